This is an optimization exercise on Yosys and OpenROAD, whose aim is a short achievable clock period and few clock cycles, not a production implementation. The RTL was checked by simulation tests, not by an equivalence proof against the original design. The runs stand in the order in which they began. Some may have run side by side, so a run need not build on the results above it, and the first need not be the original design. The series may have gaps, and a smaller design here may also do less where the tests do not look. Power is estimated from default activity; no workload was simulated.

$ cat design/flow/run.sh
#!/bin/bash
# synth_recipe.tcl (not shown) runs the flow's synth.tcl, then flattens the netlist and writes it again
# the make line also repeats each setting of config.mk as NAME=value (left out here)
make -C /OpenROAD-flow-scripts/flow DESIGN_CONFIG=/design/flow/config.mk WORK_HOME=/design/flow/orfs CLKGATE_MAP_FILE= SYNTH_SCRIPT=/design/flow/synth_recipe.tcl finish
$ cat design/flow/config.mk
export PLATFORM = sky130hd
export DESIGN_NAME = bjt_cpu
export DESIGN_NICKNAME = bjt_cpu
export VERILOG_FILES = /design/flow/design.v
export SDC_FILE = /design/flow/constraint.sdc
export NUM_CORES = 4
export LEC_CHECK = 0
export CAP_MARGIN = 20
export CORE_MARGIN = 2
export CORE_UTILIZATION = 40
export SLEW_MARGIN = 20
$ cat design/flow/design.v
module bjt_cpu (
    input  wire        clk,
    input  wire        rst,         
    output wire [15:0] rom_addr,
    input  wire [7:0]  rom_rdata,
    output reg  [15:0] ram_addr,
    output reg  [7:0]  ram_wdata,
    output reg         ram_we,
    input  wire [7:0]  ram_rdata,
    output wire        halted,
    input  wire [4:0]  dbg_sel,
    output reg  [7:0]  dbg_data
);
    reg [15:0] pc;
    reg [7:0]  stage0, stage1, stage2;
    reg [1:0]  fcount;
    reg [2:0]  mstep;
    reg        halt_r;
    reg [7:0]  ra, rb, rc, rsp, rbp, rbnk, radr;
    reg        fz, fc, fo, fn;
    assign halted = halt_r;
    function [7:0] rdreg;
        input [3:0] idx;
        begin
            case (idx)
                4'h0:    rdreg = ra;
                4'h1:    rdreg = rb;
                4'h2:    rdreg = rc;
                4'hA:    rdreg = rsp;
                4'hB:    rdreg = rbp;
                4'hE:    rdreg = rbnk;
                4'hF:    rdreg = radr;
                default: rdreg = 8'h00;
            endcase
        end
    endfunction
    function [1:0] ilen;
        input [3:0] fam;
        begin
            case (fam)
                4'h0, 4'h2, 4'h3, 4'hF: ilen = 2'd1;
                4'hC, 4'hD, 4'hE:       ilen = 2'd3;
                default:                ilen = 2'd2;
            endcase
        end
    endfunction
    wire [3:0] fam   = stage0[7:4];
    wire [3:0] sub   = stage0[3:0];
    wire [3:0] f_d   = stage0[3:0];
    wire [3:0] f_a   = stage1[7:4];
    wire [3:0] f_b   = stage1[3:0];
    wire [15:0] target = {stage1, stage2};
    wire fetching = (fcount == 2'd0) || (fcount < ilen(fam));
    wire exec     = !halt_r && !fetching;
    wire is_stop  = (fam == 4'h0) && (sub == 4'h0);
    wire is_ret   = (fam == 4'h0) && (sub == 4'h1);
    wire is_pcall = (fam == 4'h0) && (sub == 4'h2);
    wire is_push  = (fam == 4'h1) && (sub == 4'h0);
    wire is_sto   = (fam == 4'h1) && (sub == 4'h1);
    wire is_cmp   = (fam == 4'h1) && (sub == 4'h2);
    wire is_pop   = (fam == 4'h2);
    wire is_ldrom = (fam == 4'h3);
    wire is_add   = (fam == 4'h4);
    wire is_adc   = (fam == 4'h5);
    wire is_stidx = (fam == 4'h6);
    wire is_sub   = (fam == 4'h7);
    wire is_sbc   = (fam == 4'h8);
    wire is_ldidx = (fam == 4'h9);
    wire is_imm   = (fam == 4'hA);
    wire is_nand  = (fam == 4'hB);
    wire is_iadd  = (fam == 4'hC);
    wire is_isub  = (fam == 4'hD);
    wire is_ldram = (fam == 4'hF);
    wire is_jmp   = (fam == 4'hE) && (sub == 4'h0);
    wire is_call  = (fam == 4'hE) && (sub == 4'h1);
    wire is_jz    = (fam == 4'hE) && (sub == 4'h2);
    wire is_jn    = (fam == 4'hE) && (sub == 4'h3);
    wire is_jc    = (fam == 4'hE) && (sub == 4'h4);
    wire is_jo    = (fam == 4'hE) && (sub == 4'h5);
    wire is_link  = is_call || is_pcall;
    wire [7:0] va    = rdreg(f_a);
    wire [7:0] vb    = rdreg(f_b);
    wire [7:0] vd    = rdreg(f_d);
    wire [7:0] idx_sum = va + vb;
    wire [7:0] rsp_inc = rsp + 8'd1;
    wire [7:0] rsp_dec = rsp - 8'd1;
    reg  [7:0] alu_res;
    reg  [7:0] alu_prev;
    reg        alu_additive;
    always @(*) begin
        alu_prev     = vd;
        alu_additive = 1'b1;
        case (fam)
            4'h4:    alu_res = va + vb;
            4'h5:    alu_res = va + vb + {7'd0, fc};
            4'h7:    alu_res = va - vb;
            4'h8:    alu_res = va - vb - {7'd0, fc};
            4'hC:    alu_res = va + stage2;
            4'hD:    alu_res = va - stage2;
            default: begin             
                alu_res      = va - vb;
                alu_prev     = va;
                alu_additive = 1'b0;
            end
        endcase
    end
    wire alu_flags = is_add || is_adc || is_sub || is_sbc ||
                     is_iadd || is_isub || is_cmp;
    assign rom_addr = fetching ? pc : {rbnk, radr};
    always @(*) begin
        ram_addr  = {rbnk, radr};
        ram_wdata = 8'h00;
        ram_we    = 1'b0;
        if (is_stidx || is_ldidx)
            ram_addr = {rbnk, idx_sum};
        else if (is_push || is_pop || is_link || is_ret)
            ram_addr = {8'hFF, rsp};
        if (exec) begin
            if (is_sto) begin
                ram_we    = 1'b1;
                ram_wdata = va;
            end
            if (is_stidx) begin
                ram_we    = 1'b1;
                ram_wdata = vd;
            end
            if (is_push && mstep == 3'd0) begin
                ram_we    = 1'b1;
                ram_wdata = va;
            end
            if (is_link) begin
                case (mstep)
                    3'd0: begin ram_we = 1'b1; ram_wdata = rbp;       end
                    3'd2: begin ram_we = 1'b1; ram_wdata = pc[7:0];   end
                    3'd4: begin ram_we = 1'b1; ram_wdata = pc[15:8];  end
                    default: ;
                endcase
            end
        end
    end
    reg       wb_en;
    reg [7:0] wb_val;
    always @(*) begin
        wb_en  = 1'b0;
        wb_val = alu_res;
        if (exec) begin
            if (is_add || is_adc || is_sub || is_sbc || is_iadd || is_isub || is_nand)
                wb_en = 1'b1;
            if (is_nand)
                wb_val = ~(va & vb);
            if (is_imm) begin
                wb_en  = 1'b1;
                wb_val = stage1;
            end
            if (is_ldrom) begin
                wb_en  = 1'b1;
                wb_val = rom_rdata;
            end
            if (is_ldram || is_ldidx) begin
                wb_en  = 1'b1;
                wb_val = ram_rdata;
            end
            if (is_pop && mstep == 3'd1) begin
                wb_en  = 1'b1;
                wb_val = ram_rdata;
            end
        end
    end
    reg done;
    always @(*) begin
        if (is_link)
            done = (mstep == 3'd6);
        else if (is_ret)
            done = (mstep == 3'd5);
        else if (is_push || is_pop)
            done = (mstep == 3'd1);
        else
            done = 1'b1;
    end
    always @(posedge clk) begin
        if (rst) begin
            pc     <= 16'h0000;
            stage0 <= 8'h00;
            stage1 <= 8'h00;
            stage2 <= 8'h00;
            fcount <= 2'd0;
            mstep  <= 3'd0;
            halt_r <= 1'b0;
            ra     <= 8'h00;
            rb     <= 8'h00;
            rc     <= 8'h00;
            rsp    <= 8'h00;
            rbp    <= 8'h00;
            rbnk   <= 8'h00;
            radr   <= 8'h00;
            fz     <= 1'b0;
            fc     <= 1'b0;
            fo     <= 1'b0;
            fn     <= 1'b0;
        end else if (!halt_r) begin
            if (fetching) begin
                case (fcount)
                    2'd0:    stage0 <= rom_rdata;
                    2'd1:    stage1 <= rom_rdata;
                    default: stage2 <= rom_rdata;
                endcase
                fcount <= fcount + 2'd1;
                pc     <= pc + 16'd1;
            end else if (is_stop) begin
                halt_r <= 1'b1;
            end else begin
                if (wb_en) begin
                    case (f_d)
                        4'h0: ra   <= wb_val;
                        4'h1: rb   <= wb_val;
                        4'h2: rc   <= wb_val;
                        4'hA: rsp  <= wb_val;
                        4'hB: rbp  <= wb_val;
                        4'hE: rbnk <= wb_val;
                        4'hF: radr <= wb_val;
                        default: ;
                    endcase
                end
                if (alu_flags) begin
                    fz <= (alu_res == 8'h00);
                    fn <= alu_res[7];
                    fo <= alu_res[7] && !alu_prev[7];
                    fc <= alu_additive && (alu_prev > alu_res);
                end
                if (is_jmp || (is_jz && fz) || (is_jn && fn) ||
                    (is_jc && fc) || (is_jo && fo))
                    pc <= target;
                if (is_push && mstep == 3'd1)
                    rsp <= rsp_inc;
                if (is_pop && mstep == 3'd0)
                    rsp <= rsp_dec;
                if (is_link) begin
                    case (mstep)
                        3'd1, 3'd3: rsp <= rsp_inc;
                        3'd5: begin
                            rsp <= rsp_inc;
                            pc  <= is_call ? target : {rbnk, radr};
                        end
                        3'd6: rbp <= rsp;
                        default: ;
                    endcase
                end
                if (is_ret) begin
                    case (mstep)
                        3'd0:       rsp <= rbp - 8'd1;
                        3'd1:       pc[15:8] <= ram_rdata;
                        3'd2, 3'd4: rsp <= rsp_dec;
                        3'd3:       pc[7:0] <= ram_rdata;
                        3'd5:       rbp <= ram_rdata;
                        default: ;
                    endcase
                end
                if (done) begin
                    stage0 <= 8'h00;
                    stage1 <= 8'h00;
                    stage2 <= 8'h00;
                    fcount <= 2'd0;
                    mstep  <= 3'd0;
                end else begin
                    mstep  <= mstep + 3'd1;
                end
            end
        end
    end
    always @(*) begin
        if (!dbg_sel[4])
            dbg_data = rdreg(dbg_sel[3:0]);
        else begin
            case (dbg_sel[3:0])
                4'h0:    dbg_data = {4'h0, fn, fo, fc, fz};
                4'h1:    dbg_data = pc[15:8];
                4'h2:    dbg_data = pc[7:0];
                default: dbg_data = 8'h00;
            endcase
        end
    end
endmodule
$ cat design/flow/constraint.sdc
create_clock -name core_clock -period 7.0 [get_ports {clk}]
set_input_delay 1.4000 -clock core_clock [delete_from_list [all_inputs] [get_ports {clk}]]
set_output_delay 1.4000 -clock core_clock [all_outputs]
set_load 0.01 [all_outputs]
==> results of run 1 <==
-- layout make-up --
| class | count | area share |
|---|---|---|
| multi-input combinational | 1318 | 0.669 |
| sequential | 106 | 0.166 |
| timing repair buffer | 125 | 0.0871 |
| tap | 378 | 0.0369 |
| clock buffer | 9 | 0.0176 |
| inverter | 56 | 0.0164 |
| clock inverter | 7 | 0.00674 |
| antenna | 4 | 0.000781 |
-- worst register-to-register path, cell delays in order, from the launching register on --
cell and delay [ns]:
dfxtp_1 0.95, mux4_2 0.61, a22oi_1 0.40, inv_1 0.25, ha_1 0.67, nor2b_1 0.16
a221o_1 0.35, a211oi_1 0.53, nand3_1 0.23, xor2_1 0.20, o221ai_1 0.47, nand2_1 0.20
ha_1 0.35, nand3_1 0.10, o31a_1 0.28, a31oi_1 0.17, nor2_1 0.06
-- worst min-delay path by stage --
stage / end / startpoint / cells past startpoint / slack [ns]
floorplan: fn / fn / 2 / 0.47
finish: fcount[1] / fcount[1] / 2 / 0.55
global placement: fcount[1] / fcount[1] / 2 / 0.54
global route: fcount[1] / fcount[1] / 2 / 0.60
CTS: fcount[1] / fcount[1] / 2 / 0.56
detailed placement: fcount[1] / fcount[1] / 2 / 0.54
-- cells in the mapped netlist (12+ instances only) --
cell type / n / area [µm²]
a21oi_1: 109 / 546
dfxtp_1: 106 / 2120
nor3_1: 57 / 285
nand3_1: 47 / 235
a222oi_1: 32 / 320
buf_1: 20 / 75.1
xnor2_1: 22 / 193
o21ai_0: 90 / 450
mux2_2: 12 / 135
a31oi_1: 17 / 106
a221oi_1: 20 / 175
o22ai_1: 33 / 206
or3_1: 20 / 125
a22oi_1: 26 / 195
a21o_1: 14 / 105
nor2b_1: 18 / 113
nor2_1: 203 / 762
clkbuf_1: 107 / 402
xor2_1: 20 / 175
o31ai_1: 16 / 120
a211oi_1: 41 / 308
nand2_1: 164 / 616
and3_1: 19 / 119
nand2b_1: 19 / 119
inv_1: 55 / 206
o221ai_1: 13 / 114
mux2i_1: 94 / 941
o21a_1: 12 / 90.1
ha_1: 48 / 601
-- logic make-up after synthesis --
| logic type | Yosys count |
|---|---|
| AND/OR/NAND/NOR | 610 |
| AO/OA/AOI/OAI | 506 |
| multiplexers | 109 |
| buffers and inverters | 195 |
| XOR/XNOR | 42 |
| adder cells (fa/ha/maj) | 51 |
| flip-flops | 106 |
-- through the flow --
stage | util | worst slack [ns] | cell area, µm²
final | 0.459 | 0.512 | 12800
after global routing | 0.458 | 0.268 | 12800
after CTS | 0.458 | 0.615 | 12800
after detailed placement | 0.447 | 1.03 | 12500
after global placement | 0.446 | 0.547 | 12500
after floorplan | - | 1.69 | 11400
-- flip-flops by register name, indices dropped and copies added, names as in the netlist, 2 cells and up --
name and cells:
fcount 2, mstep 3, pc 16, ra 8, radr 8, rb 8
rbnk 8, rbp 8, rc 8, rsp 8, stage0 8, stage1 8
stage2 8
-- layer usage --
| metal | global-route usage | share of wire |
|---|---|---|
| met5 | 0 | 0 |
| met4 | 0.194 | 0.062 |
| met3 | 0.107 | 0.12 |
| met2 | 0.563 | 0.41 |
| met1 | 0.497 | 0.40 |
-- power by group through the flow --
stage	clock network [W]	registers (W)	logic, W
global placement	0	0.00110	0.00445
finish	0.000558	0.00111	0.00463
floorplan	0	0.000826	0.00314
global route	0.000582	0.00111	0.00494
detailed placement	0	0.00110	0.00445
CTS	0.000561	0.00109	0.00448
==> out/metrics.yaml, run 1 <==
status:
  status: "no timing/DRC/antenna violations"
final_layout:
  area_delta_synth_final_pct: 12.1
  nets: 1690
  final_common_cell: "nor2_1"
  final_cells: 2003
  drive_gt1_frac: 0.0672
  final_cell_mix: "202 x nor2_1, 164 x nand2_1, 107 x a21oi_1"
  multi_input_area_um2: 8570
  fill_cells: 2923
  seq_area_um2: 2120
timing:
  hold_ws_ns: 0.553
  fin_skew_ns: 0.0199
  fin_setup_tns_ns: 0
  max_clock_freq_ghz: 0.154
  relSlewSlack: 0.316
  tightest_slew_ns: 1.02
  period_share: 0.927
  fin_crit_ns: 6.49
  setup_violations: 0
  rsz0062_at_grt: "false"
  hold_violations: 0
  maxSlewViolCount: 0
drt:
  ant_nets: 0
  postRouteWirelength_um: 58600
  avgRoutedWirePerCell_um: 29.2
  drt_pre_antenna_iters: 10
  viasPerCell: 6.78
  drc: 0
  drtIter0Drc: 2001
  vias: 13577
logic_synthesis:
  synth_seq_cells: 106
  synth_edf_count: 0
  synth-compound-area-share: 0.307
  synth-simple-area-share: 0.250
  syn_inst: 1619
  async_flop_share: 0
  syn_nets: 1693
  netlist_area_um2: 11400
  synthMuxAreaShare: 0.100
  synth_xor_area_frac: 0.0322
  ys_seq_area_frac: 0.186
  synth_cell_types: 81
  synth_warnings: 1
  synth_comb_area_leader: "compound AO/OA/AOI/OAI gates"
  synth_top_flop_cell: "dfxtp_1"
  synth.avg_cell_area_um2: 7.06
  synthAdderAreaFrac: 0.0578
clocking:
  htreeDepth: 3
  clkTransAtPathRegs_ns: 0.09
  cts_buffers: 9
  cts_resized: 0
  cts_hold_buf: 0
  clk_path_buf_depth: 2
  cts_tree: "built"
  worstSkewPairLatency_ns: 0.38
  postCtsSetupRepairBufs: 0
  cts_sinks: 106
  root_buffer: "clkbuf_16"
global_route:
  grt_pass1_wl_um: 84700
  grt_overflow: 0
  antenna_found_initial: 4
  grt_util_all_layers: 0.378
  grt_max_degree: 66
  grt_pass1_vias: 12450
worst_setup_path:
  r2r_start: "stage1[6]"
  crit_arrival_ns: 5.09
  reg2reg_to: "fc"
  crit_start: "stage1[6]"
  crit_path_end: "ram_addr[5]"
  critPathMaxStageDelay_ns: 0.95
  path_buf_inv: 2
  critPathLaunchType: "register"
  cp_slowest_cell: "dfxtp_1"
  crit_path_end_kind: "output port"
  required_ns: 5.60
  cp_max_fo: 18
  r2r_slack_ns: 0.88
  worst-setup-path-type: "reg -> out"
  crit_cells: 10
  worstPathCellList: "mux4_2 -> a22oi_1 -> inv_1 -> ha_1 -> nor2b_1 -> a221o_1 -> a211oi_1 -> nor2_1 -> a21oi_1 -> clkdlybuf4s50_1"
  crit_family: "compound AO/OA/AOI/OAI gates"
  reg2reg_depth: 16
floorplanning:
  io_pins: 73
  start_util: 0.409
  design.die.area_um2: 29900
  rows: 61
  die_h_um: 173
  core-area_um2: 27900
  fp.dieW_um: 173
power:
  internal-power_w: 0.00269
  powerDensity_nw_per_um2: 492
  p_switching_w: 0.00362
  power_frac_seq: 0.177
  p_sw_frac: 0.574
  p_clk_frac: 0.088
  peakVddDrop_v: 0.000559
  comb_power_share: 0.735
  p_leak_nw: 4.71
  fin_total_pwr_w: 0.00630
run:
  max_cap_violations: 0
place:
  portBuffers: 72
  gp_congestion: 1.03
  hpwl_um: 43500
  placedCellCount: 1983
worst_hold_path:
  hold_class: "reg -> reg"
Testbench counts, summed over its fixed seeds: cycles 221,819.
==> run 2: changes to the inputs <==
==> design/flow/design.v (replaced) <==
module bjt_cpu (
    input  wire        clk,
    input  wire        rst,         
    output wire [15:0] rom_addr,
    input  wire [7:0]  rom_rdata,
    output reg  [15:0] ram_addr,
    output reg  [7:0]  ram_wdata,
    output reg         ram_we,
    input  wire [7:0]  ram_rdata,
    output wire        halted,
    input  wire [4:0]  dbg_sel,
    output reg  [7:0]  dbg_data
);
    localparam IB = 6;                  
    localparam NE = 1 << IB;
    localparam TB = 16 - IB;
    reg [7:0]  ra, rb, rc, rsp, rbp, rbnk, radr;
    reg        fz, fc, fo, fn;
    function [7:0] rdreg;
        input [3:0] idx;
        begin
            case (idx)
                4'h0:    rdreg = ra;
                4'h1:    rdreg = rb;
                4'h2:    rdreg = rc;
                4'hA:    rdreg = rsp;
                4'hB:    rdreg = rbp;
                4'hE:    rdreg = rbnk;
                4'hF:    rdreg = radr;
                default: rdreg = 8'h00;
            endcase
        end
    endfunction
    function [1:0] ilen;
        input [3:0] fam;
        begin
            case (fam)
                4'h0, 4'h2, 4'h3, 4'hF: ilen = 2'd1;
                4'hC, 4'hD, 4'hE:       ilen = 2'd3;
                default:                ilen = 2'd2;
            endcase
        end
    endfunction
    reg [15:0] fpc;         
    reg [15:0] fbpc;        
    reg [1:0]  fcnt;        
    reg [7:0]  fb0, fb1;
    reg [NE-1:0] c_v;
    reg [TB-1:0] c_tag [0:NE-1];
    reg [23:0]   c_d   [0:NE-1];
    reg        xv;
    reg [7:0]  xop, xb1, xb2;
    reg [15:0] xnpc;        
    reg [1:0]  xs;          
    wire [3:0] fam = xop[7:4];
    wire [3:0] sub = xop[3:0];
    wire f0 = (fam == 4'h0);
    wire f1 = (fam == 4'h1);
    wire fe = (fam == 4'hE);
    wire is_stop  = f0 && (sub == 4'h0);
    wire is_ret   = f0 && (sub == 4'h1);
    wire is_pcall = f0 && (sub == 4'h2);
    wire is_push  = f1 && (sub == 4'h0);
    wire is_sto   = f1 && (sub == 4'h1);
    wire is_cmp   = f1 && (sub == 4'h2);
    wire is_pop   = (fam == 4'h2);
    wire is_ldrom = (fam == 4'h3);
    wire is_stidx = (fam == 4'h6);
    wire is_ldidx = (fam == 4'h9);
    wire is_imm   = (fam == 4'hA);
    wire is_nand  = (fam == 4'hB);
    wire is_ldram = (fam == 4'hF);
    wire is_call  = fe && (sub == 4'h1);
    wire is_link  = is_call || is_pcall;
    wire is_arith = (fam == 4'h4) || (fam == 4'h5) || (fam == 4'h7) ||
                    (fam == 4'h8) || (fam == 4'hC) || (fam == 4'hD);
    wire halt_x = xv && is_stop;
    assign halted = halt_x;
    wire [7:0] va = rdreg(xb1[7:4]);
    wire [7:0] vb = rdreg(xb1[3:0]);
    wire [7:0] vd = rdreg(sub);
    wire [7:0] idx_sum = va + vb;
    wire [7:0] rbp_m   = rbp + {6'h3f, ~xs};      
    reg  [7:0] alu_res;
    reg  [7:0] alu_prev;
    reg        alu_additive;
    always @(*) begin
        alu_prev     = vd;
        alu_additive = 1'b1;
        case (fam)
            4'h4:    alu_res = va + vb;
            4'h5:    alu_res = va + vb + {7'd0, fc};
            4'h7:    alu_res = va - vb;
            4'h8:    alu_res = va - vb - {7'd0, fc};
            4'hC:    alu_res = va + xb2;
            4'hD:    alu_res = va - xb2;
            default: begin             
                alu_res      = va - vb;
                alu_prev     = va;
                alu_additive = 1'b0;
            end
        endcase
    end
    wire alu_flags = is_arith || is_cmp;
    wire cond = (sub == 4'h2 && fz) || (sub == 4'h3 && fn) ||
                (sub == 4'h4 && fc) || (sub == 4'h5 && fo);
    wire x_multi = is_link || is_ret;
    wire x_done  = !is_stop && (!x_multi || xs == 2'd2);
    wire x_accept = !xv || x_done;
    wire rd_br   = xv && fe && cond;
    wire rd_pc   = xv && is_pcall && xs == 2'd0;
    wire rd_rhi  = xv && is_ret && xs == 2'd0;
    wire rd_rlo  = xv && is_ret && xs == 2'd1;
    wire redirect = rd_br || rd_pc || rd_rhi || rd_rlo;
    reg [15:0] rd_tgt;
    always @(*) begin
        if (rd_pc)       rd_tgt = {rbnk, radr};
        else if (rd_rhi) rd_tgt = {ram_rdata, fpc[7:0]};
        else if (rd_rlo) rd_tgt = {fpc[15:8], ram_rdata};
        else             rd_tgt = {xb1, xb2};
    end
    wire x_rom = xv && is_ldrom;       
    assign rom_addr = x_rom ? {rbnk, radr} : fbpc;
    always @(*) begin
        ram_addr  = {rbnk, radr};
        ram_wdata = va;
        ram_we    = 1'b0;
        if (is_stidx || is_ldidx)
            ram_addr = {rbnk, idx_sum};
        else if (is_pop)
            ram_addr = {8'hFF, rsp - 8'd1};
        else if (is_push || is_link)
            ram_addr = {8'hFF, rsp};
        else if (is_ret)
            ram_addr = {8'hFF, rbp_m};
        if (is_stidx)
            ram_wdata = vd;
        else if (is_link)
            ram_wdata = (xs == 2'd0) ? rbp : (xs == 2'd1) ? xnpc[7:0] : xnpc[15:8];
        if (xv && (is_sto || is_stidx || is_push || is_link))
            ram_we = 1'b1;
    end
    wire [IB-1:0] fi = fpc[IB-1:0];
    wire [23:0] c_rd  = c_d[fi];
    wire hit = (fcnt == 2'd0) && c_v[fi] && (c_tag[fi] == fpc[15:IB]);
    wire rom_ok = !x_rom;
    reg [7:0] i_op, i_b1, i_b2;
    reg       complete;
    always @(*) begin
        if (hit) begin
            {i_op, i_b1, i_b2} = c_rd;
            complete = 1'b1;
        end else begin
            case (fcnt)
                2'd0: begin
                    i_op = rom_rdata; i_b1 = rom_rdata; i_b2 = rom_rdata;
                    complete = rom_ok && ilen(rom_rdata[7:4]) == 2'd1;
                end
                2'd1: begin
                    i_op = fb0; i_b1 = rom_rdata; i_b2 = rom_rdata;
                    complete = rom_ok && ilen(fb0[7:4]) == 2'd2;
                end
                default: begin
                    i_op = fb0; i_b1 = fb1; i_b2 = rom_rdata;
                    complete = rom_ok;
                end
            endcase
        end
    end
    wire [1:0] i_len = ilen(i_op[7:4]);
    wire i_jmp  = (i_op == 8'hE0);
    wire i_call = (i_op == 8'hE1);
    wire fill = !hit && complete;
    wire deliver = complete && x_accept && !redirect && !halt_x;
    wire [15:0] seq_pc = fpc + {14'd0, i_len};
    wire [15:0] nxt_pc = (i_jmp || i_call) ? {i_b1, i_b2} : seq_pc;
    always @(posedge clk) begin
        if (fill) begin
            c_d[fi]   <= {i_op, i_b1, i_b2};
            c_tag[fi] <= fpc[15:IB];
        end
    end
    always @(posedge clk) begin
        if (rst) begin
            c_v  <= {NE{1'b0}};
            fpc  <= 16'h0000;
            fbpc <= 16'h0000;
            fcnt <= 2'd0;
            xv   <= 1'b0;
        end else begin
            if (fill)
                c_v[fi] <= 1'b1;
            if (redirect) begin
                fpc  <= rd_tgt;
                fbpc <= rd_tgt;
                fcnt <= 2'd0;
            end else if (deliver) begin
                fpc  <= nxt_pc;
                fbpc <= nxt_pc;
                fcnt <= 2'd0;
            end else if (fill) begin
                fbpc <= fpc;
                fcnt <= 2'd0;
            end else if (!hit && rom_ok && !halt_x) begin
                fbpc <= fbpc + 16'd1;
                fcnt <= fcnt + 2'd1;
            end
            if (x_accept)
                xv <= deliver && !i_jmp;
        end
    end
    always @(posedge clk) begin
        if (fcnt == 2'd0) fb0 <= rom_rdata;
        if (fcnt == 2'd1) fb1 <= rom_rdata;
        if (x_accept) begin
            xop  <= i_op;
            xb1  <= i_b1;
            xb2  <= i_b2;
            xnpc <= seq_pc;
        end
    end
    reg       wb_en;
    reg [7:0] wb_val;
    always @(*) begin
        wb_en  = is_arith || is_nand || is_imm || is_ldrom || is_ldram ||
                 is_ldidx || is_pop;
        wb_val = alu_res;
        if (is_nand)
            wb_val = ~(va & vb);
        else if (is_imm)
            wb_val = xb1;
        else if (is_ldrom)
            wb_val = rom_rdata;
        else if (is_ldram || is_ldidx || is_pop)
            wb_val = ram_rdata;
    end
    always @(posedge clk) begin
        if (rst) begin
            xs   <= 2'd0;
            ra   <= 8'h00;
            rb   <= 8'h00;
            rc   <= 8'h00;
            rsp  <= 8'h00;
            rbp  <= 8'h00;
            rbnk <= 8'h00;
            radr <= 8'h00;
            fz   <= 1'b0;
            fc   <= 1'b0;
            fo   <= 1'b0;
            fn   <= 1'b0;
        end else if (xv && !is_stop) begin
            if (x_multi)
                xs <= x_done ? 2'd0 : xs + 2'd1;
            if (is_push || is_link)
                rsp <= rsp + 8'd1;
            if (is_pop)
                rsp <= rsp - 8'd1;
            if (is_link && xs == 2'd2)
                rbp <= rsp + 8'd1;
            if (is_ret && xs == 2'd2) begin
                rsp <= rbp_m;
                rbp <= ram_rdata;
            end
            if (wb_en) begin
                case (sub)
                    4'h0: ra   <= wb_val;
                    4'h1: rb   <= wb_val;
                    4'h2: rc   <= wb_val;
                    4'hA: rsp  <= wb_val;
                    4'hB: rbp  <= wb_val;
                    4'hE: rbnk <= wb_val;
                    4'hF: radr <= wb_val;
                    default: ;
                endcase
            end
            if (alu_flags) begin
                fz <= (alu_res == 8'h00);
                fn <= alu_res[7];
                fo <= alu_res[7] && !alu_prev[7];
                fc <= alu_additive && (alu_prev > alu_res);
            end
        end
    end
    always @(*) begin
        if (!dbg_sel[4])
            dbg_data = rdreg(dbg_sel[3:0]);
        else begin
            case (dbg_sel[3:0])
                4'h0:    dbg_data = {4'h0, fn, fo, fc, fz};
                4'h1:    dbg_data = xnpc[15:8];
                4'h2:    dbg_data = xnpc[7:0];
                default: dbg_data = 8'h00;
            endcase
        end
    end
endmodule
==> run 2 against run 1 <==
Effect of this change: synthesized cell count rose to 3.5 times the previous value; count of clock-buffer cells in the layout up 326; clock power rose to 25 times the previous value; via count rose to 4.4 times the previous value; sequential share of layout area up 44 points; routed wire length rose to 5.7 times the previous value; setup slack worse by 0.38 ns; largest power group is now registers.
==> out/metrics.yaml, run 2 <==
drt:
  postRouteWirelength_um: 333000
  ant_nets: 0
  avgRoutedWirePerCell_um: 34.6
  drt_pre_antenna_iters: 8
  vias: 60049
  viasPerCell: 6.25
  drtIter0Drc: 8639
  drc: 0
final_layout:
  top_regs: "c_d: 1536 flops, c_tag: 640 flops, c_v: 64 flops"
  top_register: "c_d"
  nets: 6153
  final_cell_mix: "2,224 x edfxtp_1, 581 x mux4_2, 325 x buf_4"
  largest_reg_flops: 1536
  drive_gt1_frac: 0.249
  final_common_cell: "edfxtp_1"
  area_delta_synth_final_pct: 15.7
timing:
  maxSlewViolCount: 0
  rsz0062_at_grt: "false"
  hold_ws_ns: 0.453
  setup_violations: 0
  fin_setup_tns_ns: 0
  fin_crit_ns: 6.87
  fin_skew_ns: 0.101
  hold_violations: 0
  max_clock_freq_ghz: 0.146
  worst_slack_ns: 0.131
  tightest_slew_ns: 1.17
  relSlewSlack: 0.214
  period_share: 0.981
place:
  portBuffers: 72
  post-place-ws_ns: 0.315
  hpwl_um: 207000
  gp_congestion: 0.972
floorplanning:
  fp.dieW_um: 507
  die_h_um: 507
  design.die.area_um2: 257000
  core-area_um2: 251000
  rows: 184
  io_pins: 73
  start_util: 0.402
power:
  p_clk_frac: 0.316
  internal-power_w: 0.0296
  comb_power_share: 0.292
  p_switching_w: 0.0142
  peakVddDrop_v: 0.000265
  power_frac_seq: 0.392
  powerDensity_nw_per_um2: 374
  fin_total_pwr_w: 0.0437
  p_sw_frac: 0.324
  p_leak_nw: 37.3
worst_setup_path:
  crit_path_end_kind: "output port"
  worst-setup-path-type: "reg -> out"
  worstPathCellList: "buf_4 -> mux2i_2 -> o21ai_0 -> a22oi_1 -> o221ai_1 -> ha_1 -> nand2_1 -> a21oi_1 -> mux2i_1 -> nand2_1 -> buf_4 -> a31o_2 -> and3_1 -> o31ai_1 -> clkdlybuf4s50_1"
  required_ns: 5.60
  crit_arrival_ns: 5.47
  critPathLaunchType: "register"
  cp_slowest_cell: "clkdlybuf4s50_1"
  critPathMaxStageDelay_ns: 0.57
  cp_max_fo: 8
logic_synthesis:
  ys_seq_area_frac: 0.695
  synth_top_area_share: 0.661
  syn_inst: 5721
  yosys-top-cells-count: "2,224 x edfxtp_1, 581 x mux4_2, 330 x nor2_1"
  synth_seq_cells: 2399
  async_flop_share: 0
  synth_cell_types: 101
  syn_nets: 5799
  netlist_area_um2: 101000
  synth_top_flop_cell: "edfxtp_1"
  synth_edf_count: 2224
  synth_area_leaders: "edfxtp_1 66%, mux4_2 13%, dfxtp_1 3.5%"
  synth.avg_cell_area_um2: 17.7
  yosysMostFrequentCell: "edfxtp_1"
  synth.largest_area_cell: "edfxtp_1"
  synth_warnings: 1
global_route:
  grt_overflow: 0
  grt_pass1_wl_um: 463000
  antenna_found_initial: 14
  grt_util_all_layers: 0.256
  grt_pass1_vias: 57895
  grt_max_degree: 71
status:
  status: "no timing/DRC/antenna violations"
run:
  max_cap_violations: 0
clocking:
  worstSkewPairLatency_ns: 0.96
  htreeDepth: 5
  cts_tree: "built"
  clk_path_buf_depth: 4
  root_buffer: "clkbuf_16"
  cts_sinks: 2399
  clkTransAtPathRegs_ns: 0.06
  cts_buffers: 276
worst_hold_path:
  hold_class: "reg -> reg"
run 2: cell types whose count changed after synthesis, sizes merged, moves of 69 or more:
cell    before   now
edfxtp       0  2224
mux2i       94   187
clkbuf     109   209
dfxtp      106   175
nand2      164   289
nor2       204   331
buf         30   159
a21oi      110   197
mux4         3   608
run 2: final timing paths:
path	startpoint	endpoint	slack, ns	cells past startpoint
setup / recovery	xb1[6]	ram_addr[7]	0.13	15
hold / removal	c_v[34]	c_v[34]	0.45	2
setup reg to reg	register	fpc[2]	0.38	21
hold reg to reg	c_v[34]	c_v[34]	0.45	2
run 2: worst max-delay path: cells and delay by family (launching register included):
kind / cells / cell delay (ns)
fa+ha+maj: 1 / 0.51
mux: 2 / 0.65
buf+inv: 3 / 1.06
flops: 1 / 0.53
compound gates: 6 / 1.32
simple gates: 3 / 0.51
run 2: layout make-up:
| type | instances | area, µm² |
|---|---|---|
| clock buffer | 335 | 7320 |
| clock inverter | 130 | 1190 |
| antenna | 3 | 7.51 |
| fill | 21267 | 134000 |
| sequential | 2399 | 70300 |
| tap | 3348 | 4190 |
| timing repair buffer | 444 | 4120 |
| inverter | 66 | 253 |
| multi-input combinational | 2888 | 29500 |
run 2: cell families after synthesis:
family / after synthesis / synth area share
mux: 859 / 0.162
fa+ha+maj: 55 / 0.00703
compound gates: 880 / 0.0607
simple gates: 1010 / 0.0474
xor+xnor: 84 / 0.00743
buf+inv: 434 / 0.0200
flops: 2399 / 0.695
run 2: what timing repair did:
action / in CTS / in global routing
hold buffers: 0 / 0
endpoints found under the setup margin: 1 / 7
setup buffers: 0 / 5
resized for setup: 2 / 4
run 2: power by group through the flow:
stage | Clock [W] | Combinational, W | Sequential, W
floorplan | 0 | 0.00771 | 0.0171
global placement | 0 | 0.0125 | 0.0174
detailed placement | 0 | 0.0126 | 0.0174
CTS | 0.0140 | 0.0126 | 0.0171
global route | 0.0146 | 0.0133 | 0.0172
finish | 0.0138 | 0.0128 | 0.0171
run 2: through the flow:
step                      utilization  instances  area, µm²
after floorplan                     -       5721     101000
after global placement          0.431       9139     108000
after detailed placement        0.431       9139     108000
after CTS                       0.465       9604     117000
after global routing            0.465       9610     117000
final                           0.465       9613     117000
run 2: per-layer routing:
metal,vias up,GRT usage,share of wire
li1,24209,-,-
met1,31962,0.370,0.41
met2,3326,0.398,0.46
met3,546,0.0448,0.095
met4,6,0.0732,0.031
met5,-,0,0.000087
Testbench counts for the RTL of run 2, summed over its fixed seeds: cycles 71,501.
==> run 3: changes to the inputs <==
==> design/flow/design.v (replaced) <==
module bjt_cpu (
    input  wire        clk,
    input  wire        rst,         
    output wire [15:0] rom_addr,
    input  wire [7:0]  rom_rdata,
    output wire [15:0] ram_addr,
    output wire [7:0]  ram_wdata,
    output wire        ram_we,
    input  wire [7:0]  ram_rdata,
    output wire        halted,
    input  wire [4:0]  dbg_sel,
    output reg  [7:0]  dbg_data
);
    localparam IB = 6;                  
    localparam NE = 1 << IB;
    localparam TB = 16 - IB;
    function [1:0] ilen;
        input [3:0] fam;
        begin
            case (fam)
                4'h0, 4'h2, 4'h3, 4'hF: ilen = 2'd1;
                4'hC, 4'hD, 4'hE:       ilen = 2'd3;
                default:                ilen = 2'd2;
            endcase
        end
    endfunction
    function [7:0] rdsel;
        input [3:0] idx;
        input [7:0] a, b, c, sp, bp, bnk, adr;
        begin
            case (idx)
                4'h0:    rdsel = a;
                4'h1:    rdsel = b;
                4'h2:    rdsel = c;
                4'hA:    rdsel = sp;
                4'hB:    rdsel = bp;
                4'hE:    rdsel = bnk;
                4'hF:    rdsel = adr;
                default: rdsel = 8'h00;
            endcase
        end
    endfunction
    function [16:0] ks;
        input [15:0] a, b;
        input        ci;
        reg [16:0] g, p, g2, p2;
        integer i, d;
        begin
            g = {a & b, ci};
            p = {a ^ b, 1'b0};
            for (d = 1; d < 17; d = d * 2) begin
                g2 = g; p2 = p;
                for (i = d; i < 17; i = i + 1) begin
                    g2[i] = g[i] | (p[i] & g[i - d]);
                    p2[i] = p[i] & p[i - d];
                end
                g = g2; p = p2;
            end
            ks = {g[16], (a ^ b) ^ g[15:0]};
        end
    endfunction
    function [7:0] add8;
        input [7:0] a, b;
        reg [16:0] t;
        begin
            t = ks({8'd0, a}, {8'd0, b}, 1'b0);
            add8 = t[7:0];
        end
    endfunction
    function [6:0] slot;
        input [3:0] idx;
        begin
            case (idx)
                4'h0:    slot = 7'b0000001;
                4'h1:    slot = 7'b0000010;
                4'h2:    slot = 7'b0000100;
                4'hA:    slot = 7'b0001000;
                4'hB:    slot = 7'b0010000;
                4'hE:    slot = 7'b0100000;
                4'hF:    slot = 7'b1000000;
                default: slot = 7'b0000000;
            endcase
        end
    endfunction
    function [7:0] rdoh;
        input [6:0] oh;
        input [7:0] a, b, c, sp, bp, bnk, adr;
        begin
            rdoh = ({8{oh[0]}} & a)  | ({8{oh[1]}} & b)   | ({8{oh[2]}} & c) |
                   ({8{oh[3]}} & sp) | ({8{oh[4]}} & bp)  |
                   ({8{oh[5]}} & bnk) | ({8{oh[6]}} & adr);
        end
    endfunction
    reg [7:0]  ra, rb, rc, rsp, rbp, rbnk, radr;
    reg        fz, fc, fo, fn;
    reg [15:0] fpc;         
    reg [15:0] fbpc;        
    reg [1:0]  fcnt;        
    reg [7:0]  fb0, fb1;
    reg [NE-1:0] c_v;
    reg [TB-1:0] c_tag [0:NE-1];
    reg [23:0]   c_d   [0:NE-1];
    reg [15:0]   c_n   [0:NE-1];    
    reg        xv;
    reg [7:0]  xop, xb1, xb2;
    reg [15:0] xnpc;        
    reg [1:0]  xs;          
    reg [6:0]  xa_oh, xb_oh, xd_oh;    
    reg        x_haz;       
    reg        xc_sub, xc_imm, xc_adc, xc_sbc, xc_arith, xc_flags, xc_aluw;
    reg [1:0]  pq;          
    reg [7:0]  pq_hi;       
    reg [15:0] rom_addr_r;      
    reg        o_rom_dir;       
    reg        o_hi_ff;         
    reg [7:0]  o_lo;            
    reg [2:0]  o_lo_sel;        
    reg [6:0]  o_wd_oh;         
    reg        o_wd_q;          
    reg [7:0]  o_wd;
    reg        ram_we_r, halt_r;
    assign rom_addr  = o_rom_dir ? {rbnk, radr} : rom_addr_r;
    assign ram_addr  = {o_hi_ff ? 8'hFF : rbnk,
                        ({8{o_lo_sel[0]}} & radr) | ({8{o_lo_sel[1]}} & rsp) |
                        ({8{o_lo_sel[2]}} & o_lo)};
    assign ram_wdata = rdoh(o_wd_oh, ra, rb, rc, rsp, rbp, rbnk, radr) |
                       ({8{o_wd_q}} & o_wd);
    assign ram_we    = ram_we_r;
    assign halted    = halt_r;
    wire [3:0] fam = xop[7:4];
    wire [3:0] sub = xop[3:0];
    wire f0 = (fam == 4'h0);
    wire f1 = (fam == 4'h1);
    wire fe = (fam == 4'hE);
    wire is_stop  = f0 && (sub == 4'h0);
    wire is_ret   = f0 && (sub == 4'h1);
    wire is_pcall = f0 && (sub == 4'h2);
    wire is_push  = f1 && (sub == 4'h0);
    wire is_sto   = f1 && (sub == 4'h1);
    wire is_cmp   = f1 && (sub == 4'h2);
    wire is_pop   = (fam == 4'h2);
    wire is_ldrom = (fam == 4'h3);
    wire is_ldidx = (fam == 4'h9);
    wire is_stidx = (fam == 4'h6);
    wire is_imm   = (fam == 4'hA);
    wire is_nand  = (fam == 4'hB);
    wire is_ldram = (fam == 4'hF);
    wire is_call  = fe && (sub == 4'h1);
    wire is_link  = is_call || is_pcall;
    wire is_arith = (fam == 4'h4) || (fam == 4'h5) || (fam == 4'h7) ||
                    (fam == 4'h8) || (fam == 4'hC) || (fam == 4'hD);
    wire [7:0] va = rdoh(xa_oh, ra, rb, rc, rsp, rbp, rbnk, radr);
    wire [7:0] vb = rdoh(xb_oh, ra, rb, rc, rsp, rbp, rbnk, radr);
    wire [7:0] vd = rdoh(xd_oh, ra, rb, rc, rsp, rbp, rbnk, radr);
    wire [7:0] b_op = xc_imm ? xb2 : vb;
    wire [7:0] b_in = xc_sub ? ~b_op : b_op;
    wire       c_in = xc_adc ? fc : xc_sbc ? !fc : xc_sub;
    wire [16:0] sum_ks = ks({8'd0, va}, {8'd0, b_in}, c_in);
    wire [8:0] sum9 = {sum_ks[8], sum_ks[7:0]};
    wire [7:0] alu_res = sum9[7:0];
    wire       alu_co  = sum9[8];
    wire [7:0] alu_prev = f1 ? va : vd;
    wire [9:0] cs_x = {2'b00, vd};
    wire [9:0] cs_y = ~{2'b00, va};
    wire [9:0] cs_z = ~{2'b00, b_in};
    wire [9:0] cs_s = cs_x ^ cs_y ^ cs_z;
    wire [9:0] cs_c = (cs_x & cs_y) | (cs_x & cs_z) | (cs_y & cs_z);
    wire [16:0] u_ks = ks({6'd0, cs_s}, {6'd0, cs_c[8:0], !c_in}, 1'b0);
    wire [9:0] u_m1 = u_ks[9:0];
    wire       alu_c = alu_co ? !(u_m1[9] && !u_m1[8]) : !u_m1[9];
    wire [7:0] z_k = {va[6:0] | b_in[6:0], c_in};
    wire       alu_z = &(~(va ^ b_in ^ z_k));
    wire cond = (sub == 4'h2 && fz) || (sub == 4'h3 && fn) ||
                (sub == 4'h4 && fc) || (sub == 4'h5 && fo);
    wire x_ram    = is_push || is_pop || is_sto || is_stidx || is_ldidx ||
                    is_ldram || is_link || is_ret;
    wire x_wait   = (x_ram && pq != 2'd0) || x_haz;    
    wire x_go     = xv && !x_wait;
    wire x_done   = !is_stop && !x_wait && (!is_ret || xs == 2'd2);
    wire x_accept = !xv || x_done;
    wire x_rom    = xv && is_ldrom;       
    wire [7:0] rbp_m  = add8(rbp, {6'h3f, ~xs});    
    wire [7:0] rsp_p1 = add8(rsp, 8'h01);
    wire [7:0] rsp_m1 = add8(rsp, 8'hFF);
    wire [7:0] rsp_p3 = add8(rsp, 8'h03);
    wire [7:0] rbp_m1 = add8(rbp, 8'hFF);
    wire rd_br  = x_go && fe && cond;
    wire rd_pc  = x_go && is_pcall;
    wire rd_rhi = x_go && is_ret && xs == 2'd0;
    wire rd_rlo = x_go && is_ret && xs == 2'd1;
    wire redirect = rd_br || rd_pc || rd_rhi || rd_rlo;
    reg [15:0] rd_tgt;
    always @(*) begin
        if (rd_pc)       rd_tgt = {rbnk, radr};
        else if (rd_rhi) rd_tgt = {ram_rdata, fpc[7:0]};
        else if (rd_rlo) rd_tgt = {fpc[15:8], ram_rdata};
        else             rd_tgt = {xb1, xb2};
    end
    reg       wb_en;
    reg [7:0] wb_val;
    always @(*) begin
        wb_en  = xc_arith || is_nand || is_imm || is_ldrom || is_ldram ||
                 is_ldidx || is_pop;
        wb_val = alu_res;
        if (xc_arith)
            wb_val = alu_res;
        else if (is_nand)
            wb_val = ~(va & vb);
        else if (is_imm)
            wb_val = xb1;
        else if (is_ldrom)
            wb_val = rom_rdata;
        else if (is_ldram || is_ldidx || is_pop)
            wb_val = ram_rdata;
    end
    reg [7:0] ra_d, rb_d, rc_d, rsp_d, rbp_d, rbnk_d, radr_d;
    reg       fz_d, fc_d, fo_d, fn_d;
    always @(*) begin
        ra_d = ra; rb_d = rb; rc_d = rc; rsp_d = rsp; rbp_d = rbp;
        rbnk_d = rbnk; radr_d = radr;
        fz_d = fz; fc_d = fc; fo_d = fo; fn_d = fn;
        if (rst) begin
            ra_d = 8'h00; rb_d = 8'h00; rc_d = 8'h00; rsp_d = 8'h00;
            rbp_d = 8'h00; rbnk_d = 8'h00; radr_d = 8'h00;
            fz_d = 1'b0; fc_d = 1'b0; fo_d = 1'b0; fn_d = 1'b0;
        end else if (x_go && !is_stop) begin
            if (is_push)
                rsp_d = rsp_p1;
            if (is_pop)
                rsp_d = rsp_m1;
            if (is_link) begin
                rsp_d = rsp_p3;
                rbp_d = rsp_p3;
            end
            if (is_ret && xs == 2'd2) begin
                rsp_d = rbp_m;
                rbp_d = ram_rdata;
            end
            if (wb_en) begin
                if (xd_oh[0]) ra_d   = wb_val;
                if (xd_oh[1]) rb_d   = wb_val;
                if (xd_oh[2]) rc_d   = wb_val;
                if (xd_oh[3]) rsp_d  = wb_val;
                if (xd_oh[4]) rbp_d  = wb_val;
                if (xd_oh[5]) rbnk_d = wb_val;
                if (xd_oh[6]) radr_d = wb_val;
            end
            if (xc_flags) begin
                fz_d = alu_z;
                fn_d = alu_res[7];
                fo_d = alu_res[7] && !alu_prev[7];
                fc_d = !is_cmp && alu_c;
            end
        end
    end
    wire fwb_en = is_imm || is_ldrom || is_ldram || is_ldidx || is_pop;
    wire [7:0] fwb_val = is_imm ? xb1 : is_ldrom ? rom_rdata : ram_rdata;
    reg [7:0] fa_d, fb_d, fcr_d, fsp_d, fbp_d, fbnk_d, fadr_d;
    always @(*) begin
        fa_d = ra; fb_d = rb; fcr_d = rc; fsp_d = rsp; fbp_d = rbp;
        fbnk_d = rbnk; fadr_d = radr;
        if (x_go && !is_stop) begin
            if (is_push)
                fsp_d = rsp_p1;
            if (is_pop)
                fsp_d = rsp_m1;
            if (is_link) begin
                fsp_d = rsp_p3;
                fbp_d = rsp_p3;
            end
            if (is_ret && xs == 2'd2) begin
                fsp_d = rbp_m;
                fbp_d = ram_rdata;
            end
            if (fwb_en) begin
                if (xd_oh[0]) fa_d   = fwb_val;
                if (xd_oh[1]) fb_d   = fwb_val;
                if (xd_oh[2]) fcr_d  = fwb_val;
                if (xd_oh[3]) fsp_d  = fwb_val;
                if (xd_oh[4]) fbp_d  = fwb_val;
                if (xd_oh[5]) fbnk_d = fwb_val;
                if (xd_oh[6]) fadr_d = fwb_val;
            end
        end
    end
    wire [6:0] alu_wmask = (x_go && xc_aluw) ? xd_oh : 7'd0;
    always @(posedge clk) begin
        ra <= ra_d; rb <= rb_d; rc <= rc_d; rsp <= rsp_d; rbp <= rbp_d;
        rbnk <= rbnk_d; radr <= radr_d;
        fz <= fz_d; fc <= fc_d; fo <= fo_d; fn <= fn_d;
        if (rst)
            xs <= 2'd0;
        else if (x_go && is_ret)
            xs <= x_done ? 2'd0 : xs + 2'd1;
        pq <= pq_d;
        if (rst)
            x_haz <= 1'b0;
        else
            x_haz <= x_accept && n_v && n_haz;
        if (x_go && is_link)
            pq_hi <= xnpc[15:8];
    end
    wire [IB-1:0] fi = fpc[IB-1:0];
    wire hit = (fcnt == 2'd0) && c_v[fi] && (c_tag[fi] == fpc[15:IB]);
    wire rom_ok = !x_rom;
    reg [7:0] r_b1;
    reg       r_done;
    always @(*) begin
        r_b1 = rom_rdata;
        r_done = 1'b0;
        case (fcnt)
            2'd1: r_done = ilen(fb0[7:4]) == 2'd1 ||
                           (rom_ok && ilen(fb0[7:4]) == 2'd2);
            2'd2: begin
                r_b1 = fb1;
                r_done = rom_ok;
            end
            default: ;
        endcase
    end
    wire [7:0]  r_op   = fb0;
    wire [7:0]  r_b2   = rom_rdata;
    wire [16:0] r_seq_ks = ks(fpc, {14'd0, ilen(r_op[7:4])}, 1'b0);
    wire [15:0] r_seq  = r_seq_ks[15:0];
    wire [15:0] r_next = (r_op == 8'hE0 || r_op == 8'hE1) ? {r_b1, r_b2} : r_seq;
    wire fill = r_done;
    reg [7:0]  i_op, i_b1, i_b2;
    reg [15:0] i_next;
    always @(*) begin
        if (fcnt == 2'd0) begin
            {i_op, i_b1, i_b2} = c_d[fi];
            i_next = c_n[fi];
        end else begin
            {i_op, i_b1, i_b2} = {r_op, r_b1, r_b2};
            i_next = r_next;
        end
    end
    wire complete = hit || r_done;
    wire i_jmp = (i_op == 8'hE0);
    wire i_arith = i_op[7:4] == 4'h4 || i_op[7:4] == 4'h5 || i_op[7:4] == 4'h7 ||
                   i_op[7:4] == 4'h8 || i_op[7:4] == 4'hC || i_op[7:4] == 4'hD;
    wire is_stop_x = xv && is_stop;
    wire deliver = complete && x_accept && !redirect && !is_stop_x;
    reg          lk_v;
    reg [IB-1:0] lk_i;
    reg          lw_v;
    reg [IB-1:0] lw_i;
    reg [15:0]   lw_t;
    integer e;
    always @(posedge clk) begin
        if (fill) begin
            c_d[fi]   <= {r_op, r_b1, r_b2};
            c_tag[fi] <= fpc[15:IB];
        end
        for (e = 0; e < NE; e = e + 1) begin
            if (fill && fi == e)
                c_n[e] <= r_next;
            else if (lw_v && lw_i == e)
                c_n[e] <= lw_t;
        end
        lw_i <= lk_i;
        lw_t <= {i_b1, i_b2};
    end
    wire [16:0] fbpc_p1 = ks(fbpc, 16'd1, 1'b0);
    wire [16:0] x_npc_ks = ks(fpc, {14'd0, ilen(i_op[7:4])}, 1'b0);
    reg [15:0] fpc_d, fbpc_d;
    reg [1:0]  fcnt_d;
    always @(*) begin
        fpc_d  = fpc;
        fbpc_d = fbpc;
        fcnt_d = fcnt;
        if (rst) begin
            fpc_d  = 16'h0000;
            fbpc_d = 16'h0000;
            fcnt_d = 2'd0;
        end else if (redirect) begin
            fpc_d  = rd_tgt;
            fbpc_d = rd_tgt;
            fcnt_d = 2'd0;
        end else if (deliver) begin
            fpc_d  = i_next;
            fbpc_d = i_next;
            fcnt_d = 2'd0;
        end else if (fill) begin
            fbpc_d = fpc;
            fcnt_d = 2'd0;
        end else if (!hit && rom_ok && !is_stop_x) begin
            fbpc_d = fbpc_p1[15:0];
            fcnt_d = fcnt + 2'd1;
        end
    end
    always @(posedge clk) begin
        fpc  <= fpc_d;
        fbpc <= fbpc_d;
        fcnt <= fcnt_d;
        if (rst) begin
            c_v  <= {NE{1'b0}};
            xv   <= 1'b0;
            lk_v <= 1'b0;
            lw_v <= 1'b0;
        end else begin
            if (fill)
                c_v[fi] <= 1'b1;
            lw_v <= lk_v && complete && i_jmp;
            if (redirect) begin
                lk_v <= 1'b0;
            end else if (deliver) begin
                lk_v <= 1'b1;
                lk_i <= fi;
            end
            if (x_accept)
                xv <= deliver && !i_jmp;
        end
    end
    always @(posedge clk) begin
        if (fcnt == 2'd0) fb0 <= rom_rdata;
        if (fcnt == 2'd1) fb1 <= rom_rdata;
        if (x_accept) begin
            xop  <= i_op;
            xb1  <= i_b1;
            xb2  <= i_b2;
            xnpc <= x_npc_ks[15:0];
            xa_oh <= slot(i_b1[7:4]);
            xb_oh <= slot(i_b1[3:0]);
            xd_oh <= slot(i_op[3:0]);
            xc_sub   <= i_op[7:4] == 4'h7 || i_op[7:4] == 4'h8 ||
                        i_op[7:4] == 4'hD || i_op[7:4] == 4'h1;
            xc_imm   <= i_op[7:4] == 4'hC || i_op[7:4] == 4'hD;
            xc_adc   <= i_op[7:4] == 4'h5;
            xc_sbc   <= i_op[7:4] == 4'h8;
            xc_arith <= i_arith;
            xc_flags <= i_arith || i_op == 8'h12;
            xc_aluw  <= i_arith || i_op[7:4] == 4'hB;
        end
    end
    wire       n_v   = deliver && !i_jmp;
    wire [3:0] n_fam = i_op[7:4];
    wire [3:0] n_sub = i_op[3:0];
    wire n_f0 = (n_fam == 4'h0);
    wire n_f1 = (n_fam == 4'h1);
    wire n_stop  = n_f0 && (n_sub == 4'h0);
    wire n_pcall = n_f0 && (n_sub == 4'h2);
    wire n_ret   = n_f0 && (n_sub == 4'h1);
    wire n_push  = n_f1 && (n_sub == 4'h0);
    wire n_sto   = n_f1 && (n_sub == 4'h1);
    wire n_pop   = (n_fam == 4'h2);
    wire n_ldrom = (n_fam == 4'h3);
    wire n_stidx = (n_fam == 4'h6);
    wire n_ldidx = (n_fam == 4'h9);
    wire n_ldram = (n_fam == 4'hF);
    wire n_call  = (i_op == 8'hE1);
    wire n_link  = n_call || n_pcall;
    wire [6:0] na_oh = slot(i_b1[7:4]);
    wire [6:0] nb_oh = slot(i_b1[3:0]);
    wire [6:0] nd_oh = slot(n_sub);
    reg [6:0] n_rmask;
    always @(*) begin
        n_rmask = 7'd0;
        if (n_pop)   n_rmask = 7'b0001000;
        if (n_ret)   n_rmask = 7'b0010000;
    end
    wire n_haz = (n_rmask & alu_wmask) != 7'd0 || n_stidx || n_ldidx;
    reg [1:0] pq_d;
    always @(*) begin
        if (rst)
            pq_d = 2'd0;
        else if (x_go && is_link)
            pq_d = 2'd2;
        else if (pq != 2'd0)
            pq_d = pq - 2'd1;
        else
            pq_d = 2'd0;
    end
    reg [15:0] n_rom_addr;
    reg        n_rom_dir, n_hi_ff, n_wd_q, n_ram_we, n_halt;
    reg [7:0]  n_lo, n_wd;
    reg [2:0]  n_lo_sel;
    reg [6:0]  n_wd_oh;
    always @(*) begin
        n_rom_addr = fbpc_d;
        n_rom_dir  = 1'b0;
        n_wd_q     = 1'b0;
        n_wd       = 8'h00;
        n_hi_ff    = 1'b0;
        n_lo_sel   = 3'b001;
        n_wd_oh    = 7'd0;
        if (x_accept) begin
            if (n_pop) begin
                n_lo = add8(fsp_d, 8'hFF);
                n_lo_sel = 3'b100;
            end else begin
                n_lo = add8(fbp_d, 8'hFF);
                if (n_ret)
                    n_lo_sel = 3'b100;
                else if (n_push || n_link)
                    n_lo_sel = 3'b010;
            end
            n_hi_ff  = n_pop || n_ret || n_push || n_link;
            n_wd_oh  = n_stidx ? nd_oh : n_link ? 7'b0010000 : na_oh;
            n_ram_we = n_v && !n_haz && (n_sto || n_stidx || n_push || n_link);
            n_halt   = n_v && n_stop;
            n_rom_dir = n_v && n_ldrom;
        end else if (x_wait) begin
            if (is_stidx || is_ldidx) begin
                n_lo = add8(va, vb);
                n_lo_sel = 3'b100;
            end else if (is_pop) begin
                n_lo = rsp_m1;
                n_lo_sel = 3'b100;
            end else begin
                n_lo = rbp_m1;
                if (is_ret)
                    n_lo_sel = 3'b100;
                else if (is_push || is_link)
                    n_lo_sel = 3'b010;
            end
            n_hi_ff  = is_pop || is_ret || is_push || is_link;
            n_wd_oh  = is_stidx ? xd_oh : is_link ? 7'b0010000 : xa_oh;
            n_ram_we = is_sto || is_stidx || is_push || is_link;
            n_halt   = 1'b0;
            n_rom_dir = is_ldrom;
        end else begin
            n_lo     = add8(rbp, {6'h3f, ~(xs + 2'd1)});
            n_lo_sel = 3'b100;
            n_hi_ff  = 1'b1;
            n_ram_we = 1'b0;
            n_halt   = is_stop;
        end
        if (pq_d == 2'd2) begin
            n_lo     = rsp_p1;
            n_wd     = xnpc[7:0];
        end else begin
            n_lo     = (pq_d == 2'd1) ? add8(o_lo, 8'h01) : n_lo;
            n_wd     = pq_hi;
        end
        if (pq_d != 2'd0) begin
            n_lo_sel = 3'b100;
            n_hi_ff  = 1'b1;
            n_wd_oh  = 7'd0;
            n_wd_q   = 1'b1;
            n_ram_we = 1'b1;
            n_halt   = 1'b0;
        end
        if (rst) begin
            n_ram_we = 1'b0;
            n_halt   = 1'b0;
            n_rom_dir = 1'b0;
        end
    end
    always @(posedge clk) begin
        rom_addr_r <= n_rom_addr;
        o_rom_dir  <= n_rom_dir;
        o_hi_ff    <= n_hi_ff;
        o_lo       <= n_lo;
        o_lo_sel   <= n_lo_sel;
        o_wd_oh    <= n_wd_oh;
        o_wd_q     <= n_wd_q;
        o_wd       <= n_wd;
        ram_we_r   <= n_ram_we;
        halt_r     <= n_halt;
    end
    wire [31:0] ds = 32'd1 << dbg_sel;
    always @(*) begin
        dbg_data = ({8{ds[5'h00]}} & ra)  | ({8{ds[5'h01]}} & rb)   |
                   ({8{ds[5'h02]}} & rc)  | ({8{ds[5'h0A]}} & rsp)  |
                   ({8{ds[5'h0B]}} & rbp) | ({8{ds[5'h0E]}} & rbnk) |
                   ({8{ds[5'h0F]}} & radr) |
                   ({8{ds[5'h10]}} & {4'h0, fn, fo, fc, fz}) |
                   ({8{ds[5'h11]}} & xnpc[15:8]) | ({8{ds[5'h12]}} & xnpc[7:0]);
    end
endmodule
--- a/design/flow/config.mk
+++ b/design/flow/config.mk
@@ -6,6 +6,8 @@
 export NUM_CORES = 4
 export LEC_CHECK = 0
+export ABC_CLOCK_PERIOD_IN_PS = 3800
 export CAP_MARGIN = 20
 export CORE_MARGIN = 2
-export CORE_UTILIZATION = 40
+export CORE_UTILIZATION = 35
+export SETUP_SLACK_MARGIN = 3.0
 export SLEW_MARGIN = 20
==> run 3 against run 2 <==
Effect of this change: total power is 65% higher; area after synthesis up 52%; clock skew increased by 0.036 ns; clock power grew 41%; maximum frequency increased by 53%; global-route usage up 1.8 points; critical path depth decreased by 2; the layout now fails its checks (max-capacitance violations, max-slew violations); cell area up 57%; sequential cell count is 1124 higher; via count grew 83%.
==> out/metrics.yaml, run 3 <==
final_layout:
  fill_cells: 38915
  final_common_cell: "edfxtp_1"
  area_delta_synth_final_pct: 19.8
  multi_input_area_um2: 50100
  top_regs: "c_d: 1536 flops, c_n: 1024 flops, c_tag: 640 flops"
  nets: 11221
  drive_gt1_frac: 0.255
  largest_reg_flops: 1536
  top_register: "c_d"
  seq_area_um2: 104000
  final_cell_mix: "3,298 x edfxtp_1, 1,422 x nand2_1, 1,084 x o21ai_0"
worst_setup_path:
  critPathMaxStageDelay_ns: 0.72
  crit_family: "simple AND/OR/NAND/NOR gates"
  critPathLaunchType: "register"
  path_buf_inv: 2
  worst-setup-path-type: "reg -> reg"
  cp_slowest_cell: "nand4_1"
  r2r_slack_ns: 2.52
  cp_max_fo: 14
  r2r_start: "fpc[0]"
  worstPathCellList: "clkinv_4 -> ha_4 -> nand3_1 -> nor2_1 -> buf_4 -> a222oi_1 -> nand3_2 -> nor2_2 -> nand4_1 -> a211oi_2 -> a211oi_1 -> a21oi_4 -> a21oi_2"
  crit_path_end_kind: "register"
  required_ns: 7.77
  crit_arrival_ns: 5.25
  crit_start: "fpc[0]"
status:
  so_faults: "max-capacitance violations, max-slew violations"
  status: "finished with violations"
timing:
  period_share: 0.640
  setup_violations: 0
  tightest_slew_ns: 1.54
  fin_skew_ns: 0.137
  max_clock_freq_ghz: 0.223
  fin_crit_ns: 4.48
  hold_violations: 0
  relSlewSlack: -0.0335
  maxSlewViolCount: 4
  rsz0062_at_grt: "true"
  fin_setup_tns_ns: 0
drt:
  drc: 0
  vias: 109783
  met1_length_um: 221000
  viasPerCell: 6.37
  avgRoutedWirePerCell_um: 36.8
  ant_nets: 0
  top_layer_used: "met5"
  drt_pre_antenna_iters: 11
  postRouteWirelength_um: 635000
  met3WireLength_um: 93600
  drtIter0Drc: 21111
  met2_length_um: 268000
logic_synthesis:
  synth_edf_count: 3298
  netlist_area_um2: 154000
  synth_warnings: 2
  synth.largest_area_cell: "edfxtp_1"
  syn_nets: 10784
  async_flop_share: 0
  synth_cell_types: 108
  synth_seq_cells: 3523
  synth_top_area_share: 0.645
  synth.avg_cell_area_um2: 14.4
  synth_area_leaders: "edfxtp_1 65%, mux4_2 9.3%, o21ai_0 3.9%"
  yosysMostFrequentCell: "edfxtp_1"
  syn_inst: 10691
  synth_top_flop_cell: "edfxtp_1"
  ys_seq_area_frac: 0.674
  yosys-top-cells-count: "3,298 x edfxtp_1, 1,463 x nand2_1, 1,186 x o21ai_0"
clocking:
  cts_buffers: 363
  cts_sinks: 3523
  cts_hold_buf: 0
  htreeDepth: 5
  clk_path_buf_depth: 4
  root_buffer: "clkbuf_16"
  worstSkewPairLatency_ns: 1.00
  cts_tree: "built"
  clkTransAtPathRegs_ns: 0.06
power:
  p_leak_nw: 61.7
  peakVddDrop_v: 0.000360
  fin_total_pwr_w: 0.0722
  powerDensity_nw_per_um2: 392
global_route:
  grt_pass1_vias: 99694
  grt_util_all_layers: 0.274
  grt_overflow: 0
  grt_pass1_wl_um: 846000
  antenna_found_initial: 71
  grt_max_degree: 98
run:
  max_cap_violations: 1
floorplanning:
  rows: 243
  design.die.area_um2: 444000
  die_h_um: 666
  io_pins: 73
  fp.dieW_um: 666
  start_util: 0.351
  core-area_um2: 438000
place:
  gp_congestion: 1.03
  portBuffers: 72
  hpwl_um: 374000
worst_hold_path:
  hold_class: "reg -> reg"
  hold_path_startpoint: "lk_i[3]"
## run 3: changes by cell type in the layout (fill, tap and decap cells not counted), sizes merged, moves of 134 or more
cell,delta
edfxtp,+1074
clkbuf,+134
a22oi,+460
nand2,+1174
buf,+566
o21ai,+1051
## run 3: timing repair
action / 4_1_cts / 5_1_grt
pin swaps: 155 / 161
setup buffers: 215 / 160
gates cloned: 25 / 21
resized for setup: 720 / 340
endpoints found under the setup margin: 3959 / 803
## run 3: metal layers
metal  vias up  track usage
li1      42620            -
met1     55031        0.346
met2      9644        0.397
met3      2452        0.102
met4        36        0.173
met5         -      0.00619
## run 3: worst reg2reg max path: cells and delay by family (launching register included)
kind / cells / cell delay (ns)
flip-flops: 1 / 0.38
AO/OA/AOI/OAI: 5 / 1.61
buffers and inverters: 2 / 0.38
AND/OR/NAND/NOR: 5 / 1.73
adder cells (fa/ha/maj): 1 / 0.25
## run 3: where the power goes
part / switching [W] / internal [W] / leakage [nW]
Sequential: 0.00151 / 0.0256 / 31.8
Combinational: 0.0160 / 0.00964 / 24.2
Clock: 0.00850 / 0.0109 / 5.68
## run 3: worst paths after layout
check	cells after the start	to
hold reg to reg	0	lw_i[3]
setup / recovery	13	fpc[2]
hold / removal	0	lw_i[3]
setup reg to reg	13	fpc[2]
## run 3: kinds of logic (layout without fill, tap and decap cells)
logic type               count (synthesis)  in the layout  synth area share
adder cells (fa/ha/maj)                 72             72           0.00652
AO/OA/AOI/OAI                         2467           2473             0.100
XOR/XNOR                               121            121           0.00690
buffers and inverters                 1067           1799            0.0290
other                                    0             51                 0
multiplexers                           850            850             0.108
flip-flops                            3523           3523             0.674
AND/OR/NAND/NOR                       2591           2593            0.0750
## run 3: layout make-up
type | count | area share
diodes | 51 | 0.000694
clock buffers | 448 | 0.0522
clock inverters | 220 | 0.0113
inverters | 123 | 0.00275
multi-input cells | 6109 | 0.272
flip-flops and latches | 3523 | 0.564
well taps | 5757 | 0.0392
repair buffers | 1008 | 0.0577
## run 3: through the flow
step           cell area (µm²)   util  hold slack [ns]  std cells  worst slack, ns
5_1_grt                 184000  0.420            0.350      17210             2.47
2_1_floorplan           154000      -            0.323      10691             2.17
6_report                184000  0.420            0.341      17239             2.52
4_1_cts                 180000  0.412            0.342      16995             2.37
3_3_place_gp            163000  0.373            0.327      16075            0.299
3_5_place_dp            163000  0.373            0.327      16087            0.622
Testbench counts for the RTL of run 3, summed over its fixed seeds: cycles 63,130.
==> run 4: changes to the inputs <==
--- a/design/flow/design.v
+++ b/design/flow/design.v
@@ -98,4 +98,7 @@
     reg [1:0]  fcnt;        
     reg [7:0]  fb0, fb1;
+    reg [1:0]  fb0_len;     
+    reg        fb0_jc;      
+    reg [15:0] r_seq;       
     reg [NE-1:0] c_v;
     reg [TB-1:0] c_tag [0:NE-1];
@@ -104,8 +107,14 @@
     reg        xv;
     reg [7:0]  xop, xb1, xb2;
-    reg [15:0] xnpc;        
+    reg [15:0] xpc;         
     reg [1:0]  xs;          
     reg [6:0]  xa_oh, xb_oh, xd_oh;    
     reg        x_haz;       
+    localparam NR = 8;                  
+    reg [NR-1:0] fr_v;
+    reg [7:0]    fr_a  [0:NR-1];        
+    reg [7:0]    fr_bp [0:NR-1];
+    reg [15:0]   fr_pc [0:NR-1];
+    reg [2:0]    fr_ptr;
     reg        xc_sub, xc_imm, xc_adc, xc_sbc, xc_arith, xc_flags, xc_aluw;
     reg [1:0]  pq;          
@@ -129,4 +138,6 @@
     assign halted    = halt_r;
     wire [3:0] fam = xop[7:4];
+    wire [16:0] xnpc_ks = ks(xpc, {14'd0, ilen(xop[7:4])}, 1'b0);
+    wire [15:0] xnpc = xnpc_ks[15:0];       
     wire [3:0] sub = xop[3:0];
     wire f0 = (fam == 4'h0);
@@ -177,8 +188,34 @@
     wire x_wait   = (x_ram && pq != 2'd0) || x_haz;    
     wire x_go     = xv && !x_wait;
-    wire x_done   = !is_stop && !x_wait && (!is_ret || xs == 2'd2);
+    wire x_done   = !is_stop && !x_wait && (!is_ret || xs == 2'd2 || ret_hit);
     wire x_accept = !xv || x_done;
     wire x_rom    = xv && is_ldrom;       
+    wire wr_chk = ram_we && !o_wd_q && !(xv && is_link) && ram_addr[15:8] == 8'hFF;
     wire [7:0] rbp_m  = add8(rbp, {6'h3f, ~xs});    
+    wire [7:0] rbp_m3 = add8(rbp, 8'hFD);
+    reg          rh_v;
+    reg [7:0]    rh_bp;
+    reg [15:0]   rh_pc;
+    wire         ret_hit = is_ret && xs == 2'd0 && rh_v;
+    wire [7:0]   fh_bp = rh_bp;
+    wire [15:0]  fh_pc = rh_pc;
+    reg          lu_hit;
+    reg [7:0]    lu_bp;
+    reg [15:0]   lu_pc;
+    reg [NR-1:0] fr_inv;            
+    integer r;
+    always @(*) begin
+        lu_hit = 1'b0;
+        lu_bp = 8'h00;
+        lu_pc = 16'h0000;
+        for (r = 0; r < NR; r = r + 1) begin
+            fr_inv[r] = wr_chk && add8(ram_addr[7:0], ~fr_a[r] + 8'd1) < 8'd3;
+            if (fr_v[r] && !fr_inv[r] && fr_a[r] == rbp_m3) begin
+                lu_hit = 1'b1;
+                lu_bp = lu_bp | fr_bp[r];
+                lu_pc = lu_pc | fr_pc[r];
+            end
+        end
+    end
     wire [7:0] rsp_p1 = add8(rsp, 8'h01);
     wire [7:0] rsp_m1 = add8(rsp, 8'hFF);
@@ -187,10 +224,12 @@
     wire rd_br  = x_go && fe && cond;
     wire rd_pc  = x_go && is_pcall;
-    wire rd_rhi = x_go && is_ret && xs == 2'd0;
+    wire rd_rfc = x_go && ret_hit;
+    wire rd_rhi = x_go && is_ret && xs == 2'd0 && !ret_hit;
     wire rd_rlo = x_go && is_ret && xs == 2'd1;
-    wire redirect = rd_br || rd_pc || rd_rhi || rd_rlo;
+    wire redirect = rd_br || rd_pc || rd_rhi || rd_rlo || rd_rfc;
     reg [15:0] rd_tgt;
     always @(*) begin
         if (rd_pc)       rd_tgt = {rbnk, radr};
+        else if (rd_rfc) rd_tgt = fh_pc;
         else if (rd_rhi) rd_tgt = {ram_rdata, fpc[7:0]};
         else if (rd_rlo) rd_tgt = {fpc[15:8], ram_rdata};
@@ -237,4 +276,8 @@
                 rbp_d = ram_rdata;
             end
+            if (ret_hit) begin
+                rsp_d = rbp_m3;
+                rbp_d = fh_bp;
+            end
             if (wb_en) begin
                 if (xd_oh[0]) ra_d   = wb_val;
@@ -273,4 +316,8 @@
                 fbp_d = ram_rdata;
             end
+            if (ret_hit) begin
+                fsp_d = rbp_m3;
+                fbp_d = fh_bp;
+            end
             if (fwb_en) begin
                 if (xd_oh[0]) fa_d   = fwb_val;
@@ -284,4 +331,7 @@
         end
     end
+    wire x_mod_rbp = x_go && !is_stop &&
+                     (is_link || (is_ret && (xs == 2'd2 || ret_hit)) ||
+                      (wb_en && xd_oh[4]));
     wire [6:0] alu_wmask = (x_go && xc_aluw) ? xd_oh : 7'd0;
     always @(posedge clk) begin
@@ -293,6 +343,33 @@
         else if (x_go && is_ret)
             xs <= x_done ? 2'd0 : xs + 2'd1;
+        for (r = 0; r < NR; r = r + 1) begin
+            if (rst)
+                fr_v[r] <= 1'b0;
+            else if (x_go && is_link) begin
+                if (fr_ptr == r) begin
+                    fr_v[r]  <= 1'b1;
+                    fr_a[r]  <= rsp;
+                    fr_bp[r] <= rbp;
+                    fr_pc[r] <= xnpc;
+                end else if (add8(rsp, ~fr_a[r] + 8'd1) < 8'd3 ||
+                             add8(fr_a[r], ~rsp + 8'd1) < 8'd3)
+                    fr_v[r] <= 1'b0;
+            end else if (fr_inv[r])
+                fr_v[r] <= 1'b0;
+        end
+        if (rst)
+            fr_ptr <= 3'd0;
+        else if (x_go && is_link)
+            fr_ptr <= fr_ptr + 3'd1;
         pq <= pq_d;
         if (rst)
+            rh_v <= 1'b0;
+        else if (x_accept)
+            rh_v <= n_v && i_op == 8'h01 && lu_hit && !x_mod_rbp;
+        if (x_accept) begin
+            rh_bp <= lu_bp;
+            rh_pc <= lu_pc;
+        end
+        if (rst)
             x_haz <= 1'b0;
         else
@@ -302,6 +379,25 @@
     end
     wire [IB-1:0] fi = fpc[IB-1:0];
-    wire hit = (fcnt == 2'd0) && c_v[fi] && (c_tag[fi] == fpc[15:IB]);
-    wire rom_ok = !x_rom;
+    reg [NE-1:0] foh;
+    reg [23:0]   rd_d;
+    reg [15:0]   rd_n;
+    reg [TB-1:0] rd_t;
+    reg          rd_v;
+    integer q;
+    always @(*) begin
+        rd_d = 24'd0;
+        rd_n = 16'd0;
+        rd_t = {TB{1'b0}};
+        rd_v = 1'b0;
+        for (q = 0; q < NE; q = q + 1) begin
+            rd_d = rd_d | ({24{foh[q]}} & c_d[q]);
+            rd_n = rd_n | ({16{foh[q]}} & c_n[q]);
+            rd_t = rd_t | ({TB{foh[q]}} & c_tag[q]);
+            rd_v = rd_v | (foh[q] & c_v[q]);
+        end
+    end
+    wire hit = (fcnt == 2'd0) && rd_v && (rd_t == fpc[15:IB]);
+    reg  pm;                
+    wire rom_ok = !x_rom && !pm;
     reg [7:0] r_b1;
     reg       r_done;
@@ -310,6 +406,5 @@
         r_done = 1'b0;
         case (fcnt)
-            2'd1: r_done = ilen(fb0[7:4]) == 2'd1 ||
-                           (rom_ok && ilen(fb0[7:4]) == 2'd2);
+            2'd1: r_done = fb0_len == 2'd1 || (rom_ok && fb0_len == 2'd2);
             2'd2: begin
                 r_b1 = fb1;
@@ -321,7 +416,6 @@
     wire [7:0]  r_op   = fb0;
     wire [7:0]  r_b2   = rom_rdata;
-    wire [16:0] r_seq_ks = ks(fpc, {14'd0, ilen(r_op[7:4])}, 1'b0);
-    wire [15:0] r_seq  = r_seq_ks[15:0];
-    wire [15:0] r_next = (r_op == 8'hE0 || r_op == 8'hE1) ? {r_b1, r_b2} : r_seq;
+    wire [15:0] r_next = fb0_jc ? {r_b1, r_b2} : r_seq;
+    wire [16:0] r_seq_ks = ks(fpc, {14'd0, ilen(rom_rdata[7:4])}, 1'b0);
     wire fill = r_done;
     reg [7:0]  i_op, i_b1, i_b2;
@@ -329,6 +423,6 @@
     always @(*) begin
         if (fcnt == 2'd0) begin
-            {i_op, i_b1, i_b2} = c_d[fi];
-            i_next = c_n[fi];
+            {i_op, i_b1, i_b2} = rd_d;
+            i_next = rd_n;
         end else begin
             {i_op, i_b1, i_b2} = {r_op, r_b1, r_b2};
@@ -347,13 +441,44 @@
     reg [IB-1:0] lw_i;
     reg [15:0]   lw_t;
+    localparam PFN = 6'd40;
+    reg          pf_v;
+    reg [5:0]    pf_left;
+    reg [15:0]   pf_pc, pf_bpc, p_seq;
+    reg [1:0]    pf_cnt, pb0_len;
+    reg [7:0]    pb0, pb1;
+    reg          pb0_jc;
+    wire [IB-1:0] pfi = pf_pc[IB-1:0];
+    reg  [7:0]   p_b1;
+    reg          p_done;
+    always @(*) begin
+        p_b1 = rom_rdata;
+        p_done = 1'b0;
+        case (pf_cnt)
+            2'd1: p_done = pm && pb0_len != 2'd3;
+            2'd2: begin
+                p_b1 = pb1;
+                p_done = pm;
+            end
+            default: ;
+        endcase
+    end
+    wire [15:0] p_next = pb0_jc ? {p_b1, rom_rdata} : p_seq;
+    wire [16:0] p_seq_ks = ks(pf_pc, {14'd0, ilen(rom_rdata[7:4])}, 1'b0);
+    wire [16:0] pf_bpc_p1 = ks(pf_bpc, 16'd1, 1'b0);
+    wire pfill = p_done && pf_v;
+    wire [IB-1:0] wi   = fill ? fi : pfi;
+    wire          wen  = fill || pfill;
+    wire [23:0]   wdat = fill ? {r_op, r_b1, rom_rdata} : {pb0, p_b1, rom_rdata};
+    wire [TB-1:0] wtag = fill ? fpc[15:IB] : pf_pc[15:IB];
+    wire [15:0]   wnxt = fill ? r_next : p_next;
     integer e;
     always @(posedge clk) begin
-        if (fill) begin
-            c_d[fi]   <= {r_op, r_b1, r_b2};
-            c_tag[fi] <= fpc[15:IB];
+        if (wen) begin
+            c_d[wi]   <= wdat;
+            c_tag[wi] <= wtag;
         end
         for (e = 0; e < NE; e = e + 1) begin
-            if (fill && fi == e)
-                c_n[e] <= r_next;
+            if (wen && wi == e)
+                c_n[e] <= wnxt;
             else if (lw_v && lw_i == e)
                 c_n[e] <= lw_t;
@@ -363,5 +488,4 @@
     end
     wire [16:0] fbpc_p1 = ks(fbpc, 16'd1, 1'b0);
-    wire [16:0] x_npc_ks = ks(fpc, {14'd0, ilen(i_op[7:4])}, 1'b0);
     reg [15:0] fpc_d, fbpc_d;
     reg [1:0]  fcnt_d;
@@ -392,4 +516,5 @@
     always @(posedge clk) begin
         fpc  <= fpc_d;
+        foh  <= {{(NE-1){1'b0}}, 1'b1} << fpc_d[IB-1:0];
         fbpc <= fbpc_d;
         fcnt <= fcnt_d;
@@ -400,6 +525,6 @@
             lw_v <= 1'b0;
         end else begin
-            if (fill)
-                c_v[fi] <= 1'b1;
+            if (wen)
+                c_v[wi] <= 1'b1;
             lw_v <= lk_v && complete && i_jmp;
             if (redirect) begin
@@ -413,6 +538,65 @@
         end
     end
+    reg        pf_v_d;
+    reg [5:0]  pf_left_d;
+    reg [15:0] pf_pc_d, pf_bpc_d;
+    reg [1:0]  pf_cnt_d;
+    always @(*) begin
+        pf_v_d   = pf_v;
+        pf_pc_d  = pf_pc;
+        pf_bpc_d = pf_bpc;
+        pf_cnt_d = pf_cnt;
+        pf_left_d = pf_left;
+        if (rst) begin
+            pf_v_d = 1'b0;
+        end else if (fill) begin
+            pf_v_d   = 1'b1;
+            pf_pc_d  = r_seq;
+            pf_bpc_d = r_seq;
+            pf_cnt_d = 2'd0;
+            pf_left_d = PFN;
+        end else if (pm && pf_v) begin
+            if (pfill) begin
+                pf_pc_d  = p_seq;
+                pf_bpc_d = p_seq;
+                pf_cnt_d = 2'd0;
+            end else if (pf_cnt == 2'd0) begin
+                pf_left_d = pf_left - 6'd1;
+                if (pf_left == 6'd0)
+                    pf_v_d = 1'b0;
+                else if (c_v[pfi]) begin
+                    pf_pc_d  = p_seq_ks[15:0];
+                    pf_bpc_d = p_seq_ks[15:0];
+                end else begin
+                    pf_bpc_d = pf_bpc_p1[15:0];
+                    pf_cnt_d = 2'd1;
+                end
+            end else begin
+                pf_bpc_d = pf_bpc_p1[15:0];
+                pf_cnt_d = 2'd2;
+            end
+        end
+    end
     always @(posedge clk) begin
-        if (fcnt == 2'd0) fb0 <= rom_rdata;
+        pf_v   <= pf_v_d;
+        pf_pc  <= pf_pc_d;
+        pf_bpc <= pf_bpc_d;
+        pf_cnt <= pf_cnt_d;
+        pf_left <= pf_left_d;
+        if (pf_cnt == 2'd0) begin
+            pb0     <= rom_rdata;
+            pb0_len <= ilen(rom_rdata[7:4]);
+            pb0_jc  <= rom_rdata == 8'hE0 || rom_rdata == 8'hE1;
+            p_seq   <= p_seq_ks[15:0];
+        end
+        if (pf_cnt == 2'd1) pb1 <= rom_rdata;
+    end
+    always @(posedge clk) begin
+        if (fcnt == 2'd0) begin
+            fb0     <= rom_rdata;
+            fb0_len <= ilen(rom_rdata[7:4]);
+            fb0_jc  <= rom_rdata == 8'hE0 || rom_rdata == 8'hE1;
+            r_seq   <= r_seq_ks[15:0];
+        end
         if (fcnt == 2'd1) fb1 <= rom_rdata;
         if (x_accept) begin
@@ -420,5 +604,5 @@
             xb1  <= i_b1;
             xb2  <= i_b2;
-            xnpc <= x_npc_ks[15:0];
+            xpc  <= fpc;
             xa_oh <= slot(i_b1[7:4]);
             xb_oh <= slot(i_b1[3:0]);
@@ -477,6 +661,7 @@
     reg [2:0]  n_lo_sel;
     reg [6:0]  n_wd_oh;
+    wire n_pm = pf_v_d && hit && fcnt_d == 2'd0 && !n_rom_dir && !rst;
     always @(*) begin
-        n_rom_addr = fbpc_d;
+        n_rom_addr = n_pm ? pf_bpc_d : fbpc_d;
         n_rom_dir  = 1'b0;
         n_wd_q     = 1'b0;
@@ -499,5 +684,5 @@
             n_wd_oh  = n_stidx ? nd_oh : n_link ? 7'b0010000 : na_oh;
             n_ram_we = n_v && !n_haz && (n_sto || n_stidx || n_push || n_link);
-            n_halt   = n_v && n_stop;
+            n_halt   = 1'b0;
             n_rom_dir = n_v && n_ldrom;
         end else if (x_wait) begin
@@ -550,4 +735,5 @@
     always @(posedge clk) begin
         rom_addr_r <= n_rom_addr;
+        pm         <= n_pm;
         o_rom_dir  <= n_rom_dir;
         o_hi_ff    <= n_hi_ff;
@@ -560,12 +746,21 @@
         halt_r     <= n_halt;
     end
+    reg [7:0]  sh_ra, sh_rb, sh_rc, sh_rsp, sh_rbp, sh_rbnk, sh_radr;
+    reg [3:0]  sh_fl;
+    reg [15:0] sh_pc;
+    always @(posedge clk) begin
+        sh_ra <= ra; sh_rb <= rb; sh_rc <= rc; sh_rsp <= rsp; sh_rbp <= rbp;
+        sh_rbnk <= rbnk; sh_radr <= radr;
+        sh_fl <= {fn, fo, fc, fz};
+        sh_pc <= xnpc;
+    end
     wire [31:0] ds = 32'd1 << dbg_sel;
     always @(*) begin
-        dbg_data = ({8{ds[5'h00]}} & ra)  | ({8{ds[5'h01]}} & rb)   |
-                   ({8{ds[5'h02]}} & rc)  | ({8{ds[5'h0A]}} & rsp)  |
-                   ({8{ds[5'h0B]}} & rbp) | ({8{ds[5'h0E]}} & rbnk) |
-                   ({8{ds[5'h0F]}} & radr) |
-                   ({8{ds[5'h10]}} & {4'h0, fn, fo, fc, fz}) |
-                   ({8{ds[5'h11]}} & xnpc[15:8]) | ({8{ds[5'h12]}} & xnpc[7:0]);
+        dbg_data = ({8{ds[5'h00]}} & sh_ra)  | ({8{ds[5'h01]}} & sh_rb)   |
+                   ({8{ds[5'h02]}} & sh_rc)  | ({8{ds[5'h0A]}} & sh_rsp)  |
+                   ({8{ds[5'h0B]}} & sh_rbp) | ({8{ds[5'h0E]}} & sh_rbnk) |
+                   ({8{ds[5'h0F]}} & sh_radr) |
+                   ({8{ds[5'h10]}} & {4'h0, sh_fl}) |
+                   ({8{ds[5'h11]}} & sh_pc[15:8]) | ({8{ds[5'h12]}} & sh_pc[7:0]);
     end
 endmodule
--- a/design/flow/config.mk
+++ b/design/flow/config.mk
@@ -9,5 +9,5 @@
 export CAP_MARGIN = 20
 export CORE_MARGIN = 2
-export CORE_UTILIZATION = 35
-export SETUP_SLACK_MARGIN = 3.0
+export CORE_UTILIZATION = 30
+export SETUP_SLACK_MARGIN = 3.2
 export SLEW_MARGIN = 20
==> run 4 against run 3 <==
Effect of this change: the run now finishes clean; count of clock-buffer cells in the layout increased by 71; cell count increased by 29%; worst hold slack got worse by 0.0049 ns; non-clock buffer count increased by 563; die area increased by 32%; setup slack got worse by 0.28 ns; largest cell class unchanged; largest power group unchanged.
==> out/metrics.yaml, run 4 <==
worst_setup_path:
  cp_max_fo: 10
  crit_start: "foh[58]"
  required_ns: 7.96
  critPathLaunchType: "register"
  crit_arrival_ns: 5.71
  r2r_start: "foh[58]"
  crit_path_end_kind: "register"
  worst-setup-path-type: "reg -> reg"
logic_synthesis:
  synth.avg_cell_area_um2: 13.2
  netlist_area_um2: 174000
  ys_seq_area_frac: 0.679
  synth_warnings: 5
  yosys-top-cells-count: "3,656 x edfxtp_1, 1,494 x nand2_1, 1,213 x o21ai_0"
  syn_inst: 13166
  synth.largest_area_cell: "edfxtp_1"
  synth_top_area_share: 0.632
  syn_nets: 13466
  synth_area_leaders: "edfxtp_1 63%, dfxtp_1 4.7%, a22oi_1 3.6%"
  yosysMostFrequentCell: "edfxtp_1"
  synth_edf_count: 3656
  synth_cell_types: 112
  synth_top_flop_cell: "edfxtp_1"
  async_flop_share: 0
  synth_seq_cells: 4061
power:
  peakVddDrop_v: 0.000314
  p_leak_nw: 75.5
  fin_total_pwr_w: 0.0794
  powerDensity_nw_per_um2: 364
status:
  status: "no timing/DRC/antenna violations"
drt:
  avgRoutedWirePerCell_um: 40.5
  vias: 145055
  drt_pre_antenna_iters: 13
  drc: 0
  drtIter0Drc: 31428
  postRouteWirelength_um: 904000
  ant_nets: 0
  viasPerCell: 6.51
floorplanning:
  fp.dieW_um: 765
  io_pins: 73
  core-area_um2: 577000
  start_util: 0.301
  rows: 279
  die_h_um: 765
  design.die.area_um2: 585000
final_layout:
  final_cell_mix: "3,656 x edfxtp_1, 1,432 x nand2_1, 1,103 x o21ai_0"
  area_delta_synth_final_pct: 25.7
  top_register: "c_d"
  fin_util: 0.378
  final_common_cell: "edfxtp_1"
  largest_reg_flops: 1536
  top_regs: "c_d: 1536 flops, c_n: 1024 flops, c_tag: 640 flops"
  nets: 14423
  drive_gt1_frac: 0.228
worst_hold_path:
  hold_path_startpoint: "lk_i[3]"
  hold_class: "reg -> reg"
clocking:
  cts_buffers: 414
  cts_tree: "built"
  worstSkewPairLatency_ns: 1.08
  htreeDepth: 5
  clk_path_buf_depth: 4
  cts_hold_buf: 0
  clkTransAtPathRegs_ns: 0.08
  cts_sinks: 4061
  root_buffer: "clkbuf_16"
timing:
  worst_slack_ns: 2.25
  fin_skew_ns: 0.0786
  period_share: 0.679
  maxSlewViolCount: 0
  hold_ws_ns: 0.336
  fin_crit_ns: 4.75
  rsz0062_at_grt: "true"
  tightest_slew_ns: 1.43
  relSlewSlack: 0.0485
  max_clock_freq_ghz: 0.210
  setup_violations: 0
  hold_violations: 0
  fin_setup_tns_ns: 0
run:
  max_cap_violations: 0
global_route:
  grt_pass1_vias: 127906
  grt_overflow: 0
  grt_pass1_wl_um: 1170000
  antenna_found_initial: 99
  grt_max_degree: 84
  grt_util_all_layers: 0.292
place:
  gp_congestion: 1.02
  portBuffers: 72
  post-place-ws_ns: 1.04
  hpwl_um: 511000
==> run 4: routing by layer <==
layer | vias up | wire (µm) | GRT usage
li1 | 53631 | - | -
met2 | 16172 | 356000 | 0.402
met3 | 4273 | 167000 | 0.145
met5 | - | 1880 | 0.00755
met1 | 70881 | 298000 | 0.357
met4 | 98 | 80900 | 0.196
==> run 4: what timing repair did <==
| action | CTS | global route |
|---|---|---|
| setup buffers | 602 | 234 |
| pin swaps | 275 | 336 |
| gates resized for setup | 1100 | 639 |
| setup endpoints to repair | 6249 | 2456 |
| cloned | 38 | 17 |
==> run 4: logic make-up (layout without fill, tap and decap cells) <==
kind of cell	Yosys count	count (layout)	share of synthesized area
compound gates	3920	3922	0.156
xor+xnor	433	433	0.0220
fa+ha+maj	277	277	0.0216
buf+inv	1254	2551	0.0283
flops	4061	4061	0.679
mux	174	175	0.0123
other cells	0	95	0
simple gates	3047	3057	0.0810
==> run 4: critical path: stages, from the launching register on <==
cell and delay, ns:
dfxtp_4 0.47, buf_4 0.26, buf_4 0.25, a221oi_1 0.35
nand4_1 0.82, nor3_4 0.79, a21oi_4 0.12, o31a_1 0.38
buf_4 0.17, buf_6 0.11, o21ai_4 0.25, nor2b_4 0.37
nor3b_4 0.28
==> run 4: metrics by stage <==
| step | instance area [µm²] | instances |
|---|---|---|
| after floorplan | 175000 | 13166 |
| after global placement | 187000 | 20532 |
| after detailed placement | 187000 | 20539 |
| after CTS | 212000 | 21948 |
| after global routing | 218000 | 22212 |
| final | 218000 | 22298 |
==> run 4: where the power goes <==
part | total (W) | switching, W | internal, W
combinational | 0.0253 | 0.0169 | 0.00839
sequential | 0.0312 | 0.00202 | 0.0292
clock | 0.0229 | 0.0101 | 0.0128
==> run 4: cell type report <==
type                            count  area (µm²)
Clock inverter                    250        2480
Inverter                          210         833
Multi-Input combinational cell   7864       57700
Fill cell                       53537      359000
Clock buffer                      519       11100
Tap cell                         7727        9670
Timing Repair Buffer             1571       18000
Sequential cell                  4061      118000
Timing Repair inverter              1        20.0
Antenna cell                       95         238
==> run 4: final timing paths <==
| path | endpoint | slack, ns | cells after the start |
|---|---|---|---|
| worst max-delay path | foh[56] | 2.25 | 12 |
| worst max register to register | foh[56] | 2.25 | 12 |
| worst min register to register | lw_i[3] | 0.34 | 0 |
| worst min-delay path | lw_i[3] | 0.34 | 0 |
Testbench counts for the RTL of run 4, summed over its fixed seeds: cycles 60,720.
==> run 5: changes to the inputs <==
--- a/design/flow/design.v
+++ b/design/flow/design.v
@@ -114,4 +114,5 @@
     reg [NR-1:0] fr_v;
     reg [7:0]    fr_a  [0:NR-1];        
+    reg [7:0]    fr_a3 [0:NR-1];        
     reg [7:0]    fr_bp [0:NR-1];
     reg [15:0]   fr_pc [0:NR-1];
@@ -211,6 +212,6 @@
         for (r = 0; r < NR; r = r + 1) begin
             fr_inv[r] = wr_chk && add8(ram_addr[7:0], ~fr_a[r] + 8'd1) < 8'd3;
-            if (fr_v[r] && !fr_inv[r] && fr_a[r] == rbp_m3) begin
-                lu_hit = 1'b1;
+            if (fr_v[r] && fr_a3[r] == rbp) begin
+                lu_hit = !wr_chk;
                 lu_bp = lu_bp | fr_bp[r];
                 lu_pc = lu_pc | fr_pc[r];
@@ -224,12 +225,10 @@
     wire rd_br  = x_go && fe && cond;
     wire rd_pc  = x_go && is_pcall;
-    wire rd_rfc = x_go && ret_hit;
     wire rd_rhi = x_go && is_ret && xs == 2'd0 && !ret_hit;
     wire rd_rlo = x_go && is_ret && xs == 2'd1;
-    wire redirect = rd_br || rd_pc || rd_rhi || rd_rlo || rd_rfc;
+    wire redirect = rd_br || rd_pc || rd_rhi || rd_rlo;
     reg [15:0] rd_tgt;
     always @(*) begin
         if (rd_pc)       rd_tgt = {rbnk, radr};
-        else if (rd_rfc) rd_tgt = fh_pc;
         else if (rd_rhi) rd_tgt = {ram_rdata, fpc[7:0]};
         else if (rd_rlo) rd_tgt = {fpc[15:8], ram_rdata};
@@ -350,4 +349,5 @@
                     fr_v[r]  <= 1'b1;
                     fr_a[r]  <= rsp;
+                    fr_a3[r] <= rsp_p3;
                     fr_bp[r] <= rbp;
                     fr_pc[r] <= xnpc;
@@ -366,5 +366,5 @@
             rh_v <= 1'b0;
         else if (x_accept)
-            rh_v <= n_v && i_op == 8'h01 && lu_hit && !x_mod_rbp;
+            rh_v <= n_v && ret_pred;
         if (x_accept) begin
             rh_bp <= lu_bp;
@@ -431,4 +431,5 @@
     end
     wire complete = hit || r_done;
+    wire ret_pred = i_op == 8'h01 && lu_hit && !x_mod_rbp;
     wire i_jmp = (i_op == 8'hE0);
     wire i_arith = i_op[7:4] == 4'h4 || i_op[7:4] == 4'h5 || i_op[7:4] == 4'h7 ||
@@ -503,6 +504,6 @@
             fcnt_d = 2'd0;
         end else if (deliver) begin
-            fpc_d  = i_next;
-            fbpc_d = i_next;
+            fpc_d  = ret_pred ? lu_pc : i_next;
+            fbpc_d = ret_pred ? lu_pc : i_next;
             fcnt_d = 2'd0;
         end else if (fill) begin
--- a/design/flow/config.mk
+++ b/design/flow/config.mk
@@ -7,7 +7,7 @@
 export LEC_CHECK = 0
 export ABC_CLOCK_PERIOD_IN_PS = 3800
-export CAP_MARGIN = 20
+export CAP_MARGIN = 40
 export CORE_MARGIN = 2
 export CORE_UTILIZATION = 30
-export SETUP_SLACK_MARGIN = 3.2
-export SLEW_MARGIN = 20
+export SETUP_SLACK_MARGIN = 3.0
+export SLEW_MARGIN = 40
==> run 5 against run 4 <==
Effect of this change: still clean on timing, DRC and antenna; sequential share of layout area grew 1.1 points; combinational power grew 2%; via count shrank 0.64%; critical path type unchanged; critical endpoint is now foh[14]; largest power group unchanged.
==> out/metrics.yaml, run 5 <==
status:
  status: "no timing/DRC/antenna violations"
final_layout:
  area_delta_synth_final_pct: 23.3
  drive_gt1_frac: 0.208
  multi_input_area_um2: 57000
  final_cell_mix: "3,704 x edfxtp_1, 1,447 x nand2_1, 1,159 x o21ai_0"
  top_regs: "c_d: 1536 flops, c_n: 1024 flops, c_tag: 640 flops"
  top_register: "c_d"
  fill_cells: 54521
  fin_util: 0.372
  largest_reg_flops: 1536
  nets: 14436
  final_common_cell: "edfxtp_1"
  final_cells: 22334
  seq_area_um2: 120000
timing:
  worst_slack_ns: 2.34
  rsz0062_at_grt: "true"
  fin_crit_ns: 4.66
  hold_violations: 0
  tightest_slew_ns: 1.08
  fin_skew_ns: 0.233
  max_clock_freq_ghz: 0.215
  setup_violations: 0
  maxSlewViolCount: 0
  period_share: 0.665
  hold_ws_ns: 0.359
  relSlewSlack: 0.281
  fin_setup_tns_ns: 0
logic_synthesis:
  netlist_area_um2: 175000
  yosys-top-cells-count: "3,704 x edfxtp_1, 1,506 x nand2_1, 1,262 x o21ai_0"
  synth_top_flop_cell: "edfxtp_1"
  synth_warnings: 6
  yosysMostFrequentCell: "edfxtp_1"
  synth-compound-area-share: 0.156
  synth_cell_types: 118
  synth_seq_cells: 4109
  ys_seq_area_frac: 0.680
  synth_top_area_share: 0.634
  syn_nets: 13587
  synth_comb_area_leader: "compound AO/OA/AOI/OAI gates"
  synth_xor_area_frac: 0.0217
  synth_area_leaders: "edfxtp_1 63%, dfxtp_1 4.6%, a22oi_1 3.6%"
  synth-simple-area-share: 0.0813
  synth.avg_cell_area_um2: 13.2
  synthAdderAreaFrac: 0.0215
  synth.largest_area_cell: "edfxtp_1"
  async_flop_share: 0
  synthMuxAreaShare: 0.0122
  synth_edf_count: 3704
  syn_inst: 13287
worst_hold_path:
  holdPathStages: 0
  hold_class: "reg -> reg"
drt:
  avgRoutedWirePerCell_um: 40.0
  drc: 0
  vias: 144126
  drt_pre_antenna_iters: 13
  postRouteWirelength_um: 893000
  drtIter0Drc: 30928
  viasPerCell: 6.45
  ant_nets: 0
floorplanning:
  design.die.area_um2: 591000
  core-area_um2: 582000
  fp.dieW_um: 769
  rows: 280
  start_util: 0.302
  io_pins: 73
  die_h_um: 769
clocking:
  worstSkewPairLatency_ns: 1.18
  clkTransAtPathRegs_ns: 0.07
  htreeDepth: 5
  clk_path_buf_depth: 4
  root_buffer: "clkbuf_16"
  cts_buffers: 426
  cts_sinks: 4109
  cts_tree: "built"
  cts_hold_buf: 0
place:
  portBuffers: 72
  hpwl_um: 527000
  gp_congestion: 1.02
  post-place-ws_ns: 1.35
  placedCellCount: 20821
worst_setup_path:
  worstPathCellList: "buf_12 -> a222oi_1 -> nand4_1 -> o41a_1 -> a211oi_4 -> buf_6 -> and3_4 -> nand2_8 -> a211o_4 -> a221oi_4 -> buf_12 -> buf_8 -> nand4b_1 -> nor3_1"
  path_buf_inv: 4
  crit_arrival_ns: 5.71
  path_common_cell: "buf_12"
  crit_cells: 14
  cp_slowest_cell: "a222oi_1"
  critPathLaunchType: "register"
  worst-setup-path-type: "reg -> reg"
  r2r_slack_ns: 2.34
  required_ns: 8.05
  cp_max_fo: 6
  reg2reg_depth: 14
  crit_family: "compound AO/OA/AOI/OAI gates"
  critPathMaxStageDelay_ns: 0.69
  crit_path_end_kind: "register"
global_route:
  grt_overflow: 0
  grt_pass1_vias: 126991
  grt_max_degree: 72
  grt_pass1_wl_um: 1160000
  grt_util_all_layers: 0.287
  antenna_found_initial: 90
power:
  peakVddDrop_v: 0.000345
  powerDensity_nw_per_um2: 365
  p_leak_nw: 74.2
run:
  max_cap_violations: 0
## run 5: cell types whose count changed after synthesis, moves of 28 or more
cell,delta
a221oi_1,+42
o21ai_0,+49
a222oi_1,-60
nor3_1,-35
edfxtp_1,+48
and3_1,+28
nor2_1,+44
## run 5: report_power, final
| part | internal (W) | switching [W] |
|---|---|---|
| clock | 0.0122 | 0.0103 |
| combinational | 0.00801 | 0.0176 |
| sequential | 0.0295 | 0.00147 |
## run 5: cell families (layout without fill, tap and decap cells)
logic type / after synthesis / count (layout)
flip-flops: 4109 / 4109
AO/OA/AOI/OAI: 3965 / 3968
AND/OR/NAND/NOR: 3076 / 3077
buffers and inverters: 1244 / 2454
XOR/XNOR: 435 / 435
adder cells (fa/ha/maj): 278 / 278
multiplexers: 180 / 181
other: 0 / 77
## run 5: cell type report
type                    instances  share of cell area
well taps                    7755              0.0448
inverters                     214             0.00390
multi-input cells            7939               0.263
clock inverters               236             0.00919
repair buffers               1445              0.0720
repair inverters                1           0.0000347
clock buffers                 558              0.0526
diodes                         77            0.000890
flip-flops and latches       4109               0.553
## run 5: final timing paths
path	from	to
hold reg to reg	lk_i[1]	lw_i[1]
setup reg to reg	foh[4]	foh[14]
setup / recovery	foh[4]	foh[14]
hold / removal	lk_i[1]	lw_i[1]
## run 5: what timing repair did
item / in CTS / in global routing
setup buffers: 468 / 141
gates cloned: 14 / 6
pin swaps: 188 / 219
setup endpoints to repair: 6363 / 2325
gates resized for setup: 696 / 538
## run 5: metrics by stage
| stage | total power, W | area (µm²) |
|---|---|---|
| finish | 0.0791 | 216000 |
| global route | 0.0799 | 216000 |
| detailed placement | 0.0516 | 191000 |
| floorplan | 0.0411 | 176000 |
| global placement | 0.0511 | 189000 |
| CTS | 0.0757 | 212000 |
## run 5: worst register-to-register path: cells and delay by family (launching register included)
family | cells | cell delay, ns
and+or+nand+nor | 5 | 1.28
buffers and inverters | 4 | 0.64
DFF | 1 | 0.38
AOI/OAI and AO/OA | 5 | 2.28
## run 5: layer usage
metal  vias to the layer above  track usage  share of wire
met5                         -       0.0110         0.0024
met1                     70871        0.347           0.33
li1                      53635            -              -
met3                      4023        0.139           0.18
met4                        85        0.196          0.091
met2                     15512        0.398           0.40
Testbench counts for the RTL of run 5, summed over its fixed seeds: cycles 59,229.
==> run 6: changes to the inputs <==
--- a/design/flow/design.v
+++ b/design/flow/design.v
@@ -645,5 +645,20 @@
         if (n_ret)   n_rmask = 7'b0010000;
     end
-    wire n_haz = (n_rmask & alu_wmask) != 7'd0 || n_stidx || n_ldidx;
+    wire [6:0] x_wmask = (x_go && !is_stop) ?
+        (((wb_en && !is_imm) ? xd_oh : 7'd0) |
+         ((is_push || is_pop || is_link || (is_ret && (xs == 2'd2 || ret_hit))) ? 7'b0001000 : 7'd0) |
+         ((is_link || (is_ret && (xs == 2'd2 || ret_hit))) ? 7'b0010000 : 7'd0)) : 7'd0;
+    wire n_haz = (n_rmask & alu_wmask) != 7'd0 ||
+                 ((n_stidx || n_ldidx) && ((na_oh | nb_oh) & x_wmask) != 7'd0);
+    wire [6:0] imm_w = (x_go && is_imm) ? xd_oh : 7'd0;
+    wire [7:0] ia_r   = imm_w[0] ? xb1 : ra;
+    wire [7:0] ib_r   = imm_w[1] ? xb1 : rb;
+    wire [7:0] ic_r   = imm_w[2] ? xb1 : rc;
+    wire [7:0] isp_r  = imm_w[3] ? xb1 : rsp;
+    wire [7:0] ibp_r  = imm_w[4] ? xb1 : rbp;
+    wire [7:0] ibnk_r = imm_w[5] ? xb1 : rbnk;
+    wire [7:0] iadr_r = imm_w[6] ? xb1 : radr;
+    wire [7:0] n_ia = rdoh(na_oh, ia_r, ib_r, ic_r, isp_r, ibp_r, ibnk_r, iadr_r);
+    wire [7:0] n_ib = rdoh(nb_oh, ia_r, ib_r, ic_r, isp_r, ibp_r, ibnk_r, iadr_r);
     reg [1:0] pq_d;
     always @(*) begin
@@ -672,5 +687,8 @@
         n_wd_oh    = 7'd0;
         if (x_accept) begin
-            if (n_pop) begin
+            if (n_stidx || n_ldidx) begin
+                n_lo = add8(n_ia, n_ib);
+                n_lo_sel = 3'b100;
+            end else if (n_pop) begin
                 n_lo = add8(fsp_d, 8'hFF);
                 n_lo_sel = 3'b100;
==> run 6 against run 5 <==
Effect of this change: cell area up 1.9%; clock skew down 0.087 ns; routed wire length up 2.0%; area after synthesis rose by 1.3%; sequential cell count unchanged; non-clock buffer count grew 44; combinational power barely moved; clock power rose by 3%; count of clock-buffer cells in the layout fell by 14; die area rose by 1.3%; highest routed layer unchanged.
==> out/metrics.yaml, run 6 <==
drt:
  viasPerCell: 6.46
  postRouteWirelength_um: 911000
  drt_pre_antenna_iters: 12
  top_layer_used: "met5"
  ant_nets: 0
  drtIter0Drc: 30804
  vias: 146913
  met1_length_um: 303000
  drc: 0
  avgRoutedWirePerCell_um: 40.1
  met2_length_um: 364000
  met3WireLength_um: 159000
worst_hold_path:
  hold_class: "reg -> reg"
  hold_path_startpoint: "lk_i[5]"
  hold_end: "lw_i[5]"
  holdPathStages: 0
place:
  portBuffers: 72
  gp_congestion: 1.01
  hpwl_um: 530000
logic_synthesis:
  synth_seq_cells: 4109
  synth_comb_area_leader: "compound AO/OA/AOI/OAI gates"
  ys_seq_area_frac: 0.671
  synth_top_area_share: 0.626
  yosys-top-cells-count: "3,704 x edfxtp_1, 1,612 x nand2_1, 1,253 x o21ai_0"
  synthMuxAreaShare: 0.0148
  synth_area_leaders: "edfxtp_1 63%, dfxtp_1 4.6%, a22oi_1 3.8%"
  synth-compound-area-share: 0.156
  async_flop_share: 0
  synth_warnings: 6
  netlist_area_um2: 178000
  synth_edf_count: 3704
  yosysMostFrequentCell: "edfxtp_1"
  synth_cell_types: 121
  synth_xor_area_frac: 0.0215
  syn_nets: 13959
  synthAdderAreaFrac: 0.0218
  synth-simple-area-share: 0.0849
  synth_top_flop_cell: "edfxtp_1"
  synth.avg_cell_area_um2: 13.0
  syn_inst: 13651
  synth.largest_area_cell: "edfxtp_1"
clocking:
  clkTransAtPathRegs_ns: 0.07
  worstSkewPairLatency_ns: 1.10
  cts_buffers: 425
  cts_sinks: 4109
  cts_tree: "built"
  htreeDepth: 5
  cts_hold_buf: 0
  clk_path_buf_depth: 4
  root_buffer: "clkbuf_16"
floorplanning:
  start_util: 0.301
  design.die.area_um2: 599000
  core-area_um2: 590000
  fp.dieW_um: 774
  rows: 282
  io_pins: 73
  die_h_um: 774
timing:
  relSlewSlack: 0.305
  tightest_slew_ns: 1.04
  maxSlewViolCount: 0
  fin_skew_ns: 0.146
  max_clock_freq_ghz: 0.206
  hold_violations: 0
  fin_crit_ns: 4.86
  period_share: 0.694
  setup_violations: 0
  hold_ws_ns: 0.341
  rsz0062_at_grt: "true"
  fin_setup_tns_ns: 0
run:
  max_cap_violations: 0
final_layout:
  nets: 14809
  final_cell_mix: "3,704 x edfxtp_1, 1,551 x nand2_1, 1,150 x o21ai_0"
  largest_reg_flops: 1536
  top_register: "c_d"
  drive_gt1_frac: 0.215
  final_common_cell: "edfxtp_1"
  area_delta_synth_final_pct: 24.1
  top_regs: "c_d: 1536 flops, c_n: 1024 flops, c_tag: 640 flops"
status:
  status: "no timing/DRC/antenna violations"
global_route:
  grt_pass1_wl_um: 1190000
  antenna_found_initial: 77
  grt_pass1_vias: 131318
  grt_max_degree: 79
  grt_util_all_layers: 0.288
  grt_overflow: 0
power:
  internal-power_w: 0.0508
  p_leak_nw: 76.1
  peakVddDrop_v: 0.000285
  power_frac_seq: 0.390
  p_switching_w: 0.0296
  comb_power_share: 0.321
  p_sw_frac: 0.368
  p_clk_frac: 0.289
  powerDensity_nw_per_um2: 364
worst_setup_path:
  required_ns: 7.88
  reg2reg_depth: 13
  critPathLaunchType: "register"
  crit_arrival_ns: 5.74
  worst-setup-path-type: "reg -> reg"
  r2r_start: "foh[60]"
  reg2reg_to: "rom_addr_r[9]"
  crit_path_end_kind: "register"
  cp_max_fo: 15
  r2r_slack_ns: 2.14
-- run 6: cell types whose count changed in the layout (fill, tap and decap cells not counted), moves of 36 or more --
| cell | change |
|---|---|
| a22oi_1 | +50 |
| a22o_1 | -37 |
| buf_8 | +36 |
| mux2i_1 | +36 |
| nand2_1 | +104 |
| a221oi_1 | -45 |
-- run 6: worst max-delay path, stage by stage, from the launching register on --
cell,delay [ns]
dfxtp_4,0.47
buf_16,0.22
buf_4,0.25
a22oi_2,0.24
nand4_1,0.60
nor4_2,0.46
buf_4,0.25
nand4_1,0.45
nor3_4,0.53
a21o_1,0.26
nand2_1,0.11
a31oi_2,0.27
o32ai_2,0.15
mux2_4,0.31
-- run 6: routing by layer --
layer / global-route usage / up-vias
met3: 0.125 / 4109
met1: 0.354 / 72057
li1: - / 54970
met5: 0.000797 / -
met2: 0.404 / 15727
met4: 0.200 / 50
-- run 6: cell type report --
cell class	instances	area (µm²)
clock inverter	241	2390
antenna	73	183
timing repair buffer	1489	16400
fill	55356	369000
inverter	255	1010
multi-input combinational	8221	59600
tap	7810	9770
sequential	4109	120000
clock buffer	544	11400
-- run 6: cells by family (layout without fill, tap and decap cells) --
group                    count (synthesis)  after routing
AO/OA/AOI/OAI                         4032           4034
XOR/XNOR                               434            434
adder cells (fa/ha/maj)                286            286
buffers and inverters                 1327           2529
flip-flops                            4109           4109
multiplexers                           222            223
other                                    0             73
AND/OR/NAND/NOR                       3241           3244
-- run 6: worst max-delay path by stage --
stage / startpoint / endpoint / slack, ns / cells past startpoint
finish: foh[60] / rom_addr_r[9] / 2.14 / 13
global route: foh[0] / o_lo[7] / 2.22 / 20
CTS: xop[0] / o_lo[7] / 2.44 / 22
detailed placement: rom_rdata[5] / o_lo[2] / 1.08 / 16
global placement: rom_rdata[5] / o_lo[2] / 1.01 / 16
floorplan: xop[4] / c_d[9][0] / 2.29 / 12
-- run 6: repair_timing --
item / 4_1_cts / 5_1_grt
resized for setup: 920 / 599
pin swaps: 223 / 255
hold endpoints to repair: 0 / 0
setup buffers: 475 / 190
cloned: 23 / 9
endpoints found under the setup margin: 5645 / 2410
-- run 6: power by group through the flow --
stage / clock network (W) / logic, W / registers (W)
floorplan: 0 / 0.0109 / 0.0303
global placement: 0 / 0.0183 / 0.0324
detailed placement: 0 / 0.0195 / 0.0319
CTS: 0.0230 / 0.0225 / 0.0312
global route: 0.0240 / 0.0262 / 0.0313
finish: 0.0232 / 0.0258 / 0.0313
-- run 6: stage by stage --
stage	worst slack [ns]	total power, W	instances	util	area, µm²
finish	2.14	0.0803	22742	0.374	221000
global placement	1.01	0.0507	21121	0.324	191000
global route	2.22	0.0814	22676	0.374	220000
floorplan	2.29	0.0413	13651	-	179000
detailed placement	1.08	0.0514	21178	0.327	193000
CTS	2.44	0.0767	22461	0.366	216000
Testbench counts for the RTL of run 6, summed over its fixed seeds: cycles 58,125.
==> run 7: changes to the inputs <==
--- a/design/flow/design.v
+++ b/design/flow/design.v
@@ -104,4 +104,5 @@
     reg [TB-1:0] c_tag [0:NE-1];
     reg [23:0]   c_d   [0:NE-1];
+    reg [1:0]    c_k   [0:NE-1];    
     reg [15:0]   c_n   [0:NE-1];    
     reg        xv;
@@ -118,8 +119,9 @@
     reg [15:0]   fr_pc [0:NR-1];
     reg [2:0]    fr_ptr;
+    reg [6:0]  xc_immw;     
     reg        xc_sub, xc_imm, xc_adc, xc_sbc, xc_arith, xc_flags, xc_aluw;
     reg [1:0]  pq;          
     reg [7:0]  pq_hi;       
-    reg [15:0] rom_addr_r;      
+    reg        pm;              
     reg        o_rom_dir;       
     reg        o_hi_ff;         
@@ -130,5 +132,5 @@
     reg [7:0]  o_wd;
     reg        ram_we_r, halt_r;
-    assign rom_addr  = o_rom_dir ? {rbnk, radr} : rom_addr_r;
+    assign rom_addr  = o_rom_dir ? {rbnk, radr} : pm ? pf_bpc : fbpc;
     assign ram_addr  = {o_hi_ff ? 8'hFF : rbnk,
                         ({8{o_lo_sel[0]}} & radr) | ({8{o_lo_sel[1]}} & rsp) |
@@ -236,63 +238,7 @@
     end
     reg       wb_en;
-    reg [7:0] wb_val;
     always @(*) begin
         wb_en  = xc_arith || is_nand || is_imm || is_ldrom || is_ldram ||
                  is_ldidx || is_pop;
-        wb_val = alu_res;
-        if (xc_arith)
-            wb_val = alu_res;
-        else if (is_nand)
-            wb_val = ~(va & vb);
-        else if (is_imm)
-            wb_val = xb1;
-        else if (is_ldrom)
-            wb_val = rom_rdata;
-        else if (is_ldram || is_ldidx || is_pop)
-            wb_val = ram_rdata;
-    end
-    reg [7:0] ra_d, rb_d, rc_d, rsp_d, rbp_d, rbnk_d, radr_d;
-    reg       fz_d, fc_d, fo_d, fn_d;
-    always @(*) begin
-        ra_d = ra; rb_d = rb; rc_d = rc; rsp_d = rsp; rbp_d = rbp;
-        rbnk_d = rbnk; radr_d = radr;
-        fz_d = fz; fc_d = fc; fo_d = fo; fn_d = fn;
-        if (rst) begin
-            ra_d = 8'h00; rb_d = 8'h00; rc_d = 8'h00; rsp_d = 8'h00;
-            rbp_d = 8'h00; rbnk_d = 8'h00; radr_d = 8'h00;
-            fz_d = 1'b0; fc_d = 1'b0; fo_d = 1'b0; fn_d = 1'b0;
-        end else if (x_go && !is_stop) begin
-            if (is_push)
-                rsp_d = rsp_p1;
-            if (is_pop)
-                rsp_d = rsp_m1;
-            if (is_link) begin
-                rsp_d = rsp_p3;
-                rbp_d = rsp_p3;
-            end
-            if (is_ret && xs == 2'd2) begin
-                rsp_d = rbp_m;
-                rbp_d = ram_rdata;
-            end
-            if (ret_hit) begin
-                rsp_d = rbp_m3;
-                rbp_d = fh_bp;
-            end
-            if (wb_en) begin
-                if (xd_oh[0]) ra_d   = wb_val;
-                if (xd_oh[1]) rb_d   = wb_val;
-                if (xd_oh[2]) rc_d   = wb_val;
-                if (xd_oh[3]) rsp_d  = wb_val;
-                if (xd_oh[4]) rbp_d  = wb_val;
-                if (xd_oh[5]) rbnk_d = wb_val;
-                if (xd_oh[6]) radr_d = wb_val;
-            end
-            if (xc_flags) begin
-                fz_d = alu_z;
-                fn_d = alu_res[7];
-                fo_d = alu_res[7] && !alu_prev[7];
-                fc_d = !is_cmp && alu_c;
-            end
-        end
     end
     wire fwb_en = is_imm || is_ldrom || is_ldram || is_ldidx || is_pop;
@@ -334,4 +280,24 @@
                       (wb_en && xd_oh[4]));
     wire [6:0] alu_wmask = (x_go && xc_aluw) ? xd_oh : 7'd0;
+    wire [7:0] alu_val = xc_arith ? alu_res : ~(va & vb);
+    wire [7:0] ra_d   = rst ? 8'h00 : alu_wmask[0] ? alu_val : fa_d;
+    wire [7:0] rb_d   = rst ? 8'h00 : alu_wmask[1] ? alu_val : fb_d;
+    wire [7:0] rc_d   = rst ? 8'h00 : alu_wmask[2] ? alu_val : fcr_d;
+    wire [7:0] rsp_d  = rst ? 8'h00 : alu_wmask[3] ? alu_val : fsp_d;
+    wire [7:0] rbp_d  = rst ? 8'h00 : alu_wmask[4] ? alu_val : fbp_d;
+    wire [7:0] rbnk_d = rst ? 8'h00 : alu_wmask[5] ? alu_val : fbnk_d;
+    wire [7:0] radr_d = rst ? 8'h00 : alu_wmask[6] ? alu_val : fadr_d;
+    reg        fz_d, fc_d, fo_d, fn_d;
+    always @(*) begin
+        fz_d = fz; fc_d = fc; fo_d = fo; fn_d = fn;
+        if (rst) begin
+            fz_d = 1'b0; fc_d = 1'b0; fo_d = 1'b0; fn_d = 1'b0;
+        end else if (x_go && xc_flags) begin
+            fz_d = alu_z;
+            fn_d = alu_res[7];
+            fo_d = alu_res[7] && !alu_prev[7];
+            fc_d = !is_cmp && alu_c;
+        end
+    end
     always @(posedge clk) begin
         ra <= ra_d; rb <= rb_d; rc <= rc_d; rsp <= rsp_d; rbp <= rbp_d;
@@ -380,5 +346,7 @@
     wire [IB-1:0] fi = fpc[IB-1:0];
     reg [NE-1:0] foh;
+    reg          foh_ok;
     reg [23:0]   rd_d;
+    reg [1:0]    rd_k;
     reg [15:0]   rd_n;
     reg [TB-1:0] rd_t;
@@ -387,4 +355,5 @@
     always @(*) begin
         rd_d = 24'd0;
+        rd_k = 2'd0;
         rd_n = 16'd0;
         rd_t = {TB{1'b0}};
@@ -392,4 +361,5 @@
         for (q = 0; q < NE; q = q + 1) begin
             rd_d = rd_d | ({24{foh[q]}} & c_d[q]);
+            rd_k = rd_k | ({2{foh[q]}} & c_k[q]);
             rd_n = rd_n | ({16{foh[q]}} & c_n[q]);
             rd_t = rd_t | ({TB{foh[q]}} & c_tag[q]);
@@ -397,6 +367,5 @@
         end
     end
-    wire hit = (fcnt == 2'd0) && rd_v && (rd_t == fpc[15:IB]);
-    reg  pm;                
+    wire hit = (fcnt == 2'd0) && foh_ok && rd_v && (rd_t == fpc[15:IB]);
     wire rom_ok = !x_rom && !pm;
     reg [7:0] r_b1;
@@ -431,6 +400,7 @@
     end
     wire complete = hit || r_done;
-    wire ret_pred = i_op == 8'h01 && lu_hit && !x_mod_rbp;
-    wire i_jmp = (i_op == 8'hE0);
+    wire i_ret = (fcnt == 2'd0) ? rd_k[1] : r_op == 8'h01;
+    wire i_jmp = (fcnt == 2'd0) ? rd_k[0] : r_op == 8'hE0;
+    wire ret_pred = i_ret && lu_hit && !x_mod_rbp;
     wire i_arith = i_op[7:4] == 4'h4 || i_op[7:4] == 4'h5 || i_op[7:4] == 4'h7 ||
                    i_op[7:4] == 4'h8 || i_op[7:4] == 4'hC || i_op[7:4] == 4'hD;
@@ -477,4 +447,5 @@
         if (wen) begin
             c_d[wi]   <= wdat;
+            c_k[wi]   <= {wdat[23:16] == 8'h01, wdat[23:16] == 8'hE0};
             c_tag[wi] <= wtag;
         end
@@ -489,4 +460,17 @@
     end
     wire [16:0] fbpc_p1 = ks(fbpc, 16'd1, 1'b0);
+    wire f_spec = !rst && !redirect && x_accept && fcnt == 2'd0 && !is_stop_x;
+    wire [IB-1:0] f_nidx = ret_pred ? lu_pc[IB-1:0] : rd_n[IB-1:0];
+    reg  [IB-1:0] f_oidx;
+    always @(*) begin
+        if (rst)
+            f_oidx = {IB{1'b0}};
+        else if (redirect)
+            f_oidx = rd_tgt[IB-1:0];
+        else if (fcnt != 2'd0 && r_done && x_accept && !is_stop_x)
+            f_oidx = ret_pred ? lu_pc[IB-1:0] : r_next[IB-1:0];
+        else
+            f_oidx = fpc[IB-1:0];
+    end
     reg [15:0] fpc_d, fbpc_d;
     reg [1:0]  fcnt_d;
@@ -517,5 +501,6 @@
     always @(posedge clk) begin
         fpc  <= fpc_d;
-        foh  <= {{(NE-1){1'b0}}, 1'b1} << fpc_d[IB-1:0];
+        foh  <= {{(NE-1){1'b0}}, 1'b1} << (f_spec ? f_nidx : f_oidx);
+        foh_ok <= !f_spec || hit;
         fbpc <= fbpc_d;
         fcnt <= fcnt_d;
@@ -609,4 +594,5 @@
             xb_oh <= slot(i_b1[3:0]);
             xd_oh <= slot(i_op[3:0]);
+            xc_immw  <= (i_op[7:4] == 4'hA) ? slot(i_op[3:0]) : 7'd0;
             xc_sub   <= i_op[7:4] == 4'h7 || i_op[7:4] == 4'h8 ||
                         i_op[7:4] == 4'hD || i_op[7:4] == 4'h1;
@@ -651,5 +637,5 @@
     wire n_haz = (n_rmask & alu_wmask) != 7'd0 ||
                  ((n_stidx || n_ldidx) && ((na_oh | nb_oh) & x_wmask) != 7'd0);
-    wire [6:0] imm_w = (x_go && is_imm) ? xd_oh : 7'd0;
+    wire [6:0] imm_w = xv ? xc_immw : 7'd0;
     wire [7:0] ia_r   = imm_w[0] ? xb1 : ra;
     wire [7:0] ib_r   = imm_w[1] ? xb1 : rb;
@@ -659,6 +645,20 @@
     wire [7:0] ibnk_r = imm_w[5] ? xb1 : rbnk;
     wire [7:0] iadr_r = imm_w[6] ? xb1 : radr;
-    wire [7:0] n_ia = rdoh(na_oh, ia_r, ib_r, ic_r, isp_r, ibp_r, ibnk_r, iadr_r);
-    wire [7:0] n_ib = rdoh(nb_oh, ia_r, ib_r, ic_r, isp_r, ibp_r, ibnk_r, iadr_r);
+    wire [7:0] iv [0:7];
+    assign iv[0] = ia_r;  assign iv[1] = ib_r;  assign iv[2] = ic_r;
+    assign iv[3] = isp_r; assign iv[4] = ibp_r; assign iv[5] = ibnk_r;
+    assign iv[6] = iadr_r; assign iv[7] = 8'h00;         
+    wire [7:0] sa_oh = {~|na_oh, na_oh};
+    wire [7:0] sb_oh = {~|nb_oh, nb_oh};
+    reg  [7:0] n_isum;
+    integer pi, pj;
+    always @(*) begin
+        n_isum = 8'h00;
+        for (pi = 0; pi < 8; pi = pi + 1)
+            for (pj = pi; pj < 8; pj = pj + 1)
+                n_isum = n_isum |
+                    ({8{(sa_oh[pi] && sb_oh[pj]) || (sa_oh[pj] && sb_oh[pi])}} &
+                     add8(iv[pi], iv[pj]));
+    end
     reg [1:0] pq_d;
     always @(*) begin
@@ -672,5 +672,4 @@
             pq_d = 2'd0;
     end
-    reg [15:0] n_rom_addr;
     reg        n_rom_dir, n_hi_ff, n_wd_q, n_ram_we, n_halt;
     reg [7:0]  n_lo, n_wd;
@@ -679,5 +678,4 @@
     wire n_pm = pf_v_d && hit && fcnt_d == 2'd0 && !n_rom_dir && !rst;
     always @(*) begin
-        n_rom_addr = n_pm ? pf_bpc_d : fbpc_d;
         n_rom_dir  = 1'b0;
         n_wd_q     = 1'b0;
@@ -688,5 +686,5 @@
         if (x_accept) begin
             if (n_stidx || n_ldidx) begin
-                n_lo = add8(n_ia, n_ib);
+                n_lo = n_isum;
                 n_lo_sel = 3'b100;
             end else if (n_pop) begin
@@ -753,5 +751,4 @@
     end
     always @(posedge clk) begin
-        rom_addr_r <= n_rom_addr;
         pm         <= n_pm;
         o_rom_dir  <= n_rom_dir;
==> run 7 against run 6 <==
Effect of this change: sequential power is 1% higher; cell count rose by 6.9%; routed wire length increased by 6.3%; maximum frequency up 6.1%; critical path depth decreased by 4; sequential cell count increased by 120; worst hold slack better by 0.0020 ns; total power rose by 1.7%; largest power group unchanged; setup slack improved by 0.28 ns; still clean on timing, DRC and antenna; register-to-register slack better by 0.28 ns; core utilization shrank 0.18 points; global-route usage up 0.11 points.
==> out/metrics.yaml, run 7 <==
final_layout:
  final_common_cell: "edfxtp_1"
  top_regs: "c_d: 1536 flops, c_n: 1024 flops, c_tag: 640 flops"
  top_register: "c_d"
  drive_gt1_frac: 0.210
  area_delta_synth_final_pct: 23.6
  largest_reg_flops: 1536
  nets: 15981
  seq_area_um2: 124000
  final_cell_mix: "3,855 x edfxtp_1, 1,509 x nand2_1, 1,192 x o21ai_0"
  fill_cells: 58547
  multi_input_area_um2: 65500
timing:
  rsz0062_at_grt: "true"
  fin_setup_tns_ns: 0
  hold_violations: 0
  period_share: 0.654
  max_clock_freq_ghz: 0.218
  maxSlewViolCount: 0
  relSlewSlack: 0.311
  tightest_slew_ns: 1.03
  setup_violations: 0
  fin_crit_ns: 4.58
  hold_ws_ns: 0.343
  fin_skew_ns: 0.167
clocking:
  htreeDepth: 5
  cts_buffers: 435
  root_buffer: "clkbuf_16"
  clkTransAtPathRegs_ns: 0.07
  clk_path_buf_depth: 4
  cts_tree: "built"
  worstSkewPairLatency_ns: 1.13
  cts_sinks: 4229
logic_synthesis:
  synth_warnings: 6
  yosysMostFrequentCell: "edfxtp_1"
  synth_edf_count: 3855
  syn_nets: 15057
  netlist_area_um2: 188000
  ys_seq_area_frac: 0.656
  synth.largest_area_cell: "edfxtp_1"
  synth_top_flop_cell: "edfxtp_1"
  synth_area_leaders: "edfxtp_1 62%, dfxtp_1 4.0%, a22oi_1 3.6%"
  synth_seq_cells: 4229
  async_flop_share: 0
  synth.avg_cell_area_um2: 12.9
  synth_top_area_share: 0.617
  synth_cell_types: 109
  yosys-top-cells-count: "3,855 x edfxtp_1, 1,593 x nand2_1, 1,291 x o21ai_0"
  syn_inst: 14589
worst_setup_path:
  required_ns: 7.95
  cp_max_fo: 19
  critPathMaxStageDelay_ns: 0.94
  worst-setup-path-type: "reg -> reg"
  r2r_slack_ns: 2.42
  cp_slowest_cell: "nor4_4"
  worstPathCellList: "buf_4 -> buf_6 -> a22oi_1 -> nand4_1 -> nor4_4 -> a21oi_1 -> o21ai_0 -> o22a_1 -> a311oi_2"
  critPathLaunchType: "register"
  reg2reg_depth: 9
  crit_arrival_ns: 5.53
  crit_path_end_kind: "register"
  reg2reg_to: "fbpc[10]"
  r2r_start: "foh[18]"
power:
  p_switching_w: 0.0302
  p_leak_nw: 81.1
  internal-power_w: 0.0515
  p_sw_frac: 0.370
  comb_power_share: 0.323
  p_clk_frac: 0.289
  power_frac_seq: 0.388
  peakVddDrop_v: 0.000322
  powerDensity_nw_per_um2: 352
run:
  max_cap_violations: 0
global_route:
  grt_max_degree: 74
  grt_util_all_layers: 0.289
  grt_overflow: 0
  grt_pass1_vias: 138229
  antenna_found_initial: 80
  grt_pass1_wl_um: 1260000
worst_hold_path:
  hold_end: "lw_i[0]"
  hold_class: "reg -> reg"
  holdPathStages: 0
  hold_path_startpoint: "lk_i[0]"
drt:
  drc: 0
  vias: 155806
  drtIter0Drc: 33160
  drt_pre_antenna_iters: 13
  postRouteWirelength_um: 968000
  avgRoutedWirePerCell_um: 39.8
  viasPerCell: 6.41
  ant_nets: 0
place:
  hpwl_um: 569000
  portBuffers: 72
  gp_congestion: 1.04
floorplanning:
  fp.dieW_um: 795
  core-area_um2: 624000
  rows: 290
  design.die.area_um2: 632000
  start_util: 0.301
  die_h_um: 795
  io_pins: 73
status:
  status: "no timing/DRC/antenna violations"
## run 7: area by class of cell
type,instances,area share
Tap cell,8322,0.0449
Timing Repair Buffer,1611,0.0737
Timing Repair inverter,2,0.0000593
Clock buffer,534,0.0496
Sequential cell,4229,0.533
Inverter,249,0.00448
Clock inverter,275,0.0111
Antenna cell,111,0.00120
Multi-Input combinational cell,8985,0.282
## run 7: worst max-delay path, delay by kind of cell (launching register included)
kind | cells | cell delay (ns)
simple gates | 2 | 1.62
flops | 1 | 0.43
buf+inv | 2 | 0.50
compound gates | 5 | 1.76
## run 7: power by group through the flow
stage                     Sequential [W]  Combinational [W]  Clock (W)
final                             0.0317             0.0264     0.0236
after global routing              0.0316             0.0267     0.0243
after CTS                         0.0316             0.0231     0.0234
after detailed placement          0.0325             0.0196          0
after global placement            0.0328             0.0187          0
after floorplan                   0.0310             0.0111          0
## run 7: cell families (layout without fill, tap and decap cells)
kind of cell               count (synthesis)  count (layout)  synth area share
muxes                                    213             213            0.0131
and+or+nand+nor                         3328            3343            0.0809
DFF                                     4229            4229             0.656
buffers and inverters                   1393            2671            0.0292
other                                      0             111                 0
xor gates and xnor gates                 578             578            0.0270
AOI/OAI and AO/OA                       4403            4406             0.161
adders and majority gates                445             445            0.0321
## run 7: what timing repair did
action                     4_1_cts  5_1_grt
setup endpoints to repair     6084     2941
cloned                          24       16
hold buffers                     0        0
pin swaps                      187      252
resized for setup              902      556
setup buffers                  533      186
## run 7: how the worst max path moves through the flow
stage | end | depth (start not counted) | slack [ns] | from
after floorplan | dbg_data[0] | 5 | 2.45 | dbg_sel[4]
after global placement | o_lo[3] | 11 | 0.90 | rom_rdata[1]
after detailed placement | o_lo[3] | 11 | 0.76 | rom_rdata[0]
after CTS | o_lo[3] | 16 | 2.66 | foh[28]
after global routing | o_lo[3] | 17 | 2.53 | foh[3]
final | fbpc[10] | 9 | 2.42 | foh[18]
## run 7: per-stage QoR
stage,setup WS [ns],instance area [µm²],utilization,std cells,total power [W]
6_report,2.42,232000,0.372,24318,0.0817
5_1_grt,2.53,232000,0.372,24227,0.0826
4_1_cts,2.66,227000,0.364,23999,0.0781
3_5_place_dp,0.764,204000,0.327,22633,0.0521
3_3_place_gp,0.902,202000,0.324,22579,0.0515
2_1_floorplan,2.45,188000,-,14589,0.0421
## run 7: layer usage
layer	vias up	wire, µm	track usage
met5	-	1130	0.00484
met4	58	84900	0.197
met3	4225	170000	0.131
met2	16567	386000	0.400
met1	76184	326000	0.357
li1	58772	-	-
Testbench counts for the RTL of run 7, summed over its fixed seeds: cycles 58,125.

port drivers added, routing unchanged:
How much do the figures lean on ideal ports? The routed layouts below were timed once more, with nothing changed but the port constraints.
Step 1, drivers: a clkbuf_16 drives clk and a buf_2 each remaining input, both assumed.
Step 2, shift: input delay + t, output delay - t, t = (earliest + latest rising clock arrival at the registers) / 2. This alone moves slack from input paths to output paths.
Slacks: ideal ports / drivers / drivers and shift; pairs: ideal ports / drivers.
run	shift t [ns]	setup WS [ns]	worst register clock-pin slew, ns
run 1	0.419	0.512 / 0.461 / 0.875	0.10 / 0.10
run 2	0.993	0.131 / 0.048 / 0.381	0.08 / 0.08
run 3	1.052	2.522 / 2.486 / 2.164	0.07 / 0.07
run 4	1.169	2.247 / 2.247 / 2.016	0.09 / 0.09
run 5	1.203	2.343 / 2.343 / 1.723	0.08 / 0.08
run 6	1.160	2.144 / 2.144 / 1.786	0.07 / 0.07
run 7	1.177	2.422 / 2.422 / 1.681	0.08 / 0.08
For run 7, which loses most, drivers alone change the setup slack by 0.000 ns; drivers and shift together by -0.741 ns.
